From an optimization exercise on the open Yosys and OpenROAD flow, aimed at small area, a short achievable clock period and few clock cycles; shortcuts taken in it are not production practice.
The RTL was checked by simulation tests, not by an equivalence proof against the original design.
Runs are listed by start time; runs that overlapped did not see each other's results, and the first one shown may already differ from the original design.
Some runs may be left out. An edit can pass the tests and still lose a function that they never use.
No activity file was given, so power comes from the tool's default toggle rates.

[flow/run.sh]
#!/bin/bash
# synth_recipe.tcl (not shown) runs the flow's synth.tcl, then flattens the netlist and writes it again
# the make line also repeats each setting of config.mk as NAME=value (left out here)
make -C /OpenROAD-flow-scripts/flow DESIGN_CONFIG=/design/flow/config.mk WORK_HOME=/design/flow/orfs CLKGATE_MAP_FILE= SYNTH_SCRIPT=/design/flow/synth_recipe.tcl finish
[flow/config.mk]
export PLATFORM = sky130hd
export DESIGN_NAME = epsilon_core
export DESIGN_NICKNAME = epsilon_core
export VERILOG_FILES = /design/flow/design.v
export SDC_FILE = /design/flow/constraint.sdc
export NUM_CORES = 4
export LEC_CHECK = 0
export CAP_MARGIN = 40
export CORE_MARGIN = 2
export CORE_UTILIZATION = 25
export PLACE_DENSITY = 0.33
export SLEW_MARGIN = 40
[flow/constraint.sdc]
create_clock -name core_clock -period 15.0 [get_ports {clk}]
set_input_delay 3.0000 -clock core_clock [delete_from_list [all_inputs] [get_ports {clk}]]
set_output_delay 3.0000 -clock core_clock [all_outputs]
set_load 0.01 [all_outputs]
[flow/design.v]
module epsilon_core (
    input  wire         clk,
    input  wire         rst,
    input  wire         req_valid,
    output wire         req_ready,
    input  wire [4:0]   req_op,
    input  wire [127:0] req_a,
    input  wire [127:0] req_b,
    output reg          resp_valid,
    output reg          resp_fault,
    output reg  [1:0]   resp_fc,
    output reg  [127:0] resp_y,
    output reg  [127:0] resp_z,
    output reg          resp_cf,
    output reg          resp_ir,
    output reg          resp_ex
);
    localparam [4:0] OP_ADD    = 5'h00, OP_ADD64  = 5'h01, OP_INC   = 5'h02;
    localparam [4:0] OP_SUB    = 5'h04, OP_SUB64  = 5'h05, OP_DEC   = 5'h06;
    localparam [4:0] OP_MUL    = 5'h08, OP_MUL64  = 5'h09;
    localparam [4:0] OP_DIVU64 = 5'h0C, OP_DIVU   = 5'h0D;
    localparam [4:0] OP_NEG    = 5'h10;
    localparam [4:0] OP_LSH    = 5'h14, OP_RSH    = 5'h15, OP_ROTL  = 5'h16;
    localparam [4:0] OP_CMPS   = 5'h18, OP_CMPU   = 5'h19, OP_CMPU64 = 5'h1A;
    localparam [4:0] OP_CVTF2U = 5'h1C, OP_CVTU2F = 5'h1D, OP_CVTI2F = 5'h1E;
    localparam [1:0] FC_NONE = 2'd0, FC_DIV_ZERO = 2'd1, FC_ILLEGAL = 2'd2;
    localparam [1:0] S_IDLE = 2'd0, S_EXEC = 2'd1, S_MUL = 2'd2, S_DIV = 2'd3;
    reg  [1:0]   state;
    reg  [4:0]   op_q;
    reg  [127:0] a_q;        
    reg  [127:0] b_q;        
    reg  [127:0] acc;        
    reg  [127:0] rem;        
    reg  [7:0]   count;      
    assign req_ready = (state == S_IDLE);
    wire [127:0] b64 = {64'd0, b_q[63:0]};    
    reg  [127:0] addsub_rhs;
    always @(*) begin
        case (op_q)
            OP_ADD, OP_SUB:     addsub_rhs = b_q;
            OP_ADD64, OP_SUB64: addsub_rhs = b64;
            default:            addsub_rhs = 128'd1;    
        endcase
    end
    wire [128:0] sum  = {1'b0, a_q} + {1'b0, addsub_rhs};
    wire [128:0] diff = {1'b0, a_q} - {1'b0, addsub_rhs};
    wire [127:0] neg_a = ~a_q + 128'd1;
    wire         sh_big  = |b_q[63:7];         
    wire [6:0]   sh_amt  = b_q[6:0];
    wire [127:0] lsh_y   = sh_big ? 128'd0 : (a_q << sh_amt);
    wire [127:0] rsh_y   = sh_big ? 128'd0 : (a_q >> sh_amt);
    wire [255:0] rot_w   = {a_q, a_q} << sh_amt;    
    wire [127:0] rotl_y  = rot_w[255:128];
    localparam [127:0] CMP_LT = {128{1'b1}};
    localparam [127:0] CMP_EQ = 128'd0;
    localparam [127:0] CMP_GT = 128'd1;
    reg [127:0] cmp_y;
    always @(*) begin
        case (op_q)
            OP_CMPS: begin
                if (a_q[127] != b_q[127])
                    cmp_y = a_q[127] ? CMP_LT : CMP_GT;
                else if (a_q < b_q)
                    cmp_y = CMP_LT;
                else if (a_q > b_q)
                    cmp_y = CMP_GT;
                else
                    cmp_y = CMP_EQ;
            end
            OP_CMPU: begin
                if (a_q < b_q)      cmp_y = CMP_LT;
                else if (a_q > b_q) cmp_y = CMP_GT;
                else                cmp_y = CMP_EQ;
            end
            default: begin         
                if (a_q < b64)      cmp_y = CMP_LT;
                else if (a_q > b64) cmp_y = CMP_GT;
                else                cmp_y = CMP_EQ;
            end
        endcase
    end
    wire         f_s = a_q[63];
    wire [10:0]  f_e = a_q[62:52];
    wire [51:0]  f_f = a_q[51:0];
    wire [52:0]  f_m = {1'b1, f_f};
    reg  [127:0] f2u_y;
    reg          f2u_ir, f2u_ex;
    reg  [11:0]  f_sh;
    always @(*) begin
        f_sh = 12'd0;
        if (f_e == 11'h7FF) begin
            f2u_y  = (f_f == 52'd0 && !f_s) ? {128{1'b1}} : 128'd0;
            f2u_ir = 1'b0;
            f2u_ex = 1'b0;
        end else if (f_e == 11'd0 && f_f == 52'd0) begin
            f2u_y  = 128'd0;             
            f2u_ir = 1'b1;
            f2u_ex = 1'b1;
        end else if (f_s) begin
            f2u_y  = 128'd0;             
            f2u_ir = 1'b0;
            f2u_ex = 1'b0;
        end else if (f_e == 11'd0) begin
            f2u_y  = 128'd0;             
            f2u_ir = 1'b1;
            f2u_ex = 1'b0;
        end else if (f_e >= 11'd1151) begin
            f2u_y  = {128{1'b1}};        
            f2u_ir = 1'b0;
            f2u_ex = 1'b0;
        end else if (f_e >= 11'd1075) begin
            f_sh   = {1'b0, f_e} - 12'd1075;           
            f2u_y  = {75'd0, f_m} << f_sh[6:0];
            f2u_ir = 1'b1;
            f2u_ex = 1'b1;
        end else begin
            f_sh   = 12'd1075 - {1'b0, f_e};           
            if (f_sh >= 12'd53) begin
                f2u_y  = 128'd0;
                f2u_ex = 1'b0;
            end else begin
                f2u_y  = {75'd0, f_m >> f_sh[5:0]};
                f2u_ex = ((f_m << (7'd53 - {1'b0, f_sh[5:0]})) & {53{1'b1}}) == 53'd0;
            end
            f2u_ir = 1'b1;
        end
    end
    wire         i2f_neg = (op_q == OP_CVTI2F) && a_q[127];
    wire [127:0] i2f_mag = i2f_neg ? neg_a : a_q;
    reg  [7:0]   i2f_lz;
    integer      i;
    always @(*) begin
        i2f_lz = 8'd128;
        for (i = 0; i < 128; i = i + 1)
            if (i2f_mag[i])
                i2f_lz = 8'd127 - i[7:0];
    end
    wire [127:0] i2f_norm   = i2f_mag << i2f_lz[6:0];     
    wire [52:0]  i2f_m      = i2f_norm[127:75];
    wire         i2f_guard  = i2f_norm[74];
    wire         i2f_sticky = |i2f_norm[73:0];
    wire         i2f_up     = i2f_guard && (i2f_sticky || i2f_m[0]);
    wire [10:0]  i2f_exp    = 11'd1023 + 11'd127 - {3'd0, i2f_lz};
    wire [62:0]  i2f_bits   = {i2f_exp, i2f_m[51:0]} + {62'd0, i2f_up};
    wire         i2f_zero   = (i2f_lz == 8'd128);
    wire [63:0]  i2f_y      = i2f_zero ? 64'd0 : {i2f_neg, i2f_bits};
    wire         i2f_ex     = !(i2f_guard || i2f_sticky);
    reg         r_fault;
    reg  [1:0]  r_fc;
    reg [127:0] r_y;
    reg         r_cf, r_ir, r_ex;
    always @(*) begin
        r_fault = 1'b0;
        r_fc    = FC_NONE;
        r_y     = 128'd0;
        r_cf    = 1'b0;
        r_ir    = 1'b0;
        r_ex    = 1'b0;
        case (op_q)
            OP_ADD, OP_ADD64, OP_INC: begin
                r_y  = sum[127:0];
                r_cf = sum[128];
            end
            OP_SUB, OP_SUB64, OP_DEC: begin
                r_y  = diff[127:0];
                r_cf = diff[128];
            end
            OP_NEG:    r_y = neg_a;
            OP_LSH:    r_y = lsh_y;
            OP_RSH:    r_y = rsh_y;
            OP_ROTL:   r_y = rotl_y;
            OP_CMPS, OP_CMPU, OP_CMPU64:
                       r_y = cmp_y;
            OP_CVTF2U: begin
                r_y  = f2u_y;
                r_ir = f2u_ir;
                r_ex = f2u_ex;
            end
            OP_CVTU2F, OP_CVTI2F: begin
                r_y  = {64'd0, i2f_y};
                r_ir = 1'b1;
                r_ex = i2f_ex;
            end
            OP_DIVU64, OP_DIVU: begin
                r_fault = 1'b1;
                r_fc    = FC_DIV_ZERO;
            end
            default: begin
                r_fault = 1'b1;
                r_fc    = FC_ILLEGAL;
            end
        endcase
    end
    wire div_zero = (op_q == OP_DIVU64) ? (b_q[63:0] == 64'd0) : (b_q == 128'd0);
    wire is_mul   = (op_q == OP_MUL) || (op_q == OP_MUL64);
    wire is_div   = (op_q == OP_DIVU64) || (op_q == OP_DIVU);
    wire [127:0] mul_acc_next = b_q[0] ? acc + a_q : acc;
    wire [128:0] div_shift = {rem, a_q[127]};
    wire [129:0] div_trial = {1'b0, div_shift} - {2'b0, b_q};
    wire         div_qbit  = !div_trial[129];
    wire [127:0] div_rem_next = div_qbit ? div_trial[127:0] : div_shift[127:0];
    always @(posedge clk) begin
        if (rst) begin
            state      <= S_IDLE;
            resp_valid <= 1'b0;
        end else begin
            resp_valid <= 1'b0;
            case (state)
                S_IDLE: begin
                    if (req_valid) begin
                        op_q  <= req_op;
                        a_q   <= req_a;
                        b_q   <= req_b;
                        state <= S_EXEC;
                    end
                end
                S_EXEC: begin
                    count <= 8'd0;
                    if (is_mul) begin
                        acc   <= 128'd0;
                        if (op_q == OP_MUL64)
                            b_q <= b64;
                        state <= S_MUL;
                    end else if (is_div && !div_zero) begin
                        rem   <= 128'd0;
                        if (op_q == OP_DIVU64)
                            b_q <= b64;
                        state <= S_DIV;
                    end else begin
                        resp_valid <= 1'b1;
                        resp_fault <= r_fault;
                        resp_fc    <= r_fc;
                        resp_y     <= r_y;
                        resp_z     <= 128'd0;
                        resp_cf    <= r_cf;
                        resp_ir    <= r_ir;
                        resp_ex    <= r_ex;
                        state      <= S_IDLE;
                    end
                end
                S_MUL: begin
                    acc   <= mul_acc_next;
                    a_q   <= a_q << 1;
                    b_q   <= b_q >> 1;
                    count <= count + 8'd1;
                    if (count == 8'd127) begin
                        resp_valid <= 1'b1;
                        resp_fault <= 1'b0;
                        resp_fc    <= FC_NONE;
                        resp_y     <= mul_acc_next;
                        resp_z     <= 128'd0;
                        resp_cf    <= 1'b0;
                        resp_ir    <= 1'b0;
                        resp_ex    <= 1'b0;
                        state      <= S_IDLE;
                    end
                end
                S_DIV: begin
                    rem   <= div_rem_next;
                    a_q   <= {a_q[126:0], div_qbit};
                    count <= count + 8'd1;
                    if (count == 8'd127) begin
                        resp_valid <= 1'b1;
                        resp_fault <= 1'b0;
                        resp_fc    <= FC_NONE;
                        resp_y     <= {a_q[126:0], div_qbit};
                        resp_z     <= div_rem_next;
                        resp_cf    <= 1'b0;
                        resp_ir    <= 1'b0;
                        resp_ex    <= 1'b0;
                        state      <= S_IDLE;
                    end
                end
            endcase
        end
    end
endmodule
==> results of run 1 <==
-- area by class of cell --
type                            count  area [um^2]
Antenna cell                      194        485.5
Clock buffer                      130         2955
Timing Repair Buffer             1344        12260
Tap cell                         6500         8133
Clock inverter                     78        932.1
Sequential cell                   790        23700
Fill cell                       54469       347500
Multi-Input combinational cell  14209        94570
Inverter                          639         2442
-- cell usage after synthesis, types with 40 or more instances --
master / number / share of area
a21boi_0: 140 / 0.0085
and3_1: 109 / 0.0055
or4_1: 74 / 0.0045
and2_1: 115 / 0.0058
a211o_1: 40 / 0.0028
or3_1: 100 / 0.0051
o31a_1: 41 / 0.0029
o21ai_1: 46 / 0.0019
edfxtp_1: 787 / 0.19
inv_1: 625 / 0.019
o2111ai_1: 103 / 0.0073
o21bai_1: 139 / 0.0084
mux2_2: 170 / 0.015
nand3_1: 622 / 0.025
or2_2: 66 / 0.0033
nand2_1: 1624 / 0.049
o211ai_1: 210 / 0.013
o221ai_1: 54 / 0.0038
o21a_1: 74 / 0.0045
nor2b_1: 106 / 0.0054
xnor2_1: 463 / 0.033
buf_2: 136 / 0.0055
o21ai_0: 1442 / 0.058
o22ai_1: 243 / 0.012
nor4_1: 175 / 0.0089
mux2i_1: 955 / 0.077
a221oi_1: 199 / 0.014
ha_1: 667 / 0.068
nor3_1: 350 / 0.014
nand2b_1: 253 / 0.013
a31oi_1: 155 / 0.0078
nand4_1: 207 / 0.010
a211oi_1: 196 / 0.012
nor2_1: 1929 / 0.059
clkbuf_1: 1003 / 0.030
buf_1: 214 / 0.0065
and4_1: 41 / 0.0029
o31ai_1: 135 / 0.0082
a21o_1: 324 / 0.020
a21oi_1: 1639 / 0.066
mux4_2: 75 / 0.014
o211a_1: 42 / 0.0034
xor2_1: 196 / 0.014
a22oi_1: 55 / 0.0033
a221o_1: 59 / 0.0048
-- registers in the layout, summed over array words and instances, names as in the netlist --
register    cells
a_q           128
resp_y        128
state           2
op_q            5
resp_fc         2
resp_valid      1
count           8
acc           128
rem           128
b_q           128
resp_fault      1
resp_ir         1
resp_z        128
resp_cf         1
resp_ex         1
-- power by group through the flow --
stage	clock network (mW)	logic, mW	registers (mW)
5_1_grt	3.14	5.87	2.65
2_1_floorplan	0	2.71	2.68
4_1_cts	3.10	5.52	2.65
3_5_place_dp	0	5.49	2.69
6_report	3.02	5.81	2.65
3_3_place_gp	0	5.47	2.70
-- worst max-delay path, cell delays in order, from the launching register on --
cell and delay [ns]:
edfxtp_1 0.73, nor3_1 0.71, nand2_1 0.56, nor2_2 0.50, buf_4 0.42, nand3_1 0.39
nor3_1 0.57, nand2b_1 0.21, xor2_1 0.69, a31oi_1 0.25, nor4b_1 0.59, o211ai_2 0.52
nand2_8 0.57, inv_4 0.39, buf_12 0.31, a21oi_1 0.24, o22ai_1 0.09, or4_4 0.65
a222oi_1 0.62, o32ai_1 0.36, a31oi_1 0.25, nor4b_2 0.38, and3_1 0.33, nand2_1 0.20
xnor2_2 0.54, buf_4 0.21, o211ai_1 0.30, buf_4 0.29
-- layer usage --
metal  up-vias  share of wire  GRT usage
met5         -        0.00078   0.004230
met4        81          0.087     0.3058
met3      2023          0.095     0.1082
met2      9235           0.40     0.5963
met1     76502           0.42     0.5500
li1      63609              -          -
-- cell usage in the layout, fill, tap and decap left out, drive strengths merged, types with 212 or more instances in the layout --
cell type,instances
nor2,1935
a21oi,1639
nand2,1628
o21ai,1490
mux2i,955
buf,815
edfxtp,787
ha,667
inv,639
nand3,624
clkdlybuf4s50,527
xnor2,464
nor3,359
a21o,324
nand2b,253
o22ai,244
o211ai,212
-- metrics by stage --
step / setup slack (ns) / utilization
6_report: 2.527 / 0.2951
5_1_grt: 2.623 / 0.2948
4_1_cts: 3.089 / 0.2935
3_5_place_dp: 3.199 / 0.2856
3_3_place_gp: 1.950 / 0.2811
2_1_floorplan: 1.064 / -
-- worst paths after layout --
kind,endpoint,startpoint
hold / removal,a_q[69]$_DFFE_PP_,a_q[68]$_DFFE_PP_
setup reg to reg,resp_y[19]$_DFFE_PP_,a_q[46]$_DFFE_PP_
hold reg to reg,a_q[69]$_DFFE_PP_,a_q[68]$_DFFE_PP_
setup / recovery,resp_y[19]$_DFFE_PP_,a_q[46]$_DFFE_PP_
-- cells by family after synthesis --
kind of cell    after synthesis  synth area share
flops                       790            0.1918
fa+ha+maj                   671           0.06820
xor+xnor                    661           0.04698
simple gates               5944            0.2259
mux                        1203            0.1069
compound gates             5730            0.2935
buf+inv                    2054           0.06678
==> impl_metrics.py, run 1 <==
metrics = {
    "critical_path": {
        "end_kind": "flop",
        "worstRegToRegCells": 27,
        "criticalPathCategory": "reg2reg",
        "cp-start-kind": "flop",
        "arrival_ns": 13.11,
        "cp_max_fo": 70,
        "worst-endpoint-required_ns": 15.64,
        "r2r_slack_ns": 2.53,
    },
    "clock_tree": {
        "root_buffer": "clkbuf_16",
        "cts-resized-gates": 0,
        "numCtsBuffers": 116,
        "htreeDepth": 3,
        "clk_path_buf_depth": 4,
        "cts_sinks": 790,
        "cts_hold_buffers": 0,
        "clock_latency_ns": 0.98,
        "cts_tree": "built",
        "cts.clk_slew.worst_paths_ns": 0.08,
        "cts_setup_buffers": 0,
    },
    "floorplan": {
        "initial_core_util": 0.2506,
        "boundaryPins": 528,
        "design.core.area_um2": 492900,
        "die_h_um": 707.0,
        "rows": 258,
        "dieArea_um2": 499800,
        "die_w_um": 707.0,
    },
    "timing": {
        "finalClockSkew_ns": 0.1279,
        "final.min_clock_period_ns": 12.47,
        "setup_viol": 0,
        "tightest_slew_ns": 1.119,
        "drv_slew": 0,
        "fin_crit_sh": 0.8316,
        "setup_tns_ns": 0,
        "final-hold-violation-count": 0,
        "whs_ns": 0.5742,
        "fmax_mhz": 80.17,
        "rsz0062_at_grt": "no",
        "slew-limit-headroom": 0.2463,
    },
    "power": {
        "pwr-share-seq": 0.231,
        "total_power_mw": 11.48,
        "sw_frac_of_total": 0.4930,
        "pwr-share-comb": 0.506,
        "power_density_nw_per_um2": 78.92,
        "p_leak_nw": 55.82,
        "p_int_mw": 5.821,
        "vdd_drop_max_uv": 96.01,
        "clock_power_share": 0.263,
        "p_sw_mw": 5.659,
    },
    "yosys": {
        "yosysSeqAreaShare": 0.1918,
        "synth_edf_count": 787,
        "syn_area_um2": 123500,
        "syn_nets": 17988,
        "synth_seq_cells": 790,
        "yosys_warnings": 1,
        "syn_inst": 17053,
        "syn_area_per_cell_um2": 7.245,
        "synthFlopType": "edfxtp_1",
        "synthArstFlopShare": 0,
        "ys_types": 136,
    },
    "placed_design": {
        "place.gp.congestion": 1.091,
        "place_inst": 23475,
        "port_buffers": 527,
        "postPlaceCellArea_um2": 140800,
        "dpl.hpwl_um": 893900,
    },
    "routing": {
        "vias_per_cell": 6.341,
        "wire_per_inst_um": 46.15,
        "drt-total-wl_um": 1102000,
        "drt_iter0_drc": 23167,
        "vias": 151450,
        "ant_nets": 0,
        "dr.pass1.iters": 7,
        "drc_errors": 0,
    },
    "grt": {
        "grt_pass1_vias": 141595,
        "grt_max_degree": 122,
        "track_usage": 0.4214,
        "grt_pass1_wl_um": 1423000,
        "grt-ovfl-total": 0,
        "antenna_found_initial": 222,
    },
    "min_path": {
        "min_path_cells": 2,
        "min_path_type": "reg2reg",
    },
    "status": {
        "status": "finished clean",
    },
    "final_layout": {
        "drive_gt1_frac": 0.1104,
        "final_cells": 23884,
        "synthToLayoutAreaGrowth_pct": 17.74,
        "layout.nets": 18035,
        "final_area_um2": 145500,
    },
    "flow_run": {
        "maxCapViolCount": 0,
    },
}
Testbench counts, summed over its fixed seeds: cycles 139,328.
==> inputs of run 2 (changes only) <==
==> flow/design.v (replaced) <==
module epsilon_core (
    input  wire         clk,
    input  wire         rst,
    input  wire         req_valid,
    output wire         req_ready,
    input  wire [4:0]   req_op,
    input  wire [127:0] req_a,
    input  wire [127:0] req_b,
    output reg          resp_valid,
    output reg          resp_fault,
    output reg  [1:0]   resp_fc,
    output wire [127:0] resp_y,
    output wire [127:0] resp_z,
    output reg          resp_cf,
    output reg          resp_ir,
    output reg          resp_ex
);
    localparam SD = 4;               
    localparam WW = 130 + SD;        
    localparam [1:0] FC_NONE = 2'd0, FC_DIV_ZERO = 2'd1, FC_ILLEGAL = 2'd2;
    localparam NS = 9;
    localparam I_IDLE = 0, I_EXEC = 1, I_DIV2 = 2, I_DIVI = 3,
               I_DF1 = 4, I_DF2 = 5, I_DF3 = 6, I_I2F1 = 7, I_I2F2 = 8;
    reg  [NS-1:0] st;
    wire s_idle = st[I_IDLE], s_exec = st[I_EXEC];
    wire s_div2 = st[I_DIV2], s_divi = st[I_DIVI], s_df1 = st[I_DF1], s_df2 = st[I_DF2];
    wire s_df3  = st[I_DF3],  s_i2f1 = st[I_I2F1], s_i2f2 = st[I_I2F2];
    reg  o_add, o_inc, o_sub, o_dec, o_64, o_neg, o_cmp, o_cmps, o_lsh, o_rsh, o_rotl;
    reg  o_f2u, o_u2f, o_i2f, o_mul, o_div;
    reg  [127:0]  A;         
    reg  [127:0]  B;         
    reg  [127:0]  Y;         
    reg  [127:0]  Z;         
    reg  [127:0]  W;         
    reg  [1:0]    a_hi, w_hi;
    reg  [SD-1:0] a_lo, w_lo;
    reg  [7:0]    lzq;       
    reg  [7:0]    lza_q;     
    reg  [7:0]    dcnt;      
    reg           negq;      
    reg           qpr, qnr;  
    assign req_ready = s_idle;
    assign resp_y = Y;
    assign resp_z = Z;
    wire o_i2fx = o_u2f | o_i2f;
    wire o_ill  = ~(o_add | o_inc | o_sub | o_dec | o_neg | o_cmp | o_lsh | o_rsh | o_rotl |
                    o_f2u | o_i2fx | o_mul | o_div);
    wire [127:0] Bm = {(o_64 & s_exec) ? 64'd0 : B[127:64], B[63:0]};
    function [7:0] lzc128;
        input [127:0] x;
        reg   [127:0] v, vv;
        reg   [7*128-1:0] c;
        integer lvl, i;
        begin
            for (i = 0; i < 128; i = i + 1)
                v[i] = x[127 - i];
            c  = {7*128{1'b0}};
            vv = 128'd0;
            for (lvl = 0; lvl < 7; lvl = lvl + 1) begin
                for (i = 0; i < 64; i = i + 1) begin
                    if (i < (64 >> lvl)) begin
                        vv[i] = v[2*i] | v[2*i+1];
                        c[7*i +: 7] = v[2*i] ? c[7*(2*i) +: 7] : (c[7*(2*i+1) +: 7] | (7'd1 << lvl));
                    end
                end
                v = vv;
            end
            lzc128 = v[0] ? {1'b0, c[6:0]} : 8'd128;
        end
    endfunction
    wire [7:0] lz_a = lzc128(A);
    wire [7:0] lz_b = lzc128(Bm);
    wire [SD:0] lo_sum = {1'b0, a_lo} + {1'b0, w_lo};
    wire sel_bm = (s_exec & (((o_add | o_sub) & ~o_inc & ~o_dec) | o_cmp)) | s_df2;
    wire sel_z  = s_df3;
    wire sel_w  = s_df1;
    wire sel_y  = s_df3;
    wire inv_a  = s_exec & (o_neg | o_i2fx);
    wire inv_b  = (s_exec & (o_sub | o_dec | o_cmp)) | s_df3;
    wire cin    = (s_exec & (o_inc | (o_sub & ~o_dec) | o_cmp | o_neg | o_i2fx)) |
                  (s_df1 & lo_sum[SD]) | (s_df3 & ~negq);
    wire [127:0] x1 = (sel_y ? Y : A) ^ {128{inv_a}};
    wire [127:0] x2 = (({128{sel_bm}} & Bm) | ({128{sel_z}} & Z) | ({128{sel_w}} & W)) ^
                      {128{inv_b}};
    wire [128:0] sum  = {1'b0, x1} + {1'b0, x2} + {128'd0, cin};
    wire         cout = sum[128];
    wire a_eq_b  = (A == Bm);
    wire a_lt    = (o_cmps & (A[127] ^ B[127])) ? A[127] : ~cout;
    wire [127:0] cmp_y = {{127{a_lt}}, a_lt | ~a_eq_b};
    wire         f_s  = A[63];
    wire [10:0]  f_e  = A[62:52];
    wire         f_fz = (A[51:0] == 52'd0);
    wire         f_left = (f_e >= 11'd1075);             
    reg          f_zero, f_fill, f_ir, f_ex_sp, f_sp;
    always @(*) begin
        f_sp = 1'b1; f_zero = 1'b1; f_fill = 1'b0; f_ir = 1'b0; f_ex_sp = 1'b0;
        if (f_e == 11'h7FF) begin
            f_zero = ~(f_fz & ~f_s); f_fill = f_fz & ~f_s;
        end else if (f_e == 11'd0 && f_fz) begin
            f_ir = 1'b1; f_ex_sp = 1'b1;
        end else if (f_s) begin
        end else if (f_e == 11'd0) begin
            f_ir = 1'b1;
        end else if (f_e >= 11'd1151) begin
            f_zero = 1'b0; f_fill = 1'b1;
        end else if (f_e < 11'd1023) begin
            f_ir = 1'b1;
        end else begin
            f_sp = 1'b0; f_zero = 1'b0; f_ir = 1'b1;
        end
    end
    wire         rot_f2u = s_exec & o_f2u;
    wire         mul_b   = (lz_b >= lz_a);                  
    wire [7:0]   lz_m    = mul_b ? lz_b : lz_a;             
    wire         rot_b   = s_div2 | (s_exec & o_mul & mul_b);
    wire [127:0] rot_in  = rot_b ? Bm : rot_f2u ? {75'd0, 1'b1, A[51:0]} : A;
    reg  [6:0]   rot_amt;
    always @(*) begin
        if (s_div2)                         rot_amt = lzq[6:0];
        else if (s_df3)                     rot_amt = 7'd0 - lzq[6:0];
        else if (s_exec & o_f2u)            rot_amt = A[58:52] + 7'd77;    
        else if (s_exec & (o_lsh | o_rotl)) rot_amt = B[6:0];
        else if (s_exec & o_rsh)            rot_amt = 7'd0 - B[6:0];
        else if (s_exec & o_mul)            rot_amt = {lz_m[6:2], 2'b00};    
        else                                rot_amt = lz_a[6:0];
    end
    function [127:0] rotl128;
        input [127:0] x;
        input [6:0]   r;
        integer j;
        begin
            for (j = 6; j >= 0; j = j - 1)
                if (r[j]) x = (x << (1 << j)) | (x >> (128 - (1 << j)));
            rotl128 = x;
        end
    endfunction
    wire [127:0] rot_out = rotl128(rot_in, rot_amt);
    wire [6:0] m_lo = o_lsh ? B[6:0] : 7'd0;
    wire [6:0] m_hi = o_rsh ? ~B[6:0] :
                      (o_f2u & ~f_left) ? (A[58:52] + 7'd1) : 7'd127;    
    reg  [127:0] keep;
    integer ki;
    always @(*)
        for (ki = 0; ki < 128; ki = ki + 1)
            keep[ki] = (ki[6:0] >= m_lo) && (ki[6:0] <= m_hi);
    wire sh_big = (o_lsh | o_rsh) & (|B[63:7]);
    wire f2u_ex = f_sp ? f_ex_sp : ~|(rot_out & ~keep);
    wire [127:0] rm_y = (sh_big | (o_f2u & f_zero)) ? 128'd0 :
                        (o_f2u & f_fill)            ? {128{1'b1}} :
                        (rot_out & keep);
    wire [52:0]  n_m      = A[127:75];
    wire         n_guard  = A[74];
    wire         n_sticky = |A[73:0];
    wire         n_up     = n_guard & (n_sticky | n_m[0]);
    wire [10:0]  n_exp    = 11'd1150 - {3'd0, lzq};
    wire [62:0]  n_bits   = {n_exp, n_m[51:0]} + {62'd0, n_up};
    wire         n_zero   = lzq[7];
    wire [63:0]  i2f_y    = n_zero ? 64'd0 : {negq, n_bits};
    wire         i2f_ex   = ~(n_guard | n_sticky);
    wire        dv_zero = lz_b[7];                          
    wire        dv_none = lz_b < lz_a;                      
    wire [7:0]  dv_n1   = lzq - lza_q + 8'd1;               
    function [2:0] pad;                                     
        input [7:0] x;
        integer k;
        begin
            pad = 3'd0;
            for (k = 0; k < 256; k = k + 1)
                if (x == k) pad = (SD - (k % SD)) % SD;
        end
    endfunction
    wire [2:0]  dv_e    = (SD == 4) ? {1'b0, 2'd0 - dv_n1[1:0]} : pad(dv_n1);
    wire [WW-1:0] ws_init = {3'd0, A, {(SD-1){1'b0}}} >> dv_e;
    wire [WW-1:0] dext = {2'b00, B, {SD{1'b0}}};
    function [1:0] srt_next;             
        input [WW-1:0] a, b;
        input [4:0]    xt;               
        reg   [3:0]    s4, c4, est;
        begin
            s4  = a[WW-2:WW-5] ^ b[WW-2:WW-5] ^ xt[4:1];
            c4  = (a[WW-3:WW-6] & b[WW-3:WW-6]) | (a[WW-3:WW-6] & xt[3:0]) |
                  (b[WW-3:WW-6] & xt[3:0]);
            est = s4 + c4;
            srt_next = {~est[3], est[3] & ~(&est)};
        end
    endfunction
    wire [4:0] dtop  = dext[WW-1:WW-5];
    reg  [WW-1:0] ws, wc, xs, s2, c2;
    reg  [SD-1:0] qpos, qneg;
    reg           qp, qn;
    reg  [1:0]    nq_p, nq_z, nq_n;
    wire [127:0]  zx = Z;                                  
    integer si;
    always @(*) begin
        ws = {a_hi, A, a_lo};
        wc = {w_hi, W, w_lo};
        qp = o_mul ? 1'b0 : qpr;
        qn = o_mul ? zx[127] : qnr;
        for (si = 0; si < SD; si = si + 1) begin
            nq_p = srt_next(ws, wc, ~dtop);
            nq_z = srt_next(ws, wc, 5'd0);
            nq_n = srt_next(ws, wc, dtop);
            qpos[SD-1-si] = qp;
            qneg[SD-1-si] = qn;
            xs  = qp ? ~dext : (qn ? dext : {WW{1'b0}});
            s2  = ws << 1;
            c2  = wc << 1;
            ws  = s2 ^ c2 ^ xs;
            wc  = {((s2 & c2) | (s2 & xs) | (c2 & xs)), 1'b0} | {{(WW-1){1'b0}}, qp};
            {qp, qn} = qp ? nq_p : (qn ? nq_n : nq_z);
            if (o_mul) begin
                qp = 1'b0;
                qn = (si < SD - 1) ? zx[126-si] : 1'b0;
            end
        end
    end
    wire exec_go   = (o_div & ~dv_zero & ~dv_none) | (o_mul & ~lz_m[7]);
    wire exec_resp = s_exec & ~o_i2fx & ~exec_go;
    wire df1_neg   = a_hi[0] ^ w_hi[0] ^ cout;
    always @(posedge clk) begin
        if (rst) begin
            st         <= {{(NS-1){1'b0}}, 1'b1};
            resp_valid <= 1'b0;
        end else begin
            st <= {NS{1'b0}};
            st[I_IDLE] <= (s_idle & ~req_valid) | exec_resp | s_i2f2 | (s_df1 & o_mul) | s_df3;
            st[I_EXEC] <= s_idle & req_valid;
            st[I_DIV2] <= s_exec & o_div & exec_go;
            st[I_DIVI] <= s_div2 | (s_exec & o_mul & exec_go) | (s_divi & (dcnt != SD));
            st[I_DF1]  <= s_divi & (dcnt == SD);
            st[I_DF2]  <= s_df1 & ~o_mul & df1_neg;
            st[I_DF3]  <= (s_df1 & ~o_mul & ~df1_neg) | s_df2;
            st[I_I2F1] <= s_exec & o_i2f & A[127];
            st[I_I2F2] <= (s_exec & o_i2fx & ~(o_i2f & A[127])) | s_i2f1;
            resp_valid <= exec_resp | s_i2f2 | (s_df1 & o_mul) | s_df3;
        end
    end
    always @(posedge clk) begin
        if (s_exec) begin
            resp_fault <= o_ill | (o_div & dv_zero);
            resp_fc    <= o_ill ? FC_ILLEGAL : (o_div & dv_zero) ? FC_DIV_ZERO : FC_NONE;
            resp_cf    <= (o_add | o_inc) ? cout : (o_sub | o_dec) ? ~cout : 1'b0;
            resp_ir    <= o_f2u & f_ir;
            resp_ex    <= o_f2u & f2u_ex;
        end else begin
            resp_fault <= 1'b0;
            resp_fc    <= FC_NONE;
            resp_cf    <= 1'b0;
            resp_ir    <= s_i2f2;
            resp_ex    <= s_i2f2 & i2f_ex;
        end
        if (s_idle) begin
            o_add  <= (req_op == 5'h00) | (req_op == 5'h01);
            o_inc  <= (req_op == 5'h02);
            o_sub  <= (req_op == 5'h04) | (req_op == 5'h05);
            o_dec  <= (req_op == 5'h06);
            o_64   <= (req_op == 5'h01) | (req_op == 5'h05) | (req_op == 5'h09) |
                      (req_op == 5'h0C) | (req_op == 5'h1A);
            o_neg  <= (req_op == 5'h10);
            o_cmp  <= (req_op == 5'h18) | (req_op == 5'h19) | (req_op == 5'h1A);
            o_cmps <= (req_op == 5'h18);
            o_lsh  <= (req_op == 5'h14);
            o_rsh  <= (req_op == 5'h15);
            o_rotl <= (req_op == 5'h16);
            o_f2u  <= (req_op == 5'h1C);
            o_u2f  <= (req_op == 5'h1D);
            o_i2f  <= (req_op == 5'h1E);
            o_mul  <= (req_op == 5'h08) | (req_op == 5'h09);
            o_div  <= (req_op == 5'h0C) | (req_op == 5'h0D);
        end
        if (s_idle)
            A <= req_a;
        else if (s_exec & o_mul)
            {a_hi, A, a_lo} <= {WW{1'b0}};
        else if (s_exec)
            A <= (o_i2f & A[127]) ? sum[127:0] : rot_out;
        else if (s_div2)
            {a_hi, A, a_lo} <= ws_init;
        else if (s_divi)
            {a_hi, A, a_lo} <= ws;
        else if (s_i2f1)
            A <= rot_out;
        else
            A <= sum[127:0];                  
        if (s_idle)
            B <= req_b;
        else if (s_exec)
            B <= (o_mul & mul_b) ? A : Bm;    
        else if (s_div2)
            B <= rot_out;                     
        if (s_div2 | s_exec)
            {w_hi, W, w_lo} <= {WW{1'b0}};
        else
            {w_hi, W, w_lo} <= wc;
        if (s_exec)
            Y <= (o_add | o_inc | o_sub | o_dec | o_neg) ? sum[127:0] :
                 o_cmp ? cmp_y :
                 (o_lsh | o_rsh | o_rotl | o_f2u) ? rm_y : 128'd0;
        else if (s_div2)
            Y <= 128'd0;
        else if (s_divi)
            Y <= {Y[127-SD:0], qpos};
        else if (s_i2f2)
            Y <= {64'd0, i2f_y};
        else if ((s_df1 & o_mul) | s_df3)
            Y <= sum[127:0];
        if (s_exec)
            Z <= o_mul ? rot_out : o_div ? A : 128'd0;      
        else if (s_divi)
            Z <= {Z[127-SD:0], qneg};
        else if (s_df3)
            Z <= rot_out;
        else if (~((s_df1 & ~o_mul) | s_df2))
            Z <= 128'd0;
        if (s_exec) begin
            lzq   <= o_div ? lz_b : lz_a;
            lza_q <= lz_a;
            negq  <= o_i2f & A[127];
        end else if (s_i2f1) begin
            lzq   <= lz_a;
        end else if (s_df1) begin
            negq  <= df1_neg;
        end
        if (s_exec)
            dcnt <= 8'd128 - {lz_m[6:2], 2'b00};         
        else if (s_div2)
            dcnt <= dv_n1 + {5'd0, dv_e};
        else
            dcnt <= dcnt - SD;
        if (s_div2) begin
            qpr <= 1'b1;
            qnr <= 1'b0;
        end else begin
            qpr <= qp;
            qnr <= qn;
        end
    end
endmodule
--- a/flow/config.mk
+++ b/flow/config.mk
@@ -9,4 +9,6 @@
 export CORE_MARGIN = 2
 export CORE_UTILIZATION = 25
 export PLACE_DENSITY = 0.33
+export SETUP_SLACK_MARGIN = 5
 export SLEW_MARGIN = 40
+export TNS_END_PERCENT = 100
==> run 2 against run 1 <==
Fmax grew 19%. Global-route usage grew 9.0 points. Non-clock buffer count grew 143. Wire length shrank 2.2%. Critical endpoint is now resp_ex$_DFF_P_. Highest routed layer unchanged.
==> impl_metrics.py, run 2 <==
metrics = {
    "critical_path": {
        "critPathMaxStageDelay_ns": 0.60,
        "crit_top_cell": "nor3_1",
        "arrival_ns": 11.37,
        "slowest_stage": "mux2_2",
        "cp_max_fo": 17,
        "end_kind": "flop",
        "worst-endpoint-required_ns": 15.86,
        "r2r_slack_ns": 4.49,
        "cp-start-kind": "flop",
        "criticalPathCategory": "reg2reg",
    },
    "yosys": {
        "synthArstFlopShare": 0,
        "syn_area_per_cell_um2": 7.532,
        "synth_comb_area_leader": "compound AO/OA/AOI/OAI gates",
        "yosysTopAreaCell": "edfxtp_1",
        "yosys_warnings": 1,
        "synth_seq_cells": 707,
        "synth_most_common_cell": "o21ai_0",
        "synthTopCellsByArea": "edfxtp_1 (13%), fa_1 (11%), o21ai_0 (7.4%), mux2i_1 (6.6%), dfxtp_1 (5.7%)",
        "synth_top_area_share": 0.1264,
        "synthFlopType": "edfxtp_1",
        "synth_common_cells": "o21ai_0 (1478), nand2_1 (1439), nor2_1 (1092), clkbuf_1 (1073), a21oi_1 (905)",
        "synth_edf_count": 423,
        "synth_xor_area_frac": 0.05074,
        "ys_types": 113,
        "syn_inst": 13337,
        "yosys.area_share.adder": 0.1368,
        "synthSimpleGateAreaFrac": 0.1651,
        "synth_compound_area_frac": 0.2888,
        "syn_nets": 14371,
        "syn_area_um2": 100500,
        "synth.area.mux_share": 0.09075,
        "yosysSeqAreaShare": 0.1830,
    },
    "routing": {
        "drt-total-wl_um": 1078000,
        "vias_per_cell": 6.880,
        "wl_met1_um": 390400,
        "dr.pass1.iters": 11,
        "top_layer": "met5",
        "dr_wl_met2_um": 423400,
        "ant_nets": 0,
        "drc_errors": 0,
        "drt_iter0_drc": 23354,
        "wire_per_inst_um": 55.81,
        "vias": 132844,
        "wl_met3_um": 136700,
    },
    "clock_tree": {
        "clock_latency_ns": 1.00,
        "cts_sinks": 707,
        "numCtsBuffers": 116,
        "htreeDepth": 3,
        "cts.clk_slew.worst_paths_ns": 0.07,
        "clk_path_buf_depth": 4,
        "root_buffer": "clkbuf_16",
        "cts_tree": "built",
    },
    "floorplan": {
        "die_w_um": 637.9,
        "initial_core_util": 0.2513,
        "rows": 232,
        "dieArea_um2": 406900,
        "die_h_um": 637.9,
        "boundaryPins": 528,
        "design.core.area_um2": 399700,
    },
    "timing": {
        "tightest_slew_ns": 1.081,
        "whs_ns": 0.5307,
        "final-hold-violation-count": 0,
        "final.min_clock_period_ns": 10.51,
        "drv_slew": 0,
        "slew-limit-headroom": 0.2768,
        "fmax_mhz": 95.14,
        "finalClockSkew_ns": 0.09523,
        "setup_ws_ns": 4.489,
        "setup_viol": 0,
        "fin_crit_sh": 0.7007,
        "rsz0062_at_grt": "yes",
        "setup_tns_ns": 0,
    },
    "final_layout": {
        "fill_cells": 42944,
        "drive_gt1_frac": 0.1455,
        "synthToLayoutAreaGrowth_pct": 22.93,
        "final_cell_mix": "nand2_1 (1397), o21ai_0 (1387), nor2_1 (1030), a21oi_1 (878), buf_4 (830)",
        "final_common_cell": "nand2_1",
        "layout.nets": 14663,
    },
    "status": {
        "status": "finished clean",
    },
    "grt": {
        "antenna_found_initial": 239,
        "track_usage": 0.5115,
        "grt_pass1_wl_um": 1361000,
        "grt-ovfl-total": 0,
        "grt_max_degree": 103,
        "grt_pass1_vias": 120719,
    },
    "placed_design": {
        "port_buffers": 527,
        "place_ws_ns": 2.560,
        "dpl.hpwl_um": 831100,
        "place.gp.congestion": 1.113,
    },
    "flow_run": {
        "maxCapViolCount": 0,
    },
    "min_path": {
        "min_path_type": "reg2reg",
    },
}
==> run 2: timing repair <==
action / CTS / global route
gates resized for setup: 131 / 129
hold buffers: 0 / 0
pin swaps: 14 / 12
endpoints found under the hold margin: 0 / 0
setup buffers: 42 / 49
endpoints found under the setup margin: 515 / 219
gates cloned: 4 / 1
==> run 2: routing by layer <==
layer / global-route usage / up-vias
li1: - / 49162
met1: 0.5880 / 67127
met2: 0.7035 / 12620
met3: 0.2159 / 3873
met4: 0.4901 / 62
met5: 0.008035 / -
==> run 2: kinds of logic (layout without fill, tap and decap cells) <==
family | count (synthesis) | count (layout)
muxes | 865 | 865
buffers and inverters | 2156 | 2540
AOI/OAI and AO/OA | 4568 | 4568
DFF | 707 | 707
adders and majority gates | 770 | 770
and+or+nand+nor | 3688 | 3693
other | 1 | 319
xor gates and xnor gates | 582 | 582
==> run 2: cell type report <==
cell class	count	area, um^2	share of cell area
multi-input combinational	10479	77290	0.6258
clock buffer	148	3113	0.02521
clock inverter	67	606.8	0.004914
timing repair buffer	1487	13500	0.1093
antenna	318	795.8	0.006444
tap	5265	6588	0.05334
sequential	707	18430	0.1492
inverter	838	3172	0.02568
==> run 2: critical path, delay by kind of cell (launching register included) <==
family	cells	cell delay (ns)
AOI/OAI and AO/OA	12	3.30
and+or+nand+nor	14	3.16
muxes	5	2.43
buffers and inverters	4	0.86
DFF	1	0.32
adders and majority gates	1	0.27
==> run 2: final timing paths <==
| check | endpoint | from | cells after the start |
|---|---|---|---|
| setup / recovery | resp_ex$_DFF_P_ | B[68]$_DFFE_PP_ | 36 |
| hold / removal | st[6]$_SDFF_PP0_ | st[5]$_SDFF_PP0_ | 2 |
| setup reg to reg | resp_ex$_DFF_P_ | B[68]$_DFFE_PP_ | 36 |
| hold reg to reg | st[6]$_SDFF_PP0_ | st[5]$_SDFF_PP0_ | 2 |
==> run 2: metrics by stage <==
step / std cells / utilization / instance area [um^2]
final: 19309 / 0.3090 / 123500
after global routing: 19158 / 0.3080 / 123100
after CTS: 18915 / 0.3028 / 121100
after detailed placement: 18654 / 0.2908 / 116200
after global placement: 18603 / 0.2865 / 114500
after floorplan: 13337 / - / 100500
Testbench counts for the RTL of run 2, summed over its fixed seeds: cycles 28,400.
Power of run 2 is left out: the tool's default activity adds up to more than one toggle a clock period on the data nets, which glitch-free logic cannot reach.
==> inputs of run 3 (changes only) <==
--- a/flow/design.v
+++ b/flow/design.v
@@ -87,30 +87,53 @@
     wire a_eq_b  = (A == Bm);
     wire a_lt    = (o_cmps & (A[127] ^ B[127])) ? A[127] : ~cout;
     wire [127:0] cmp_y = {{127{a_lt}}, a_lt | ~a_eq_b};
-    wire         f_s  = A[63];
-    wire [10:0]  f_e  = A[62:52];
-    wire         f_fz = (A[51:0] == 52'd0);
-    wire         f_left = (f_e >= 11'd1075);             
-    reg          f_zero, f_fill, f_ir, f_ex_sp, f_sp;
+    wire         r_f2u  = (req_op == 5'h1C);
+    wire         r_lsh  = (req_op == 5'h14);
+    wire         r_rsh  = (req_op == 5'h15);
+    wire         r_m64  = (req_op == 5'h09);
+    wire         r_s    = req_a[63];
+    wire [10:0]  r_e    = req_a[62:52];
+    wire         r_fz   = (req_a[51:0] == 52'd0);
+    wire         r_left = (r_e >= 11'd1075);             
+    reg          rf_zero, rf_fill, rf_ir, rf_ex_sp, rf_sp;
     always @(*) begin
-        f_sp = 1'b1; f_zero = 1'b1; f_fill = 1'b0; f_ir = 1'b0; f_ex_sp = 1'b0;
-        if (f_e == 11'h7FF) begin
-            f_zero = ~(f_fz & ~f_s); f_fill = f_fz & ~f_s;
-        end else if (f_e == 11'd0 && f_fz) begin
-            f_ir = 1'b1; f_ex_sp = 1'b1;
-        end else if (f_s) begin
-        end else if (f_e == 11'd0) begin
-            f_ir = 1'b1;
-        end else if (f_e >= 11'd1151) begin
-            f_zero = 1'b0; f_fill = 1'b1;
-        end else if (f_e < 11'd1023) begin
-            f_ir = 1'b1;
+        rf_sp = 1'b1; rf_zero = 1'b1; rf_fill = 1'b0; rf_ir = 1'b0; rf_ex_sp = 1'b0;
+        if (r_e == 11'h7FF) begin
+            rf_zero = ~(r_fz & ~r_s); rf_fill = r_fz & ~r_s;
+        end else if (r_e == 11'd0 && r_fz) begin
+            rf_ir = 1'b1; rf_ex_sp = 1'b1;
+        end else if (r_s) begin
+        end else if (r_e == 11'd0) begin
+            rf_ir = 1'b1;
+        end else if (r_e >= 11'd1151) begin
+            rf_zero = 1'b0; rf_fill = 1'b1;
+        end else if (r_e < 11'd1023) begin
+            rf_ir = 1'b1;
         end else begin
-            f_sp = 1'b0; f_zero = 1'b0; f_ir = 1'b1;
+            rf_sp = 1'b0; rf_zero = 1'b0; rf_ir = 1'b1;
         end
     end
+    wire [6:0] r_amt  = r_f2u ? (req_a[58:52] + 7'd77) :           
+                        r_rsh ? (7'd0 - req_b[6:0]) : req_b[6:0];
+    wire [6:0] r_mlo  = r_lsh ? req_b[6:0] : 7'd0;
+    wire [6:0] r_mhi  = r_rsh ? ~req_b[6:0] :
+                        (r_f2u & ~r_left) ? (req_a[58:52] + 7'd1) : 7'd127;    
+    wire       r_big  = (r_lsh | r_rsh) & (|req_b[63:7]);
+    reg  [15:0] r_ga, r_gb, r_gaf;
+    integer gi;
+    always @(*) begin
+        for (gi = 0; gi < 16; gi = gi + 1) begin
+            r_ga[gi] = |req_a[8*gi +: 8];
+            r_gb[gi] = (r_m64 && gi >= 8) ? 1'b0 : |req_b[8*gi +: 8];
+        end
+        for (gi = 0; gi < 16; gi = gi + 1)
+            r_gaf[gi] = |(r_ga >> gi);
+    end
+    wire       r_mulb = ~|(r_gb & ~r_gaf);                 
+    reg        f_zero, f_fill, f_ir, f_ex_sp, f_sp, sh_big, mulb_q;
+    reg  [6:0] sh_amt, m_lo, m_hi;
     wire         rot_f2u = s_exec & o_f2u;
-    wire         mul_b   = (lz_b >= lz_a);                  
+    wire         mul_b   = mulb_q;                          
     wire [7:0]   lz_m    = mul_b ? lz_b : lz_a;             
     wire         rot_b   = s_div2 | (s_exec & o_mul & mul_b);
     wire [127:0] rot_in  = rot_b ? Bm : rot_f2u ? {75'd0, 1'b1, A[51:0]} : A;
@@ -118,9 +141,8 @@
     always @(*) begin
         if (s_div2)                         rot_amt = lzq[6:0];
         else if (s_df3)                     rot_amt = 7'd0 - lzq[6:0];
-        else if (s_exec & o_f2u)            rot_amt = A[58:52] + 7'd77;    
-        else if (s_exec & (o_lsh | o_rotl)) rot_amt = B[6:0];
-        else if (s_exec & o_rsh)            rot_amt = 7'd0 - B[6:0];
+        else if (s_exec & (o_f2u | o_lsh | o_rotl | o_rsh))
+                                            rot_amt = sh_amt;
         else if (s_exec & o_mul)            rot_amt = {lz_m[6:2], 2'b00};    
         else                                rot_amt = lz_a[6:0];
     end
@@ -135,15 +157,11 @@
         end
     endfunction
     wire [127:0] rot_out = rotl128(rot_in, rot_amt);
-    wire [6:0] m_lo = o_lsh ? B[6:0] : 7'd0;
-    wire [6:0] m_hi = o_rsh ? ~B[6:0] :
-                      (o_f2u & ~f_left) ? (A[58:52] + 7'd1) : 7'd127;    
     reg  [127:0] keep;
     integer ki;
     always @(*)
         for (ki = 0; ki < 128; ki = ki + 1)
             keep[ki] = (ki[6:0] >= m_lo) && (ki[6:0] <= m_hi);
-    wire sh_big = (o_lsh | o_rsh) & (|B[63:7]);
     wire f2u_ex = f_sp ? f_ex_sp : ~|(rot_out & ~keep);
     wire [127:0] rm_y = (sh_big | (o_f2u & f_zero)) ? 128'd0 :
                         (o_f2u & f_fill)            ? {128{1'b1}} :
@@ -267,6 +285,16 @@
             o_i2f  <= (req_op == 5'h1E);
             o_mul  <= (req_op == 5'h08) | (req_op == 5'h09);
             o_div  <= (req_op == 5'h0C) | (req_op == 5'h0D);
+            f_zero  <= rf_zero;
+            f_fill  <= rf_fill;
+            f_ir    <= rf_ir;
+            f_ex_sp <= rf_ex_sp;
+            f_sp    <= rf_sp;
+            sh_big  <= r_big;
+            sh_amt  <= r_amt;
+            m_lo    <= r_mlo;
+            m_hi    <= r_mhi;
+            mulb_q  <= r_mulb;
         end
         if (s_idle)
             A <= req_a;
==> flow/config.mk (replaced) <==
export PLATFORM = sky130hd
export DESIGN_NAME = epsilon_core
export DESIGN_NICKNAME = epsilon_core
export VERILOG_FILES = /design/flow/design.v
export SDC_FILE = /design/flow/constraint.sdc
export NUM_CORES = 4
export LEC_CHECK = 0
export CAP_MARGIN = 20
export CORE_MARGIN = 2
export CORE_UTILIZATION = 40
export PLACE_DENSITY = 0.55
export SETUP_SLACK_MARGIN = 5
export SLEW_MARGIN = 20
export TNS_END_PERCENT = 100
==> run 3 against run 2 <==
The flow now stops in global routing. Synthesized cell count fell by 0.22%. Area after synthesis rose by 1.9%.
==> impl_metrics.py, run 3 <==
metrics = {
    "floorplan": {
        "initial_core_util": 0.4026,
        "die_w_um": 509.8,
        "boundaryPins": 528,
        "rows": 185,
        "die_h_um": 509.8,
    },
    "yosys": {
        "yosys_warnings": 1,
        "synthFlopType": "edfxtp_1",
        "synth_edf_count": 451,
        "ys_types": 110,
        "yosysTopAreaCell": "edfxtp_1",
        "synth_seq_cells": 735,
        "synthArstFlopShare": 0,
        "synth_common_cells": "o21ai_0 (1396), nand2_1 (1390), clkbuf_1 (1081), a21oi_1 (933), nor2_1 (922)",
        "synthTopCellsByArea": "edfxtp_1 (13%), fa_1 (11%), mux2i_1 (8.4%), o21ai_0 (6.8%), dfxtp_1 (5.6%)",
        "syn_inst": 13307,
        "synth_most_common_cell": "o21ai_0",
        "synth_top_area_share": 0.1324,
        "syn_area_per_cell_um2": 7.689,
        "yosysSeqAreaShare": 0.1879,
        "syn_area_um2": 102300,
        "syn_nets": 14340,
    },
    "grt": {
        "track_usage": 0.7365,
        "grt_max_degree": 137,
        "grt_pass1_vias": 137094,
        "grt_pass1_wl_um": 1330000,
        "grt-ovfl-total": 708,
    },
    "placed_design": {
        "place.gp.congestion": 1.292,
        "dpl.hpwl_um": 691400,
        "postPlaceCellArea_um2": 113300,
        "place_ws_ns": 4.640,
        "port_buffers": 527,
    },
    "clock_tree": {
        "cts_sinks": 735,
        "clk_path_buf_depth": 3,
        "numCtsBuffers": 101,
        "cts_hold_buffers": 0,
        "htreeDepth": 3,
        "root_buffer": "clkbuf_16",
    },
    "status": {
        "status": "aborted with a tool error",
        "error": "[ERROR GRT-0116] Global routing finished with congestion. Check the congestion regions in the DRC Viewer.",
        "failing_step": "global routing",
    },
}
## run 3: changes by cell type after synthesis, moves of 46 or more
cell | before | now
o22ai_1 | 379 | 179
mux2i_1 | 665 | 856
nor2_1 | 1092 | 922
nand3_1 | 221 | 372
o21ai_0 | 1478 | 1396
a221oi_1 | 153 | 88
a22oi_1 | 266 | 208
nor4_1 | 114 | 166
nand2_1 | 1439 | 1390
nor3_1 | 189 | 143
## run 3: metrics by stage
stage | hold WS, ns | util | instances
2_1_floorplan | 0.4324 | - | 13307
3_3_place_gp | 0.4848 | 0.4444 | 16580
3_5_place_dp | 0.4846 | 0.4459 | 16600
4_1_cts | 0.5079 | 0.4599 | 16793
## run 3: how the worst max path moves through the flow
stage / to / slack [ns] / cells after the start
2_1_floorplan: A[90]$_DFF_P_ / 6.85 / 33
3_3_place_gp: resp_ex$_DFF_P_ / 4.44 / 22
3_5_place_dp: A[126]$_DFF_P_ / 4.64 / 27
4_1_cts: A[84]$_DFF_P_ / 5.17 / 32
## run 3: routing by layer
metal	GRT overflow	GRT usage
met1	11	0.7658
met2	384	0.8726
met3	18	0.5912
met4	293	0.7064
met5	2	0.2769
## run 3: repair_timing
item / CTS
cloned: 1
endpoints found under the setup margin: 2
setup buffers: 1
resized for setup: 3
## run 3: logic make-up after synthesis
kind of cell / synth area share
AOI/OAI and AO/OA: 0.2665
xor gates and xnor gates: 0.05213
adders and majority gates: 0.1342
buffers and inverters: 0.08327
DFF: 0.1879
muxes: 0.1136
other: 0.00003665
and+or+nand+nor: 0.1623
Testbench counts for the RTL of run 3, summed over its fixed seeds: cycles 28,407.
==> inputs of run 4 (changes only) <==
==> flow/design.v (replaced) <==
module epsilon_core (
    input  wire         clk,
    input  wire         rst,
    input  wire         req_valid,
    output wire         req_ready,
    input  wire [4:0]   req_op,
    input  wire [127:0] req_a,
    input  wire [127:0] req_b,
    output reg          resp_valid,
    output reg          resp_fault,
    output reg  [1:0]   resp_fc,
    output wire [127:0] resp_y,
    output wire [127:0] resp_z,
    output reg          resp_cf,
    output reg          resp_ir,
    output reg          resp_ex
);
    localparam SD = 4;               
    localparam WW = 130 + SD;        
    localparam [1:0] FC_NONE = 2'd0, FC_DIV_ZERO = 2'd1, FC_ILLEGAL = 2'd2;
    localparam NS = 8;
    localparam I_IDLE = 0, I_EXEC = 1, I_DIV2 = 2, I_DIVI = 3,
               I_DF1 = 4, I_DF2 = 5, I_DF3 = 6, I_I2F2 = 7;
    reg  [NS-1:0] st;
    wire s_idle = st[I_IDLE], s_exec = st[I_EXEC];
    wire s_div2 = st[I_DIV2], s_divi = st[I_DIVI], s_df1 = st[I_DF1], s_df2 = st[I_DF2];
    wire s_df3  = st[I_DF3],  s_i2f2 = st[I_I2F2];
    reg  o_64, o_i2fx, o_mul, o_div;
    reg  [127:0]  A;         
    reg  [127:0]  B;         
    reg  [127:0]  Y;         
    reg  [127:0]  Z;         
    reg  [127:0]  W;         
    reg  [1:0]    a_hi, w_hi;
    reg  [SD-1:0] a_lo, w_lo;
    reg  [7:0]    lzq;       
    reg  [7:0]    lza_q;     
    reg  [7:0]    dcnt;      
    reg           negq;      
    reg           qpr, qnr;  
    reg           mulb_q;    
    assign req_ready = s_idle;
    assign resp_y = Y;
    assign resp_z = Z;
    wire r_add  = (req_op == 5'h00) | (req_op == 5'h01);
    wire r_inc  = (req_op == 5'h02);
    wire r_sub  = (req_op == 5'h04) | (req_op == 5'h05);
    wire r_dec  = (req_op == 5'h06);
    wire r_neg  = (req_op == 5'h10);
    wire r_cmp  = (req_op == 5'h18) | (req_op == 5'h19) | (req_op == 5'h1A);
    wire r_cmps = (req_op == 5'h18);
    wire r_lsh  = (req_op == 5'h14);
    wire r_rsh  = (req_op == 5'h15);
    wire r_rotl = (req_op == 5'h16);
    wire r_f2u  = (req_op == 5'h1C);
    wire r_u2f  = (req_op == 5'h1D);
    wire r_i2f  = (req_op == 5'h1E);
    wire r_mul  = (req_op == 5'h08) | (req_op == 5'h09);
    wire r_div  = (req_op == 5'h0C) | (req_op == 5'h0D);
    wire r_64   = (req_op == 5'h01) | (req_op == 5'h05) | (req_op == 5'h09) |
                  (req_op == 5'h0C) | (req_op == 5'h1A);
    wire r_ngi  = r_neg | r_u2f | r_i2f;                    
    wire r_sum  = r_add | r_inc | r_sub | r_dec | r_neg;
    wire r_rm   = r_lsh | r_rsh | r_rotl | r_f2u;
    wire r_ill  = ~(r_sum | r_cmp | r_rm | r_u2f | r_i2f | r_mul | r_div);
    wire [127:0] rb64 = {r_64 ? 64'd0 : req_b[127:64], req_b[63:0]};
    wire         r_dz = (rb64 == 128'd0);
    wire         r_now  = r_sum | r_cmp | r_rm | r_ill | (r_div & r_dz);    
    wire         r_exec = ~r_now;                                           
    wire         r_s    = req_a[63];
    wire [10:0]  r_e    = req_a[62:52];
    wire         r_fz   = (req_a[51:0] == 52'd0);
    wire         r_left = (r_e >= 11'd1075);             
    reg          f_zero, f_fill, f_ir, f_ex_sp, f_sp;
    always @(*) begin
        f_sp = 1'b1; f_zero = 1'b1; f_fill = 1'b0; f_ir = 1'b0; f_ex_sp = 1'b0;
        if (r_e == 11'h7FF) begin
            f_zero = ~(r_fz & ~r_s); f_fill = r_fz & ~r_s;
        end else if (r_e == 11'd0 && r_fz) begin
            f_ir = 1'b1; f_ex_sp = 1'b1;
        end else if (r_s) begin
        end else if (r_e == 11'd0) begin
            f_ir = 1'b1;
        end else if (r_e >= 11'd1151) begin
            f_zero = 1'b0; f_fill = 1'b1;
        end else if (r_e < 11'd1023) begin
            f_ir = 1'b1;
        end else begin
            f_sp = 1'b0; f_zero = 1'b0; f_ir = 1'b1;
        end
    end
    reg  [15:0] r_ga, r_gb, r_gaf;
    integer gi;
    always @(*) begin
        for (gi = 0; gi < 16; gi = gi + 1) begin
            r_ga[gi] = |req_a[8*gi +: 8];
            r_gb[gi] = |rb64[8*gi +: 8];
        end
        for (gi = 0; gi < 16; gi = gi + 1)
            r_gaf[gi] = |(r_ga >> gi);
    end
    wire r_mulb = ~|(r_gb & ~r_gaf);                        
    wire [127:0] Bm = {(o_64 & s_exec) ? 64'd0 : B[127:64], B[63:0]};
    function [7:0] lzc128;
        input [127:0] x;
        reg   [127:0] v, vv;
        reg   [7*128-1:0] c;
        integer lvl, i;
        begin
            for (i = 0; i < 128; i = i + 1)
                v[i] = x[127 - i];
            c  = {7*128{1'b0}};
            vv = 128'd0;
            for (lvl = 0; lvl < 7; lvl = lvl + 1) begin
                for (i = 0; i < 64; i = i + 1) begin
                    if (i < (64 >> lvl)) begin
                        vv[i] = v[2*i] | v[2*i+1];
                        c[7*i +: 7] = v[2*i] ? c[7*(2*i) +: 7] : (c[7*(2*i+1) +: 7] | (7'd1 << lvl));
                    end
                end
                v = vv;
            end
            lzc128 = v[0] ? {1'b0, c[6:0]} : 8'd128;
        end
    endfunction
    wire [7:0] lz_a = lzc128(A);
    wire [7:0] lz_b = lzc128(Bm);
    wire [SD:0] lo_sum = {1'b0, a_lo} + {1'b0, w_lo};
    wire [4:0]   o5     = req_op;
    wire         a_ngi  = o5[4] & (~o5[3] | o5[2]);
    wire         a_bsel = ~a_ngi & ~(o5[1] & ~o5[4]);
    wire         a_inv  = |o5[4:2];
    wire         a_cin  = o5[4] | (o5[1] ^ o5[2]);
    wire         a_m64  = (~o5[4] & o5[0]) | (o5[4] & o5[1] & ~o5[0]);
    wire [127:0] ab64 = {a_m64 ? 64'd0 : req_b[127:64], req_b[63:0]};
    wire [127:0] x1_i = a_ngi ? 128'd0 : req_a;
    wire [127:0] x2_i = (({128{a_bsel}} & ab64) | ({128{a_ngi}} & req_a)) ^ {128{a_inv}};
    wire [127:0] x1_o = s_df3 ? Y : A;
    wire [127:0] x2_o = (({128{s_df2}} & B) | ({128{s_df3}} & Z) | ({128{s_df1}} & W)) ^
                        {128{s_df3}};
    wire [127:0] x1 = s_idle ? x1_i : x1_o;
    wire [127:0] x2 = s_idle ? x2_i : x2_o;
    wire         cin = s_idle ? a_cin :
                       ((s_df1 & lo_sum[SD]) | (s_df3 & ~negq));
    wire [128:0] sum  = {1'b0, x1} + {1'b0, x2} + {128'd0, cin};
    wire         cout = sum[128];
    wire a_eq_b  = (req_a == ab64);
    wire a_lt    = (~o5[0] & ~o5[1] & (req_a[127] ^ req_b[127])) ? req_a[127] : ~cout;   
    wire [127:0] cmp_y = {{127{a_lt}}, a_lt | ~a_eq_b};
    wire         mul_b   = mulb_q;                          
    wire [7:0]   lz_m    = mul_b ? lz_b : lz_a;             
    wire         rot_b   = s_div2 | (s_exec & o_mul & mul_b);
    wire [127:0] rot_in  = s_idle ? (r_f2u ? {75'd0, 1'b1, req_a[51:0]} : req_a) :
                           rot_b ? Bm : A;
    wire [6:0]   r_amt   = r_f2u ? (req_a[58:52] + 7'd77) :           
                           r_rsh ? (7'd0 - req_b[6:0]) : req_b[6:0];
    reg  [6:0]   rot_amt;
    always @(*) begin
        if (s_idle)                         rot_amt = r_amt;
        else if (s_div2)                    rot_amt = lzq[6:0];
        else if (s_df3)                     rot_amt = 7'd0 - lzq[6:0];
        else if (s_exec & o_mul)            rot_amt = {lz_m[6:2], 2'b00};    
        else                                rot_amt = lz_a[6:0];
    end
    function [127:0] rotl128;
        input [127:0] x;
        input [6:0]   r;
        integer j;
        begin
            for (j = 6; j >= 0; j = j - 1)
                if (r[j]) x = (x << (1 << j)) | (x >> (128 - (1 << j)));
            rotl128 = x;
        end
    endfunction
    wire [127:0] rot_out = rotl128(rot_in, rot_amt);
    wire [6:0] m_lo = r_lsh ? req_b[6:0] : 7'd0;
    wire [6:0] m_hi = r_rsh ? ~req_b[6:0] :
                      (r_f2u & ~r_left) ? (req_a[58:52] + 7'd1) : 7'd127;    
    reg  [127:0] keep;
    integer ki;
    always @(*)
        for (ki = 0; ki < 128; ki = ki + 1)
            keep[ki] = (ki[6:0] >= m_lo) && (ki[6:0] <= m_hi);
    wire sh_big = (r_lsh | r_rsh) & (|req_b[63:7]);
    wire f2u_ex = f_sp ? f_ex_sp : ~|(rot_out & ~keep);
    wire [127:0] rm_y = (sh_big | (r_f2u & f_zero)) ? 128'd0 :
                        (r_f2u & f_fill)            ? {128{1'b1}} :
                        (rot_out & keep);
    wire [52:0]  n_m      = A[127:75];
    wire         n_guard  = A[74];
    wire         n_sticky = |A[73:0];
    wire         n_up     = n_guard & (n_sticky | n_m[0]);
    wire [10:0]  n_exp    = 11'd1150 - {3'd0, lzq};
    wire [62:0]  n_bits   = {n_exp, n_m[51:0]} + {62'd0, n_up};
    wire         n_zero   = lzq[7];
    wire [63:0]  i2f_y    = n_zero ? 64'd0 : {negq, n_bits};
    wire         i2f_ex   = ~(n_guard | n_sticky);
    wire        dv_none = lz_b < lz_a;                      
    wire [7:0]  dv_n1   = lzq - lza_q + 8'd1;               
    wire [2:0]  dv_e    = {1'b0, 2'd0 - dv_n1[1:0]};
    wire [WW-1:0] ws_init = {3'd0, A, {(SD-1){1'b0}}} >> dv_e;
    wire [WW-1:0] dext = {2'b00, B, {SD{1'b0}}};
    function [1:0] srt_next;             
        input [WW-1:0] a, b;
        input [4:0]    xt;               
        reg   [3:0]    s4, c4, est;
        begin
            s4  = a[WW-2:WW-5] ^ b[WW-2:WW-5] ^ xt[4:1];
            c4  = (a[WW-3:WW-6] & b[WW-3:WW-6]) | (a[WW-3:WW-6] & xt[3:0]) |
                  (b[WW-3:WW-6] & xt[3:0]);
            est = s4 + c4;
            srt_next = {~est[3], est[3] & ~(&est)};
        end
    endfunction
    wire [4:0] dtop  = dext[WW-1:WW-5];
    reg  [WW-1:0] ws, wc, xs, s2, c2;
    reg  [SD-1:0] qpos, qneg;
    reg           qp, qn;
    reg  [1:0]    nq_p, nq_z, nq_n;
    reg           ep, en;        
    integer si;
    always @(*) begin
        ws = {a_hi, A, a_lo};
        wc = {w_hi, W, w_lo};
        qp = qpr;
        qn = qnr;
        for (si = 0; si < SD; si = si + 1) begin
            nq_p = srt_next(ws, wc, ~dtop);
            nq_z = srt_next(ws, wc, 5'd0);
            nq_n = srt_next(ws, wc, dtop);
            ep  = qp & ~o_mul;
            en  = (qn & ~o_mul) | (o_mul & Z[127-si]);
            qpos[SD-1-si] = ep;
            qneg[SD-1-si] = en;
            xs  = ep ? ~dext : (en ? dext : {WW{1'b0}});
            s2  = ws << 1;
            c2  = wc << 1;
            ws  = s2 ^ c2 ^ xs;
            wc  = {((s2 & c2) | (s2 & xs) | (c2 & xs)), 1'b0} | {{(WW-1){1'b0}}, ep};
            {qp, qn} = qp ? nq_p : (qn ? nq_n : nq_z);
        end
    end
    wire exec_go   = (o_div & ~dv_none) | (o_mul & ~lz_m[7]);
    wire exec_resp = s_exec & ~o_i2fx & ~exec_go;
    wire df1_neg   = a_hi[0] ^ w_hi[0] ^ cout;
    wire idle_resp = s_idle & req_valid & r_now;
    always @(posedge clk) begin
        if (rst) begin
            st         <= {{(NS-1){1'b0}}, 1'b1};
            resp_valid <= 1'b0;
        end else begin
            st <= {NS{1'b0}};
            st[I_IDLE] <= (s_idle & ~(req_valid & r_exec)) | exec_resp | s_i2f2 |
                          (s_df1 & o_mul) | s_df3;
            st[I_EXEC] <= s_idle & req_valid & r_exec;
            st[I_DIV2] <= s_exec & o_div & exec_go;
            st[I_DIVI] <= s_div2 | (s_exec & o_mul & exec_go) | (s_divi & (dcnt != SD));
            st[I_DF1]  <= s_divi & (dcnt == SD);
            st[I_DF2]  <= s_df1 & ~o_mul & df1_neg;
            st[I_DF3]  <= (s_df1 & ~o_mul & ~df1_neg) | s_df2;
            st[I_I2F2] <= s_exec & o_i2fx;
            resp_valid <= idle_resp | exec_resp | s_i2f2 | (s_df1 & o_mul) | s_df3;
        end
    end
    always @(posedge clk) begin
        if (s_idle) begin
            resp_fault <= r_ill | (r_div & r_dz);
            resp_fc    <= r_ill ? FC_ILLEGAL : (r_div & r_dz) ? FC_DIV_ZERO : FC_NONE;
            resp_cf    <= (r_add | r_inc) ? cout : (r_sub | r_dec) ? ~cout : 1'b0;
            resp_ir    <= r_f2u & f_ir;
            resp_ex    <= r_f2u & f2u_ex;
        end else begin
            resp_fault <= 1'b0;
            resp_fc    <= FC_NONE;
            resp_cf    <= 1'b0;
            resp_ir    <= s_i2f2;
            resp_ex    <= s_i2f2 & i2f_ex;
        end
        if (s_idle) begin
            o_64   <= r_64;
            o_i2fx <= r_u2f | r_i2f;
            o_mul  <= r_mul;
            o_div  <= r_div;
            mulb_q <= r_mulb;
        end
        if (s_idle)
            A <= (r_i2f & req_a[127]) ? sum[127:0] : req_a;     
        else if (s_exec & o_mul)
            {a_hi, A, a_lo} <= {WW{1'b0}};
        else if (s_exec)
            A <= rot_out;                     
        else if (s_div2)
            {a_hi, A, a_lo} <= ws_init;
        else if (s_divi)
            {a_hi, A, a_lo} <= ws;
        else
            A <= sum[127:0];                  
        if (s_idle)
            B <= req_b;
        else if (s_exec)
            B <= (o_mul & mul_b) ? A : Bm;    
        else if (s_div2)
            B <= rot_out;                     
        if (s_div2 | s_exec)
            {w_hi, W, w_lo} <= {WW{1'b0}};
        else
            {w_hi, W, w_lo} <= wc;
        if (s_idle)
            Y <= (o5[4] & o5[3] & ~o5[2]) ? cmp_y : (o5[4] & o5[2]) ? rm_y : sum[127:0];
        else if (s_exec | s_div2)
            Y <= 128'd0;
        else if (s_divi)
            Y <= {Y[127-SD:0], qpos};
        else if (s_i2f2)
            Y <= {64'd0, i2f_y};
        else if ((s_df1 & o_mul) | s_df3)
            Y <= sum[127:0];
        if (s_exec)
            Z <= o_mul ? rot_out : o_div ? A : 128'd0;      
        else if (s_divi)
            Z <= {Z[127-SD:0], qneg};
        else if (s_df3)
            Z <= rot_out;
        else if (~((s_df1 & ~o_mul) | s_df2))
            Z <= 128'd0;
        if (s_idle)
            negq  <= r_i2f & req_a[127];
        else if (s_df1)
            negq  <= df1_neg;
        if (s_exec) begin
            lzq   <= o_div ? lz_b : lz_a;
            lza_q <= lz_a;
        end
        if (s_exec)
            dcnt <= 8'd128 - {lz_m[6:2], 2'b00};         
        else if (s_div2)
            dcnt <= dv_n1 + {5'd0, dv_e};
        else
            dcnt <= dcnt - SD;
        if (s_div2) begin
            qpr <= 1'b1;
            qnr <= 1'b0;
        end else begin
            qpr <= qp;
            qnr <= qn;
        end
    end
endmodule
--- a/flow/config.mk
+++ b/flow/config.mk
@@ -7,8 +7,8 @@
 export LEC_CHECK = 0
 export CAP_MARGIN = 20
 export CORE_MARGIN = 2
-export CORE_UTILIZATION = 40
-export PLACE_DENSITY = 0.55
+export CORE_UTILIZATION = 28
+export PLACE_DENSITY = 0.38
 export SETUP_SLACK_MARGIN = 5
 export SLEW_MARGIN = 20
 export TNS_END_PERCENT = 100
==> run 4 against run 3 <==
Area after synthesis rose by 2.2%. Now fails the layout checks on capacitance limit, slew limit. Synthesized cell count grew 6.6%.
==> impl_metrics.py, run 4 <==
metrics = {
    "clock_tree": {
        "htreeDepth": 3,
        "root_buffer": "clkbuf_16",
        "clock_latency_ns": 0.97,
        "numCtsBuffers": 107,
        "cts.clk_slew.worst_paths_ns": 0.07,
        "cts_sinks": 695,
        "cts_tree": "built",
        "cts_hold_buffers": 0,
        "clk_path_buf_depth": 4,
    },
    "timing": {
        "setup_viol": 0,
        "slew-limit-headroom": -0.07726,
        "fmax_mhz": 94.82,
        "rsz0062_at_grt": "yes",
        "setup_tns_ns": 0,
        "tightest_slew_ns": 1.604,
        "final-hold-violation-count": 0,
        "final.min_clock_period_ns": 10.55,
        "fin_crit_sh": 0.7031,
        "drv_slew": 2,
        "finalClockSkew_ns": 0.1138,
    },
    "final_layout": {
        "final_common_cell": "nand2_1",
        "final_cell_mix": "nand2_1 (1710), o21ai_0 (1626), buf_4 (1078), nor2_1 (994), a21oi_1 (993)",
        "drive_gt1_frac": 0.1353,
        "synthToLayoutAreaGrowth_pct": 20.58,
        "layout.nets": 15610,
        "final_cells": 19792,
        "fill_cells": 39781,
    },
    "routing": {
        "ant_nets": 0,
        "vias": 138058,
        "vias_per_cell": 6.975,
        "wire_per_inst_um": 52.33,
        "dr.pass1.iters": 10,
        "drc_errors": 0,
        "drt-total-wl_um": 1036000,
        "drt_iter0_drc": 24115,
    },
    "critical_path": {
        "arrival_ns": 11.45,
        "end_kind": "flop",
        "cp-start-kind": "flop",
        "cp_max_fo": 34,
        "worst-endpoint-required_ns": 15.91,
        "crit_top_cell": "buf_4",
        "criticalPathCategory": "reg2reg",
        "worstRegToRegCells": 27,
        "critPathMaxStageDelay_ns": 0.82,
        "slowest_stage": "nand4_1",
    },
    "floorplan": {
        "die_w_um": 615.0,
        "dieArea_um2": 378300,
        "die_h_um": 615.0,
        "initial_core_util": 0.2811,
        "boundaryPins": 528,
        "design.core.area_um2": 371900,
        "rows": 224,
    },
    "placed_design": {
        "place.gp.congestion": 1.117,
        "dpl.hpwl_um": 820000,
        "place_inst": 19356,
        "port_buffers": 527,
    },
    "yosys": {
        "yosysTopAreaCell": "edfxtp_1",
        "synth_most_common_cell": "nand2_1",
        "synth_top_area_share": 0.1183,
        "synth_seq_cells": 695,
        "syn_nets": 15217,
        "synth_edf_count": 412,
        "synth_common_cells": "nand2_1 (1725), o21ai_0 (1723), clkbuf_1 (1168), nor2_1 (1023), a21oi_1 (1015)",
        "yosysSeqAreaShare": 0.1725,
        "ys_types": 107,
        "syn_area_um2": 104500,
        "syn_inst": 14184,
        "synthArstFlopShare": 0,
        "synthTopCellsByArea": "edfxtp_1 (12%), fa_1 (10%), o21ai_0 (8.2%), nand2_1 (6.2%), dfxtp_1 (5.4%)",
        "yosys_warnings": 1,
        "synthFlopType": "edfxtp_1",
        "syn_area_per_cell_um2": 7.370,
    },
    "grt": {
        "grt-ovfl-total": 0,
        "grt_pass1_vias": 125182,
        "track_usage": 0.5234,
        "grt_max_degree": 140,
        "grt_pass1_wl_um": 1319000,
        "antenna_found_initial": 204,
    },
    "status": {
        "so.violations": "capacitance limit, slew limit",
        "status": "failed layout checks",
    },
    "flow_run": {
        "maxCapViolCount": 1,
    },
    "min_path": {
        "min_path_cells": 3,
        "min_path_type": "reg2reg",
    },
}
==> run 4: cell count changes after synthesis, sizes merged, moves of 67 or more <==
| cell | change |
|---|---|
| a211oi | +149 |
| a21o | +67 |
| a21oi | +84 |
| a22oi | +328 |
| clkbuf | +88 |
| mux2i | -361 |
| nand2 | +336 |
| nand3 | -110 |
| nor2 | +104 |
| nor2b | +126 |
| o21ai | +310 |
| o22ai | +149 |
| xor2 | -204 |
==> run 4: final timing paths <==
kind,to,start,slack (ns)
max,resp_ex$_DFF_P_,A[120]$_DFF_P_,4.45
min,st[4]$_SDFF_PP0_,dcnt[1]$_SDFFCE_PP0N_,0.60
max reg2reg,resp_ex$_DFF_P_,A[120]$_DFF_P_,4.45
min reg2reg,st[4]$_SDFF_PP0_,dcnt[1]$_SDFFCE_PP0N_,0.60
==> run 4: cells by family after synthesis <==
family / after synthesis / share of synthesized area
other cells: 1 / 0.00003587
simple gates: 4111 / 0.1775
flops: 695 / 0.1725
xor+xnor: 458 / 0.03837
fa+ha+maj: 769 / 0.1313
compound gates: 5205 / 0.3143
buf+inv: 2219 / 0.08192
mux: 726 / 0.08399
==> run 4: repair_timing <==
action	CTS	global route
endpoints found under the setup margin	519	243
resized for setup	101	69
pin swaps	22	15
cloned	13	5
setup buffers	41	20
==> run 4: cell type report <==
class | instances | area [um^2] | share of cell area
Timing Repair Buffer | 1666 | 14450 | 0.1146
Sequential cell | 695 | 18060 | 0.1433
Inverter | 822 | 3114 | 0.02471
Clock inverter | 49 | 635.6 | 0.005042
Multi-Input combinational cell | 11285 | 80200 | 0.6362
Antenna cell | 155 | 387.9 | 0.003077
Clock buffer | 148 | 2983 | 0.02366
Tap cell | 4972 | 6221 | 0.04935
==> run 4: critical path: cells and delay by family, from the launching register on <==
family,cells,cell delay [ns]
flip-flops,1,0.30
buffers and inverters,10,2.90
AND/OR/NAND/NOR,6,3.91
multiplexers,1,0.23
AO/OA/AOI/OAI,10,3.04
==> run 4: layer usage <==
metal / track usage / wire (um)
met2: 0.7411 / 416200
met3: 0.1942 / 127100
met4: 0.5013 / 122600
met1: 0.6018 / 369400
met5: 0.0006313 / 451
==> run 4: through the flow <==
stage | hold slack, ns | area, um^2 | setup WS (ns) | util
floorplan | 0.5094 | 104500 | 5.056 | -
global placement | 0.5673 | 120100 | 1.228 | 0.3228
detailed placement | 0.5336 | 120400 | 1.260 | 0.3236
CTS | 0.5788 | 124900 | 5.002 | 0.3359
global route | 0.6417 | 125700 | 4.966 | 0.3380
finish | 0.6011 | 126100 | 4.454 | 0.3389
Testbench counts for the RTL of run 4, summed over its fixed seeds: cycles 24,977.
Power of run 4 is left out for the same reason.

## separate check: timing with driven ports
Ports are ideal in the flow. The routed layouts listed here were re-timed in OpenROAD. Step 1 sets driving cells, clkbuf_16 on the clock port and buf_2 on the other inputs (assumed; they add their load-dependent delay and slew). Step 2 times the ports against the registers' clock, not the clock port: input delays grow and output delays shrink by t, the midpoint of the rising clock arrivals with the driver on. Slacks: no drivers / after step 1 / after step 2; pairs: no drivers / after step 1.
run | shift t [ns] | slack for setup (ns) | worst setup path at the end
run 1 | 1.064 | 2.527 / 2.527 / 2.527 | register to register
run 2 | 1.082 | 4.489 / 4.489 / 4.489 | register to register
run 4 | 1.043 | 4.454 / 4.454 / 3.814 | input to register
The setup slack of run 4, which loses most, moves by 0.000 ns with the drivers and by -0.640 ns with both steps.
